Source: an optimization exercise on an open RTL-to-GDS flow (aim: small area). Production flows keep margins and buffers that such runs may drop. The RTL was checked by simulation tests, not by an equivalence proof against the original design. Runs are listed by start time; runs that overlapped did not see each other's results, and the first one shown may already differ from the original design. Some runs may be left out. An edit can pass the tests and still lose a function that they never use. Power and IR drop assume default switching activity.

===== flow/run.sh =====
#!/bin/bash
# synth_recipe.tcl (not shown) runs the flow's synth.tcl, then flattens the netlist and writes it again
# the make line also repeats each setting of config.mk as NAME=value (left out here)
make -C /OpenROAD-flow-scripts/flow DESIGN_CONFIG=/design/flow/config.mk WORK_HOME=/design/flow/orfs CLKGATE_MAP_FILE= SYNTH_SCRIPT=/design/flow/synth_recipe.tcl finish

===== flow/config.mk =====
export PLATFORM = sky130hd
export DESIGN_NAME = jbeat_crc
export DESIGN_NICKNAME = jbeat_crc
export VERILOG_FILES = /design/flow/design.v
export SDC_FILE = /design/flow/constraint.sdc
export NUM_CORES = 4
export LEC_CHECK = 0
export CAP_MARGIN = 20
export CORE_MARGIN = 2
export CORE_UTILIZATION = 40
export PLACE_DENSITY = 0.6
export SLEW_MARGIN = 20

===== flow/constraint.sdc =====
create_clock -name core_clock -period 7.0 [get_ports {clk}]
set_input_delay 1.4000 -clock core_clock [delete_from_list [all_inputs] [get_ports {clk}]]
set_output_delay 1.4000 -clock core_clock [all_outputs]
set_load 0.01 [all_outputs]

===== flow/design.v =====
module jbeat_crc (
  input  wire        clk,
  input  wire        rst,
  input  wire        req_valid,
  input  wire        req_write,
  input  wire [3:0]  req_addr,
  input  wire [31:0] req_wdata,
  output reg         rsp_valid,
  output wire [31:0] rsp_rdata,
  input  wire [31:0] len_src,
  input  wire [31:0] len_tgt,
  input  wire [31:0] len_pat,
  output reg         mem_en,
  output reg         mem_we,
  output reg  [1:0]  mem_sel,
  output wire [29:0] mem_addr,
  output reg  [3:0]  mem_wstrb,
  output wire [31:0] mem_wdata,
  input  wire [31:0] mem_rdata
);
  localparam [31:0] POLY = 32'hEDB88320;
  localparam [3:0] C_MIS_SRC = 4'd1, C_SIZE = 4'd4, C_TRUNC = 4'd5,
                   C_ILLEGAL = 4'd6, C_NOTREADY = 4'd7;
  localparam [3:0] T_TCHK = 4'd1, T_CCHK = 4'd2, T_RUN = 4'd3, T_COPY = 4'd4,
                   T_LD = 4'd5, T_CHK = 4'd6, T_GATH = 4'd7, T_ALN = 4'd8,
                   T_WR1 = 4'd9, T_WR2 = 4'd10, T_RD = 4'd11, T_SZW = 4'd12;
  localparam [3:0] O_READ = 4'hA, O_SZW = 4'hB;
  localparam [2:0] S_IDLE = 3'd0, S_WAIT = 3'd1, S_STEP = 3'd2,
                   S_BYTE1 = 3'd3, S_BYTE2 = 3'd4;
  function [31:0] crc4(input [31:0] c, input [3:0] d);
    integer k;
    reg [31:0] x;
    begin
      x = c;
      for (k = 0; k < 4; k = k + 1)
        x = (x[0] ^ d[k]) ? ((x >> 1) ^ POLY) : (x >> 1);
      crc4 = x;
    end
  endfunction
  reg [31:0] sz0, sz1, sz2;      
  reg [31:0] sm0, sm1, sm2;      
  reg [31:0] ex0, ex1, ex2;      
  reg [31:0] w;                  
  reg [31:0] r;                  
  reg [31:0] acc;                
  reg        acc_v;
  reg [2:0]  sum_v, exp_v, size_v;
  reg        ok, fault;
  reg [3:0]  cause;
  wire [15:0] status = {cause, fault, ok, size_v, exp_v, sum_v, acc_v};
  reg [2:0]  ph;
  reg [2:0]  st;
  reg [3:0]  op;
  reg [1:0]  cb;
  reg [3:0]  ra;                 
  reg [4:0]  pc;
  reg [2:0]  sc;                 
  reg        fin;                
  reg [2:0]  cnt;                
  reg        b3;                 
  reg        mrd;                
  reg [1:0]  lo;                 
  reg        cw, cn;             
  reg        gt_q, lt_q, eq_q, ps_q;
  reg [1:0]  nlo;
  reg [2:0]  mm_q;
  assign rsp_rdata = r;
  assign mem_wdata = r;
  assign mem_addr  = w[31:2];
  function [6:0] step_of(input [3:0] o, input [1:0] b, input [4:0] p);
    begin
      step_of = {1'b1, 4'd0, 2'd0};
      case (o)
        4'h3: step_of = {1'b1, T_COPY, b};
        4'h4:
          case (p)
            5'd0: step_of = {1'b0, T_CCHK, b};
            5'd1: step_of = {1'b0, T_RUN,  b};
            default: step_of = {1'b1, T_COPY, b};
          endcase
        4'h5:
          case (p)
            5'd0: step_of = {1'b0, T_TCHK, 2'd0};
            default: step_of = {1'b1, T_LD, 2'd0};
          endcase
        4'h6: step_of = {1'b1, T_CHK, 2'd0};
        4'h7:
          case (p)
            5'd0:  step_of = {1'b0, T_TCHK, 2'd0};
            5'd1:  step_of = {1'b0, T_LD,   2'd0};
            5'd2:  step_of = {1'b0, T_CCHK, 2'd0};
            5'd3:  step_of = {1'b0, T_RUN,  2'd0};
            5'd4:  step_of = {1'b0, T_COPY, 2'd0};
            5'd5:  step_of = {1'b0, T_CCHK, 2'd1};
            5'd6:  step_of = {1'b0, T_RUN,  2'd1};
            5'd7:  step_of = {1'b0, T_COPY, 2'd1};
            5'd8:  step_of = {1'b0, T_CCHK, 2'd2};
            5'd9:  step_of = {1'b0, T_RUN,  2'd2};
            5'd10: step_of = {1'b0, T_COPY, 2'd2};
            default: step_of = {1'b1, T_CHK, 2'd0};
          endcase
        4'h8:
          case (p)
            5'd0: step_of = {1'b0, T_TCHK, b};
            5'd1: step_of = {1'b0, T_GATH, b};
            5'd2: step_of = {1'b0, T_ALN,  b};
            5'd3: step_of = {1'b0, T_WR1,  b};
            default: step_of = {1'b1, T_WR2, b};
          endcase
        4'h9:
          case (p)
            5'd0:  step_of = {1'b0, T_TCHK, 2'd0};
            5'd1:  step_of = {1'b0, T_CCHK, 2'd0};
            5'd2:  step_of = {1'b0, T_RUN,  2'd0};
            5'd3:  step_of = {1'b0, T_COPY, 2'd0};
            5'd4:  step_of = {1'b0, T_CCHK, 2'd1};
            5'd5:  step_of = {1'b0, T_RUN,  2'd1};
            5'd6:  step_of = {1'b0, T_COPY, 2'd1};
            5'd7:  step_of = {1'b0, T_TCHK, 2'd0};
            5'd8:  step_of = {1'b0, T_GATH, 2'd0};
            5'd9:  step_of = {1'b0, T_ALN,  2'd0};
            5'd10: step_of = {1'b0, T_WR1,  2'd0};
            5'd11: step_of = {1'b0, T_WR2,  2'd0};
            5'd12: step_of = {1'b0, T_GATH, 2'd1};
            5'd13: step_of = {1'b0, T_ALN,  2'd1};
            5'd14: step_of = {1'b0, T_WR1,  2'd1};
            5'd15: step_of = {1'b0, T_WR2,  2'd1};
            5'd16: step_of = {1'b0, T_CCHK, 2'd2};
            5'd17: step_of = {1'b0, T_RUN,  2'd2};
            5'd18: step_of = {1'b0, T_COPY, 2'd2};
            5'd19: step_of = {1'b0, T_TCHK, 2'd2};
            5'd20: step_of = {1'b0, T_GATH, 2'd2};
            5'd21: step_of = {1'b0, T_ALN,  2'd2};
            5'd22: step_of = {1'b0, T_WR1,  2'd2};
            default: step_of = {1'b1, T_WR2, 2'd2};
          endcase
        O_READ: step_of = {1'b1, T_RD, 2'd0};
        O_SZW:  step_of = {1'b1, T_SZW, b};
        default: ;
      endcase
    end
  endfunction
  wire [6:0] cur   = step_of(op, cb, pc);
  wire       last  = cur[6];
  wire [3:0] ty    = (st == S_STEP) ? cur[5:2] : 4'd0;
  wire [1:0] sb    = cur[1:0];
  wire is_tchk = (ty == T_TCHK);
  wire is_cchk = (ty == T_CCHK);
  wire is_run  = (ty == T_RUN);
  wire is_copy = (ty == T_COPY);
  wire is_ld   = (ty == T_LD);
  wire is_chk  = (ty == T_CHK);
  wire is_gath = (ty == T_GATH);
  wire is_aln  = (ty == T_ALN);
  wire is_wr1  = (ty == T_WR1);
  wire is_wr2  = (ty == T_WR2);
  wire is_rd   = (ty == T_RD);
  wire is_szw  = (ty == T_SZW);
  wire ph0 = (ph == 3'd0);
  wire ph7 = (ph == 3'd7);
  wire [1:0] nb = is_tchk ? 2'd2 : sb;        
  reg [3:0] sz_nib, len_nib;
  always @(*) begin
    case (nb)
      2'd0: begin sz_nib = sz0[3:0]; len_nib = len_src[4*ph +: 4]; end
      2'd1: begin sz_nib = sz1[3:0]; len_nib = len_tgt[4*ph +: 4]; end
      default: begin sz_nib = sz2[3:0]; len_nib = len_pat[4*ph +: 4]; end
    endcase
  end
  wire       kn4   = (nb == 2'd2) && (is_cchk || is_run);
  wire [3:0] kn    = kn4 ? (ph0 ? 4'hB : 4'hF) : 4'h0;
  wire       cn_i  = ph0 ? kn4 : cn;
  wire [4:0] nsum  = {1'b0, sz_nib} + {1'b0, kn} + {4'd0, cn_i};
  wire [3:0] n_nib = nsum[3:0];
  wire       w_inc = is_run || is_ld || is_wr1;
  wire [3:0] wa    = is_tchk ? sz2[3:0] : w[3:0];
  wire [3:0] wk    = is_tchk ? (ph0 ? {sb, 2'b11} : 4'hF)
                             : ((w_inc && ph0) ? 4'h4 : 4'h0);
  wire       cw_i  = ph0 ? is_tchk : cw;
  wire [4:0] wsum  = {1'b0, wa} + {1'b0, wk} + {4'd0, cw_i};
  wire [3:0] w_in  = is_cchk ? 4'h0 : (is_tchk || w_inc) ? wsum[3:0] : w[3:0];
  wire gt_i   = ph0 ? 1'b0 : gt_q;
  wire gt_now = (n_nib > len_nib) || ((n_nib == len_nib) && gt_i);
  wire [3:0] ca = ph0 ? {w_in[3:2], 2'b00} : w_in;
  wire [3:0] cbn = ph0 ? {n_nib[3:2], 2'b00} : n_nib;
  wire lt_i   = ph0 ? 1'b0 : lt_q;
  wire eq_i   = ph0 ? 1'b1 : eq_q;
  wire lt_now = (ca < cbn) || ((ca == cbn) && lt_i);
  wire eq_now = eq_i && (ca == cbn);
  wire ps_now = ph0 ? (sz2[3:0] < 4'd12) : (ps_q && (sz2[3:0] == 4'd0));
  wire [2:0] mm_i   = ph0 ? 3'd0 : mm_q;
  wire [2:0] mm_now = mm_i | {(sm2[3:0] != ex2[3:0]),
                              (sm1[3:0] != ex1[3:0]),
                              (sm0[3:0] != ex0[3:0])};
  wire [3:0] gsel = is_gath ? 4'd6 + {2'd0, sb} : ra;
  reg  [3:0] gsrc;
  always @(*) begin
    case (gsel)
      4'd1:  gsrc = ph[2] ? 4'd0 : status[4*ph[1:0] +: 4];
      4'd2:  gsrc = sz0[3:0];
      4'd3:  gsrc = sz1[3:0];
      4'd4:  gsrc = sz2[3:0];
      4'd5:  gsrc = acc[3:0];
      4'd6:  gsrc = sm0[3:0];
      4'd7:  gsrc = sm1[3:0];
      4'd8:  gsrc = sm2[3:0];
      4'd9:  gsrc = ex0[3:0];
      4'd10: gsrc = ex1[3:0];
      4'd11: gsrc = ex2[3:0];
      default: gsrc = 4'd0;
    endcase
  end
  wire run_full = lt_q;
  wire run_part = eq_q && (nlo != 2'd0);
  wire [2:0] ld_m = (lo == 2'd0) ? 3'd3 : 3'd4;
  reg crc_run_en;
  always @(*) begin
    case (ph)
      3'd2, 3'd3: crc_run_en = (cnt > 3'd0);
      3'd4, 3'd5: crc_run_en = (cnt > 3'd1);
      3'd6, 3'd7: crc_run_en = (cnt > 3'd2);
      default:    crc_run_en = b3;
    endcase
  end
  wire [2:0] ld_m3 = (ph >= 3'd2) ? sc : sc - 3'd1;
  wire       ld_cy = ({1'b0, ph} >= (4'd8 - {1'b0, lo, 1'b0}));
  wire [2:0] ld_k  = ld_m3 - {2'd0, ld_cy};
  wire       ld_w  = is_ld && (ld_k <= 3'd2);
  wire [1:0] tsel  = is_ld ? lo + 2'd1 : 2'd0;
  wire [3:0] rtap  = r[8*tsel +: 4];
  wire [15:0] cw16  = req_wdata[15:0];
  wire [3:0]  c_op  = cw16[15:12];
  wire [1:0]  c_z   = cw16[11:10];
  wire [1:0]  c_b   = cw16[9:8];
  wire [7:0]  c_imm = cw16[7:0];
  reg c_legal;
  always @(*) begin
    case (c_op)
      4'h2:                         c_legal = (c_z == 2'd0) && (c_b == 2'd0);
      4'h3, 4'h4, 4'h8:             c_legal = (c_z == 2'd0) && (c_b != 2'd3) && (c_imm == 8'd0);
      4'h1, 4'h5, 4'h6, 4'h7, 4'h9, 4'hF:
                                    c_legal = (cw16[11:0] == 12'd0);
      default:                      c_legal = 1'b0;
    endcase
  end
  reg c_nr;                          
  always @(*) begin
    case (c_op)
      4'h2, 4'h3: c_nr = !acc_v;
      4'h4:       c_nr = !size_v[c_b];
      4'h5:       c_nr = !size_v[2];
      4'h6:       c_nr = !((&sum_v) && (&exp_v));
      4'h7, 4'h9: c_nr = !(&size_v);
      4'h8:       c_nr = !size_v[2] || !sum_v[c_b];
      default:    c_nr = 1'b0;
    endcase
  end
  wire acc_req  = (st == S_IDLE) && req_valid;
  wire faulted_w = fault && !(req_addr == 4'd0 && cw16 == 16'hF000);
  wire run_rd = is_run && ph0 && (run_full || run_part);
  wire ld_rd  = is_ld && ph0 && (sc < ld_m);
  wire wr1    = is_wr1 && ph0;
  wire wr2    = is_wr2 && ph0 && (lo != 2'd0);
  always @(*) begin
    mem_en    = run_rd || ld_rd || wr1 || wr2;
    mem_we    = wr1 || wr2;
    mem_sel   = is_run ? sb : 2'd2;
    mem_wstrb = wr1 ? (4'hF << lo) : wr2 ? ~(4'hF << lo) : 4'd0;
  end
  wire tchk_fail = ps_now || gt_now;
  wire cchk_fail = (sb == 2'd2 && !nsum[4]) || gt_now;
  wire chk_fail  = |mm_now;
  wire step_end  = (st == S_STEP) && ph7 &&
                   (is_run ? fin : is_ld ? (sc == ld_m) : 1'b1);
  wire step_fail = (is_tchk && tchk_fail) || (is_cchk && cchk_fail) ||
                   (is_chk && chk_fail);
  wire acc_set  = (acc_req && req_write && !faulted_w && req_addr == 4'd0 &&
                   c_legal && c_op == 4'h1) ||
                  (step_end && is_cchk && !cchk_fail);
  wire acc_step = (st == S_BYTE1) || (st == S_BYTE2) || crc_run_en;
  wire acc_rot  = is_copy || (is_rd && ra == 4'd5);
  wire r_ldw   = acc_req && req_write;
  wire r_hold  = (st == S_IDLE) || (st == S_WAIT) ||
                 (is_aln && (ph < {lo, 1'b0})) ||
                 is_tchk || is_cchk || is_copy || is_chk;
  wire r_gath  = is_gath || is_rd;
  always @(posedge clk) begin
    sz0 <= {(is_szw && sb == 2'd0) ? r[3:0] : sz0[3:0], sz0[31:4]};
    sz1 <= {(is_szw && sb == 2'd1) ? r[3:0] : sz1[3:0], sz1[31:4]};
    sz2 <= {(is_szw && sb == 2'd2) ? r[3:0] : sz2[3:0], sz2[31:4]};
    sm0 <= {(is_copy && sb == 2'd0) ? ~acc[3:0] : sm0[3:0], sm0[31:4]};
    sm1 <= {(is_copy && sb == 2'd1) ? ~acc[3:0] : sm1[3:0], sm1[31:4]};
    sm2 <= {(is_copy && sb == 2'd2) ? ~acc[3:0] : sm2[3:0], sm2[31:4]};
    ex0 <= {(ld_w && ld_k == 3'd0) ? rtap : ex0[3:0], ex0[31:4]};
    ex1 <= {(ld_w && ld_k == 3'd1) ? rtap : ex1[3:0], ex1[31:4]};
    ex2 <= {(ld_w && ld_k == 3'd2) ? rtap : ex2[3:0], ex2[31:4]};
    w   <= {w_in, w[31:4]};
    cw   <= wsum[4];
    cn   <= nsum[4];
    gt_q <= gt_now;
    lt_q <= lt_now;
    eq_q <= eq_now;
    ps_q <= ps_now;
    mm_q <= mm_now;
    if (ph0) nlo <= n_nib[1:0];
    if (is_tchk && ph0) lo <= sz2[1:0];
    if (r_ldw)       r <= req_wdata;
    else if (mrd)    r <= mem_rdata;
    else if (!r_hold) r <= {r_gath ? gsrc : r[3:0], r[31:4]};
    if (acc_set)       acc <= 32'hFFFFFFFF;
    else if (acc_step) acc <= crc4(acc, r[3:0]);
    else if (acc_rot)  acc <= {acc[3:0], acc[31:4]};
  end
  always @(posedge clk) begin
    rsp_valid <= 1'b0;
    if (rst) begin
      ph     <= 3'd0;
      st     <= S_IDLE;
      acc_v  <= 1'b0;
      sum_v  <= 3'd0;
      exp_v  <= 3'd0;
      size_v <= 3'd0;
      ok     <= 1'b0;
      fault  <= 1'b0;
      cause  <= 4'd0;
      cnt    <= 3'd0;
      b3     <= 1'b0;
      mrd    <= 1'b0;
    end else begin
      ph  <= ph + 3'd1;
      mrd <= mem_en && !mem_we;
      if (ph7) b3 <= (cnt == 3'd4);
      case (st)
        S_IDLE: if (req_valid) begin
          pc <= 5'd0;
          sc <= 3'd0;
          if (!req_write) begin
            op <= O_READ; ra <= req_addr; st <= S_WAIT;
          end else if (faulted_w) begin
            rsp_valid <= 1'b1;
          end else if (req_addr >= 4'd2 && req_addr <= 4'd4) begin
            op <= O_SZW; cb <= req_addr[1:0] - 2'd2; st <= S_WAIT;
          end else if (req_addr != 4'd0) begin
            rsp_valid <= 1'b1;
          end else if (!c_legal) begin
            fault <= 1'b1; cause <= C_ILLEGAL; ok <= 1'b0;
            rsp_valid <= 1'b1;
          end else if (c_nr) begin
            fault <= 1'b1; cause <= C_NOTREADY; ok <= 1'b0;
            rsp_valid <= 1'b1;
          end else begin
            op <= c_op; cb <= c_b;
            case (c_op)
              4'h1: begin acc_v <= 1'b1; rsp_valid <= 1'b1; end
              4'h2: st <= S_BYTE1;
              4'hF: begin
                acc_v <= 1'b0; sum_v <= 3'd0; exp_v <= 3'd0; size_v <= 3'd0;
                ok <= 1'b0; fault <= 1'b0; cause <= 4'd0;
                rsp_valid <= 1'b1;
              end
              default: st <= S_WAIT;
            endcase
          end
        end
        S_BYTE1: st <= S_BYTE2;
        S_BYTE2: begin st <= S_IDLE; rsp_valid <= 1'b1; end
        S_WAIT: if (ph7) st <= S_STEP;
        S_STEP: begin
          if (is_run && ph0) begin
            fin <= !(run_full || run_part);
            cnt <= run_full ? 3'd4 : run_part ? {1'b0, nlo} : 3'd0;
          end
          if (ph7) sc <= sc + 3'd1;
          if (step_end) begin
            sc <= 3'd0;
            if (step_fail) begin
              fault <= 1'b1; ok <= 1'b0;
              cause <= is_chk ? (mm_now[0] ? C_MIS_SRC :
                                 mm_now[1] ? C_MIS_SRC + 4'd1 : C_MIS_SRC + 4'd2) :
                       (is_cchk && sb != 2'd2) ? C_SIZE : C_TRUNC;
              rsp_valid <= 1'b1;
              st <= S_IDLE;
            end else begin
              if (is_copy) begin
                sum_v[sb] <= 1'b1; acc_v <= 1'b1; ok <= 1'b0;
              end
              if (is_ld) begin
                exp_v <= 3'b111; ok <= 1'b0;
              end
              if (is_chk) ok <= 1'b1;
              if (is_wr2) begin
                exp_v <= 3'd0; ok <= 1'b0;
                if (sb != 2'd2) sum_v[2] <= 1'b0;
              end
              if (is_szw) begin
                size_v[sb] <= 1'b1; sum_v[sb] <= 1'b0; ok <= 1'b0;
                if (sb == 2'd2) exp_v <= 3'd0;
              end
              pc <= pc + 5'd1;
              if (last) begin
                rsp_valid <= 1'b1;
                st <= S_IDLE;
              end
            end
          end
        end
        default: st <= S_IDLE;
      endcase
    end
  end
endmodule

==> results of run 1 <==
[how the worst min path moves through the flow]
stage | from | end | slack [ns]
2_1_floorplan | ex0[4] | ex0[0] | 0.31
3_3_place_gp | sz0[23] | sz0[19] | 0.31
3_5_place_dp | ex0[27] | ex0[23] | 0.31
4_1_cts | sm1[7] | sm1[3] | 0.32
5_1_grt | ex0[5] | ex0[1] | 0.33
6_report | sz0[20] | sz0[16] | 0.32
[Yosys cell counts (6+ instances only)]
library cell,number
xor2_1,37
nor3_1,44
or2_2,9
buf_4,65
nor4_1,14
o21a_1,11
buf_2,10
nand2b_1,17
nand3_1,40
nand3b_1,7
a211oi_1,11
o21ai_0,102
mux2_2,37
a21oi_1,98
a221oi_1,9
dfxtp_1,401
a21boi_0,6
nor2_1,145
edfxtp_1,55
nand2_1,151
a22oi_1,9
o211ai_1,12
o22ai_1,48
nand4_1,10
nor4b_1,6
or3_1,10
inv_1,50
xnor2_1,26
a21o_1,9
ha_1,46
nor2b_1,23
clkbuf_1,65
mux2i_1,50
[layer usage]
metal | global-route usage | wire length [um] | up-vias
met5 | 0 | 10 | -
met4 | 0.0727 | 1450 | 2
met3 | 0.0459 | 3420 | 94
met2 | 0.373 | 24900 | 474
met1 | 0.291 | 22900 | 6517
li1 | - | - | 6551
[where the power goes]
group / internal, uW / switching, uW / total [uW] / leakage [uW]
Combinational: 360 / 374 / 734 / 0.00393
Sequential: 2770 / 107 / 2880 / 0.00375
Clock: 1550 / 1070 / 2620 / 0.000827
[metrics by stage]
step,utilization,std cells,hold WS (ns),setup slack (ns)
3_5_place_dp,0.470,2500,0.312,0.339
3_3_place_gp,0.470,2500,0.309,0.520
6_report,0.509,2592,0.321,0.389
4_1_cts,0.508,2587,0.322,0.290
2_1_floorplan,-,1750,0.310,0.420
5_1_grt,0.509,2592,0.327,0.000670
[final cells by class]
| type | instances | share of cell area |
|---|---|---|
| clock buffer | 61 | 0.0613 |
| clock inverter | 26 | 0.0133 |
| inverter | 52 | 0.00882 |
| tap | 592 | 0.0331 |
| timing repair buffer | 311 | 0.134 |
| sequential | 456 | 0.432 |
| multi-input combinational | 1094 | 0.317 |
[registers in the layout, indices dropped and copies added, names as in the netlist, 32 cells and up, named ones only]
| signal | cells |
|---|---|
| w | 32 |
| ex0 | 32 |
| ex2 | 32 |
| sz1 | 32 |
| sz2 | 32 |
| sm1 | 32 |
| sm0 | 32 |
| ex1 | 32 |
| sm2 | 32 |
| r | 32 |
| acc | 32 |
| sz0 | 32 |
[worst reg2reg max path: stages, from the launching register on]
cell and delay [ns]:
edfxtp_1 0.41, or4_4 0.56, o211a_1 0.28, or4_1 0.57, or4_4 0.60, nand2b_2 0.18
o22a_1 0.15, o21ai_0 0.11, fa_1 0.46, fa_1 0.51, inv_1 0.07, ha_1 0.32
a21oi_1 0.14, nor2b_1 0.06, o31a_1 0.30, o2111ai_1 0.24, and3_1 0.21, nand2_1 0.19
o21ai_1 0.38, ha_1 0.29, nand2_1 0.07, nor4_1 0.18, o211ai_1 0.13, o211ai_1 0.13
[placed cells by master, fill, tap and decap left out, types with 48 or more instances in the layout]
master	instances
a21oi_1	97
clkbuf_16	51
clkdlybuf4s50_1	270
dfxtp_1	400
edfxtp_1	55
inv_1	49
mux2i_1	50
nand2_1	151
nor2_1	145
o21ai_0	101
o22ai_1	48
[cells by family after synthesis]
family / synth area share
XOR/XNOR: 0.0311
flip-flops: 0.545
buffers and inverters: 0.0584
AND/OR/NAND/NOR: 0.140
adder cells (fa/ha/maj): 0.0363
multiplexers: 0.0567
AO/OA/AOI/OAI: 0.133
[timing repair]
item,in CTS,in global routing
hold endpoints to repair,0,0
endpoints found under the setup margin,0,5
resized for setup,0,4
setup buffers,0,5
==> run notes, run 1 <==
* Measured slew at the worst slew-check pin at 0.872 ns
* Crit end category: flop
* R2r worst-path depth at 23
* CP Cell Sequence: or4_4 -> o211a_1 -> or4_1 -> or4_4 -> nand2b_2 -> o22a_1 -> o21ai_0 -> fa_1 -> fa_1 -> inv_1 -> ha_1 -> a21oi_1 -> nor2b_1 -> o31a_1 -> o2111ai_1 -> and3_1 -> nand2_1 -> o21ai_1 -> ha_1 -> nand2_1 -> nor4_1 -> o211ai_1 -> o211ai_1
* Worst Setup Start Kind: flop
* P_leak at 0.00851 uW
* WL final at 52600 um
* CTS HTree Levels at 2
* Delay-heaviest family, CP: simple AND/OR/NAND/NOR gates
* Syn avg cell area at 10.2 um^2
* Starting Density at 0.404
* Post-Syn Nets at 1966
* Synth async-reset ratio at 0
* Skew final at 0.0276 ns
* Final Hold Fails at 0
* WP buf/inv at 1
* CTS Sinks at 456
* Residual DRC at 0
* Row count at 77
* Antenna diode count at 0
* Seq/Total Area, Yosys at 0.545
* CTS max path bufs at 3
* IO Port Bufs at 270
* Die Y at 215 um
* Worst hold path depth at 0
* Slowest-stage cell, CP: or4_4
* Max-slew headroom at 0.417
* Area contributors post-synth: dfxtp_1 45%, edfxtp_1 9.3%, ha_1 3.2%
* Register clock-pin slew on the reported worst setup and hold paths at 0.06 ns
* GR Overflow Total at 0
* Synth warn at 1
* Max cap viols at 0
* Cell taking the most area after synthesis: dfxtp_1
* Post-synthesis register bit count at 456
* Clock Root Buffer: clkbuf_16
* Core Area at 44000 um^2
* TritonRoute pass-1 iters at 6
* Number of nets in the layout at 2178
* CTS tree: done
* Antenna Violating Nets Remaining at 0
* Ports at 271
* First-pass GRT wire length at 80400 um
* Number of enable flip-flop cells after synthesis at 55
* GPL Wtd Cong at 0.928
* Setup crit start: op[1]
* Yosys cell types at 82
* Overall Power at 6230 uW
* Power density cells at 278 nW/um^2
* Share of layout cells above drive strength 1 at 0.0995
* RSZ-0062 raised after global routing: no
* WP data arrival at 7.10 ns
* Tmin final at 6.61 ns
* Finish-stage setup viols at 0
* Reg2reg setup slack at 0.39 ns
* Synth top area share at 0.452
* Worst-Skew Late Latency at 0.59 ns
* Main flop type after synthesis: dfxtp_1
* Peak supply drop at 0.000248 V
* Crit path kind: flop to flop
* Vias in the first global route at 13505
* Status: no timing/DRC/antenna violations
* Number of vias per cell at 5.26
* CP required at 7.49 ns
* Largest net degree at the start of global routing at 63
* Final period utilization at 0.944
* Worst-path fanout max at 12
* Post-DP HPWL at 38900 um
* Fillers at 4012
* Die W at 215 um
* Area growth syn-to-layout at 26.1%
* Post-DR wirelength/cell at 20.3 um
* 1st-iter DRT viols at 1048
* Placement Cell Area at 20700 um^2
* GR Util All Layers at 0.224
* Max frequency at 151 MHz
* Setup TNS at 0 ns
* Die area at 46100 um^2
* Hold-fix buffers at CTS at 0
* Inserted Clock Buffers at 47
* Initial antenna violation count at 2
* Area occupied by multi-input gates at 7100 um^2
* CP peak stage delay at 0.60 ns
* Worst Hold Class: flop to flop
* Routed vias at 13638
* Seq. cell area at 9680 um^2
* Post-route design area at 22400 um^2
* Stages on worst setup path at 23
* Final Max Tran Viols at 0
* Gate Count Post-Synth at 1750
* Area of the mapped netlist at 17800 um^2
* Reg2reg start: op[1]
==> inputs of run 2 (changes only) <==
--- a/flow/config.mk
+++ b/flow/config.mk
@@ -7,2 +7,3 @@
 export LEC_CHECK = 0
+export ABC_AREA = 1
 export CAP_MARGIN = 20
==> run 2 against run 1 <==
Sequential cell count unchanged. Clock-buffer cell count increased by 4. Global-route usage fell by 0.31 points. Cell area is 0.96% lower. Maximum frequency is 2.8% higher. Area after synthesis is 0.42% lower.
==> run notes, run 2 <==
* Status: no timing/DRC/antenna violations
* Max cap viols at 0
* Main flop type after synthesis: dfxtp_1
* WP data arrival at 6.93 ns
* CTS max path bufs at 3
* Slowest-stage cell, CP: fa_1
* Worst Hold Class: flop to flop
* Core Area at 43900 um^2
* Setup TNS at 0 ns
* Routed vias at 14284
* First-pass GRT wire length at 79200 um
* Count leader, synth: dfxtp_1
* Final Max Tran Viols at 0
* Post-synthesis register bit count at 456
* Measured slew at the worst slew-check pin at 1.05 ns
* Starting Density at 0.403
* P_leak at 0.00925 uW
* Syn avg cell area at 8.79 um^2
* Yosys cell types at 56
* Antenna Violating Nets Remaining at 0
* Max frequency at 155 MHz
* Die W at 214 um
* Die Y at 214 um
* CP required at 7.50 ns
* Seq/Total Area, Yosys at 0.547
* Inserted Clock Buffers at 47
* Skew final at 0.0293 ns
* Place WS at 0.553 ns
* TritonRoute pass-1 iters at 5
* Synth warn at 1
* Post-DR wirelength/cell at 17.9 um
* Post-DP HPWL at 38300 um
* Cell taking the most area after synthesis: dfxtp_1
* Post-Syn Nets at 2229
* GR Overflow Total at 0
* Number of nets in the layout at 2439
* Residual DRC at 0
* Clock Root Buffer: clkbuf_16
* CP peak stage delay at 0.48 ns
* GPL Wtd Cong at 0.950
* Die area at 45900 um^2
* Layout Cells excl Fill at 2851
* Vias in the first global route at 13723
* RSZ-0062 raised after global routing: no
* Number of vias per cell at 5.01
* Largest net degree at the start of global routing at 63
* Area growth syn-to-layout at 25.4%
* Synth async-reset ratio at 0
* Worst Setup Start Kind: flop
* Share of layout cells above drive strength 1 at 0.0722
* Worst path most repeated cell: nand2_1
* Worst-Skew Late Latency at 0.60 ns
* Area contributors post-synth: dfxtp_1 45%, edfxtp_1 9.3%, nand2_1 8.0%
* Final period utilization at 0.919
* Synth top area share at 0.454
* Crit path kind: flop to flop
* Peak supply drop at 0.000147 V
* GR Util All Layers at 0.221
* CTS tree: done
* Overall Power at 7130 uW
* CTS HTree Levels at 2
* Xor/xnor share of the synthesized area at 0.0193
* CTS Sinks at 456
* Tmin final at 6.43 ns
* 1st-iter DRT viols at 1035
* Adder-Cell Fraction of Synth Area at 0.0348
* Register clock-pin slew on the reported worst setup and hold paths at 0.06 ns
* Simple-gate area share of the yosys netlist at 0.192
* Finished Core Util at 0.505
* Gate Count Post-Synth at 2013
* Mux contribution to synthesized area at 0.000566
* Final Hold Fails at 0
* Area of the mapped netlist at 17700 um^2
* WL final at 51000 um
* Row count at 77
* Antenna diode count at 0
* Largest family of logic cells by synthesized area: simple AND/OR/NAND/NOR gates
* Max-slew headroom at 0.292
* Commonest non-fill, non-tap cells in the layout: 401 x dfxtp_1, 378 x nand2_1, 270 x clkdlybuf4s50_1, 197 x nor2_1, 195 x inv_1
* Hold-fix buffers at CTS at 0
* Worst-path fanout max at 15
* Commonest non-fill, non-tap cell in the layout: dfxtp_1
* Number of enable flip-flop cells after synthesis at 55
* Finish-stage setup viols at 0
* Ports at 271
* IO Port Bufs at 270
* Cells after DPL at 2764
* Initial antenna violation count at 2
* Post-synthesis compound-gate area fraction at 0.120
* Final worst slack at 0.568 ns
* Crit end category: flop
* Commonest cells post-synth: 401 x dfxtp_1, 379 x nand2_1, 197 x nor2_1, 195 x inv_1, 128 x o21ai_0
* Power density cells at 322 nW/um^2
-- run 2: worst paths after layout --
check,startpoint,to,slack [ns],cells after the start
min reg2reg,ex0[6],ex0[2],0.31,0
min,ex0[6],ex0[2],0.31,0
max,op[3],flop,0.57,39
max reg2reg,op[3],flop,0.57,39
-- run 2: report_power, final --
| group | total (uW) | switching (uW) | internal, uW | leakage, uW |
|---|---|---|---|---|
| Clock | 2590 | 1050 | 1540 | 0.000805 |
| Sequential | 3140 | 220 | 2920 | 0.00377 |
| Combinational | 1400 | 775 | 628 | 0.00468 |
-- run 2: cells by family after synthesis --
group                    count (synthesis)
flip-flops                             456
buffers and inverters                  333
AND/OR/NAND/NOR                        790
AO/OA/AOI/OAI                          346
XOR/XNOR                                39
adder cells (fa/ha/maj)                 48
multiplexers                             1
-- run 2: worst max-delay path: cells and delay by family, from the launching register on --
family / cells / cell delay [ns]
flops: 1 / 0.40
compound gates: 3 / 0.50
buf+inv: 7 / 0.51
xor+xnor: 1 / 0.25
fa+ha+maj: 5 / 1.80
simple gates: 23 / 2.87
-- run 2: timing repair --
action | in CTS | in global routing
setup buffers | 0 | 2
hold endpoints to repair | 0 | 0
endpoints found under the setup margin | 0 | 10
resized for setup | 0 | 4
-- run 2: stage by stage --
step / hold slack [ns] / cell area, um^2
6_report: 0.310 / 22200
5_1_grt: 0.319 / 22200
2_1_floorplan: 0.310 / 17700
4_1_cts: 0.304 / 22200
3_3_place_gp: 0.310 / 20500
3_5_place_dp: 0.312 / 20500
-- run 2: area by class of cell --
class | count | area, um^2
fill | 4142 | 21700
clock inverter | 20 | 282
timing repair buffer | 283 | 2800
inverter | 211 | 795
sequential | 456 | 9680
tap | 592 | 741
multi-input combinational | 1224 | 6520
clock buffer | 65 | 1380
-- run 2: layer usage --
| metal | GRT usage | share of wire | wire (um) | up-vias |
|---|---|---|---|---|
| met3 | 0.0438 | 0.075 | 3820 | 95 |
| met1 | 0.307 | 0.47 | 23700 | 6587 |
| li1 | - | - | - | 7030 |
| met5 | 0 | 0.00045 | 23 | - |
| met4 | 0.0708 | 0.025 | 1260 | 4 |
| met2 | 0.345 | 0.43 | 22100 | 568 |
==> inputs of run 3 (changes only) <==
--- a/flow/config.mk
+++ b/flow/config.mk
@@ -11,2 +11,3 @@
 export CORE_UTILIZATION = 40
+export CTS_BUF_LIST = sky130_fd_sc_hd__clkbuf_4
 export PLACE_DENSITY = 0.6
==> run 3 against run 2 <==
Synthesized cell count did not move. First-iteration DRC count is 6.9% lower. Global-route usage up 0.16 points. Setup slack improved by 0.013 ns. Sequential share of layout area increased by 0.33 points. Combinational power about the same. Cell count increased by 4.2%. Non-clock buffer count grew 1. Worst hold slack lost 0.011 ns. Critical path depth unchanged. Critical path type unchanged. Largest power group unchanged.
==> run notes, run 3 <==
* Switching Share at 0.301
* Adder-Cell Fraction of Synth Area at 0.0348
* GR Overflow Total at 0
* Area occupied by multi-input gates at 6520 um^2
* Commonest non-fill, non-tap cell in the layout: dfxtp_1
* Logic pwr share at 0.208
* Starting Density at 0.403
* Highest routed layer: met5
* Register clock-pin slew on the reported worst setup and hold paths at 0.06 ns
* Fillers at 4224
* RSZ-0062 raised after global routing: no
* Die W at 214 um
* Max cap viols at 0
* Antenna Violating Nets Remaining at 0
* Worst Hold Class: flop to flop
* Gate Count Post-Synth at 2013
* Met3 wire length at 4230 um
* First-pass GRT wire length at 79900 um
* Worst-path fanout max at 15
* Mux contribution to synthesized area at 0.000566
* Clock Root Buffer: clkbuf_4
* Crit end category: flop
* Worst Setup Start Kind: flop
* Slowest-stage cell, CP: fa_1
* Post-route design area at 22000 um^2
* Residual DRC at 0
* Internal at 4720 uW
* Seq/Total Area, Yosys at 0.547
* Core Area at 43900 um^2
* Area of the mapped netlist at 17700 um^2
* Max-slew headroom at 0.306
* Post-Syn Nets at 2229
* Syn avg cell area at 8.79 um^2
* Placement Cell Area at 20500 um^2
* Max frequency at 156 MHz
* GPL Wtd Cong at 0.950
* IO Port Bufs at 270
* Commonest cells post-synth: 401 x dfxtp_1, 379 x nand2_1, 197 x nor2_1, 195 x inv_1, 128 x o21ai_0
* WP data arrival at 7.10 ns
* CTS HTree Levels at 3
* TritonRoute pass-1 iters at 5
* Synth async-reset ratio at 0
* Largest net degree at the start of global routing at 63
* Overall Power at 6760 uW
* Share of layout cells above drive strength 1 at 0.115
* Commonest non-fill, non-tap cells in the layout: 401 x dfxtp_1, 378 x nand2_1, 270 x clkdlybuf4s50_1, 197 x nor2_1, 195 x inv_1
* Setup TNS at 0 ns
* Crit path kind: flop to flop
* Die area at 45900 um^2
* Simple-gate area share of the yosys netlist at 0.192
* WL final at 51500 um
* CTS max path bufs at 3
* Inserted Clock Buffers at 113
* Count leader, synth: dfxtp_1
* Post-synthesis compound-gate area fraction at 0.120
* Ports at 271
* Xor/xnor share of the synthesized area at 0.0193
* Synth warn at 1
* Place WS at 0.553 ns
* Yosys cell types at 56
* Finished Core Util at 0.501
* Routed vias at 14660
* Main flop type after synthesis: dfxtp_1
* CTS tree: done
* Cell taking the most area after synthesis: dfxtp_1
* Worst path most repeated cell: nand2_1
* Number of nets in the layout at 2506
* Number of vias per cell at 4.94
* Vias in the first global route at 14272
* Area growth syn-to-layout at 24.5%
* CTS Sinks at 456
* Post-synthesis register bit count at 456
* Post-DR wirelength/cell at 17.3 um
* Row count at 77
* Peak supply drop at 0.000151 V
* Worst-Skew Late Latency at 0.82 ns
* Final Hold Fails at 0
* Die Y at 214 um
* Final period utilization at 0.917
* Number of enable flip-flop cells after synthesis at 55
* GR Util All Layers at 0.222
* Met2 wire len at 22600 um
* Tmin final at 6.42 ns
* Status: no timing/DRC/antenna violations
* WL met1 at 23500 um
* P_leak at 0.00934 uW
* Power density cells at 307 nW/um^2
* 1st-iter DRT viols at 964
* Initial antenna violation count at 3
* Measured slew at the worst slew-check pin at 1.04 ns
* CP peak stage delay at 0.47 ns
* Clock share of power at 0.327
* Final worst slack at 0.581 ns
* Area contributors post-synth: dfxtp_1 45%, edfxtp_1 9.3%, nand2_1 8.0%
* Skew final at 0.0643 ns
* Final Max Tran Viols at 0
* Switching pwr at 2030 uW
* Reg power frac at 0.465
* Largest family of logic cells by synthesized area: simple AND/OR/NAND/NOR gates
* Seq. cell area at 9680 um^2
* Synth top area share at 0.454
* Finish-stage setup viols at 0
* CP required at 7.68 ns
* Post-DP HPWL at 38300 um
## run 3: cell types whose count changed in the layout (fill, tap and decap cells not counted)
cell	previous run	this run
inv_8	0	1
buf_4	13	14
clkinv_2	6	8
clkbuf_8	11	0
clkbuf_4	0	175
clkinv_16	2	0
inv_4	2	1
clkbuf_1	6	0
clkinv_1	0	13
clkinvlp_4	3	1
diode_2	0	2
clkinv_4	2	0
bufinv_16	4	1
clkbuf_16	48	0
## run 3: final cells by class
cell class                 instances  area share
antenna                            2    0.000227
timing repair buffer             284       0.127
multi-input combinational       1224       0.296
sequential                       456       0.439
clock buffer                     175      0.0597
inverter                         211      0.0361
clock inverter                    26     0.00739
tap                              592      0.0336
## run 3: cell families (layout without fill, tap and decap cells)
| kind of cell | Yosys count | after routing |
|---|---|---|
| XOR/XNOR | 39 | 39 |
| other | 0 | 2 |
| AND/OR/NAND/NOR | 790 | 790 |
| adder cells (fa/ha/maj) | 48 | 48 |
| AO/OA/AOI/OAI | 346 | 346 |
| flip-flops | 456 | 456 |
| buffers and inverters | 333 | 696 |
| multiplexers | 1 | 1 |
## run 3: path summary, 6_finish.rpt
check | startpoint | end | slack [ns] | depth (start not counted)
worst max-delay path | op[3] | flop | 0.58 | 39
worst min-delay path | sm2[13] | sm2[9] | 0.30 | 0
worst max register to register | op[3] | flop | 0.58 | 39
worst min register to register | sm2[13] | sm2[9] | 0.30 | 0
## run 3: worst max-delay path: cells and delay by family, from the launching register on
| kind | cells | cell delay [ns] |
|---|---|---|
| flops | 1 | 0.40 |
| xor+xnor | 1 | 0.25 |
| fa+ha+maj | 5 | 1.80 |
| simple gates | 23 | 2.84 |
| compound gates | 3 | 0.49 |
| buf+inv | 7 | 0.50 |
## run 3: metrics by stage
stage                     hold WS (ns)  cells
after global placement           0.310   2764
after global routing             0.299   2969
after CTS                        0.304   2965
final                            0.300   2970
after floorplan                  0.310   2013
after detailed placement         0.312   2764
## run 3: metal layers
layer  vias up  track usage
met5         -            0
met4         2       0.0731
met3        66       0.0557
met2       611        0.346
met1      6749        0.302
li1       7232            -
## run 3: repair_timing
action / in CTS / in global routing
resized for setup: 0 / 4
hold buffers: 0 / 0
setup endpoints to repair: 0 / 10
setup buffers: 0 / 3
## run 3: power by group through the flow
stage	combinational (uW)	sequential (uW)	clock, uW
2_1_floorplan	912	3110	0
3_3_place_gp	1370	3200	0
3_5_place_dp	1380	3190	0
4_1_cts	1400	3140	2290
5_1_grt	1570	3160	2440
6_report	1410	3140	2210
==> inputs of run 4 (changes only) <==
==> flow/flow/run.sh (new file) <==
#!/bin/bash
# The standard layout, except that the input and output ports are buffered
# with the smallest buffer (sky130_fd_sc_hd__buf_1) instead of the default
# choice of buffer_ports. Every port still gets its own buffer.
set -euo pipefail
bash standard.sh finish 'BUFFER_PORTS_ARGS=-buffer_cell sky130_fd_sc_hd__buf_1' > standard_flow.log 2>&1
==> flow/standard.sh (new file) <==
#!/bin/bash
# synth_recipe.tcl (not shown) runs the flow's synth.tcl, then flattens the netlist and writes it again
# the make line also repeats each setting of config.mk as NAME=value (left out here)
make -C /OpenROAD-flow-scripts/flow DESIGN_CONFIG=/design/flow/config.mk WORK_HOME=/design/flow/orfs CLKGATE_MAP_FILE= SYNTH_SCRIPT=/design/flow/synth_recipe.tcl "${@:-finish}"
removed: flow/run.sh
==> run 4 against run 3 <==
Still clean on timing, DRC and antenna. Global-route usage shrank 0.68 points. Synthesized cell count unchanged. Core utilization shrank 3.9 points. Maximum frequency is 2.7% higher. Clock-buffer cell count decreased by 15. Setup slack better by 0.17 ns. Highest routed layer unchanged. Wire length down 2.6%. Die area did not move. Sequential cell count unchanged. Sequential power about the same. Combinational power is 14% lower. Non-clock buffer count is 1 lower.
==> run notes, run 4 <==
* Worst Hold Path EP: ex0[26]
* Initial antenna violation count at 3
* Residual DRC at 0
* Tmin final at 6.25 ns
* Vias in the first global route at 13936
* Final Hold Fails at 0
* Largest net degree at the start of global routing at 63
* Commonest non-fill, non-tap cells in the layout: 401 x dfxtp_1, 378 x nand2_1, 270 x buf_1, 197 x nor2_1, 195 x inv_1
* Routed vias at 14784
* Die Y at 214 um
* Finish-stage setup viols at 0
* Hold-fix buffers at CTS at 0
* Worst path most repeated cell: nand2_1
* Number of nets in the layout at 2506
* Reg2reg start: pc[1]
* Post-synthesis register bit count at 456
* TritonRoute pass-1 iters at 6
* Status: no timing/DRC/antenna violations
* Commonest cells post-synth: 401 x dfxtp_1, 379 x nand2_1, 197 x nor2_1, 195 x inv_1, 128 x o21ai_0
* Register clock-pin slew on the reported worst setup and hold paths at 0.06 ns
* Reg2reg setup slack at 0.75 ns
* Starting Density at 0.403
* Post-Syn Nets at 2229
* CTS tree: done
* Cells after DPL at 2766
* Yosys cell types at 56
* Area growth syn-to-layout at 14.9%
* Post-cts sizing count at 0
* Number of enable flip-flop cells after synthesis at 55
* Power density cells at 324 nW/um^2
* GR Overflow Total at 0
* Skew final at 0.0976 ns
* Delay-heaviest family, CP: simple AND/OR/NAND/NOR gates
* Total setup buffers inserted after CTS at 0
* Clock share of power at 0.342
* Max cap viols at 0
* Hold_sp: ex0[30]
* Worst-Skew Late Latency at 0.86 ns
* Main flop type after synthesis: dfxtp_1
* Count leader, synth: dfxtp_1
* Max frequency at 160 MHz
* Area contributors post-synth: dfxtp_1 45%, edfxtp_1 9.3%, nand2_1 8.0%
* Inserted Clock Buffers at 114
* Ports at 271
* Area occupied by multi-input gates at 6510 um^2
* Max-slew headroom at 0.311
* Synth async-reset ratio at 0
* First-pass GRT wire length at 77100 um
* Reg power frac at 0.474
* CP required at 7.73 ns
* GPL Wtd Cong at 0.943
* Worst hold path depth at 0
* WP data arrival at 6.98 ns
* Worst hold slack at 0.289 ns
* Measured slew at the worst slew-check pin at 1.02 ns
* Cell taking the most area after synthesis: dfxtp_1
* Crit end category: flop
* Worst-path fanout max at 15
* GR Util All Layers at 0.215
* Switching pwr at 2040 uW
* CTS Sinks at 456
* Logic pwr share at 0.184
* Number of vias per cell at 4.98
* WL final at 50100 um
* Layout Cells excl Fill at 2968
* Share of layout cells above drive strength 1 at 0.111
* Final period utilization at 0.893
* Post-DP HPWL at 37400 um
* Gate Count Post-Synth at 2013
* Switching Share at 0.309
* CTS HTree Levels at 3
* Syn avg cell area at 8.79 um^2
* CTS max path bufs at 3
* Final Max Tran Viols at 0
* Peak supply drop at 0.000185 V
* Worst Hold Class: flop to flop
* R2r worst-path depth at 39
* Worst Setup Start Kind: flop
* Core Area at 43900 um^2
* WP buf/inv at 7
* Post-DR wirelength/cell at 16.9 um
* Die area at 45900 um^2
* Seq. cell area at 9680 um^2
* Commonest non-fill, non-tap cell in the layout: dfxtp_1
* RSZ-0062 raised after global routing: no
* Row count at 77
* Fillers at 4414
* P_leak at 0.00862 uW
* Setup TNS at 0 ns
* 1st-iter DRT viols at 1105
* Synth warn at 1
* Overall Power at 6590 uW
* Crit path kind: flop to flop
* Antenna Violating Nets Remaining at 0
* Clock Root Buffer: clkbuf_4
* IO Port Bufs at 270
* Slowest-stage cell, CP: fa_1
* Synth top area share at 0.454
* Seq/Total Area, Yosys at 0.547
* CP peak stage delay at 0.46 ns
* Internal at 4550 uW
* Area of the mapped netlist at 17700 um^2
* Die W at 214 um
-- run 4: cell types whose count changed in the layout (fill, tap and decap cells not counted), sizes merged --
| cell | change |
|---|---|
| clkinv | +12 |
| clkdlybuf4s50 | -270 |
| buf | +269 |
| clkinvlp | -1 |
| diode | -1 |
| clkbuf | -15 |
| inv | +1 |
| bufinv | +3 |
-- run 4: worst max path at each step --
| stage | start | end | slack, ns | cells past startpoint |
|---|---|---|---|---|
| floorplan | pc[1] | flop | 1.56 | 39 |
| global placement | op[2] | flop | 0.86 | 37 |
| detailed placement | op[2] | flop | 0.68 | 30 |
| CTS | op[3] | flop | 0.64 | 39 |
| global route | op[2] | flop | 0.05 | 32 |
| finish | pc[1] | flop | 0.75 | 39 |
-- run 4: logic make-up (layout without fill, tap and decap cells) --
group,after synthesis,count (layout),share of synthesized area
simple gates,790,790,0.192
flops,456,456,0.547
compound gates,346,346,0.120
buf+inv,333,695,0.0864
fa+ha+maj,48,48,0.0348
xor+xnor,39,39,0.0193
mux,1,1,0.000566
other cells,0,1,0
-- run 4: worst reg2reg max path, delay by kind of cell, from the launching register on --
kind                     cells  cell delay, ns
buffers and inverters        7            0.54
adder cells (fa/ha/maj)      5            1.69
AO/OA/AOI/OAI                3            0.47
flip-flops                   1            0.44
XOR/XNOR                     1            0.20
AND/OR/NAND/NOR             23            2.82
-- run 4: per-stage QoR --
stage / area, um^2 / util / worst slack [ns]
after CTS: 20300 / 0.462 / 0.644
after global placement: 18800 / 0.428 / 0.865
after detailed placement: 18800 / 0.428 / 0.684
after floorplan: 17700 / - / 1.56
after global routing: 20300 / 0.463 / 0.0508
final: 20300 / 0.463 / 0.752
-- run 4: final cells by class --
| class | count | share of cell area |
|---|---|---|
| sequential | 456 | 0.476 |
| multi-input combinational | 1224 | 0.320 |
| clock buffer | 160 | 0.0591 |
| timing repair buffer | 283 | 0.0546 |
| inverter | 211 | 0.0391 |
| tap | 592 | 0.0364 |
| clock inverter | 41 | 0.0143 |
| antenna | 1 | 0.000123 |
-- run 4: power by group through the flow --
stage / registers, uW / logic, uW / clock network [uW]
4_1_cts: 3120 / 1210 / 2340
6_report: 3120 / 1210 / 2250
5_1_grt: 3140 / 1350 / 2480
3_5_place_dp: 3180 / 1200 / 0
2_1_floorplan: 3110 / 912 / 0
3_3_place_gp: 3180 / 1180 / 0
-- run 4: metal layers --
metal	GRT usage	part of all wire
met1	0.289	0.46
met2	0.329	0.43
met3	0.0582	0.078
met4	0.0877	0.028
met5	0	0.00054
==> inputs of run 5 (changes only) <==
==> flow/run.sh (new file) <==
#!/bin/bash
# synth_recipe.tcl (not shown) runs the flow's synth.tcl, then flattens the netlist and writes it again
# the make line also repeats each setting of config.mk as NAME=value (left out here)
make -C /OpenROAD-flow-scripts/flow DESIGN_CONFIG=/design/flow/config.mk WORK_HOME=/design/flow/orfs CLKGATE_MAP_FILE= SYNTH_SCRIPT=/design/flow/synth_recipe.tcl finish
--- a/flow/config.mk
+++ b/flow/config.mk
@@ -8,2 +8,3 @@
 export ABC_AREA = 1
+export ABC_CLOCK_PERIOD_IN_PS = 7000
 export CAP_MARGIN = 20
removed: flow/flow/run.sh
removed: flow/standard.sh
==> run 5 against run 4 <==
Still clean. Cell count about the same. Global-route usage grew 0.68 points. Synthesized cell count is the same. Setup slack got worse by 0.17 ns. Critical path depth stayed put. Die area unchanged. Worst hold slack better by 0.011 ns. Via count shrank 0.84%. Sequential power about the same. First-iteration DRC count fell by 13%. Non-clock buffer count increased by 1. Core utilization rose by 3.9 points. Largest power group unchanged.
==> run notes, run 5 <==
* Status: no timing/DRC/antenna violations
* Syn avg cell area at 8.79 um^2
* Slowest-stage cell, CP: fa_1
* Ports at 271
* Crit end category: flop
* WL final at 51500 um
* Die Y at 214 um
* Place WS at 0.553 ns
* Count leader, synth: dfxtp_1
* Worst Setup Start Kind: flop
* Seq/Total Area, Yosys at 0.547
* Overall Power at 6760 uW
* Worst-Skew Late Latency at 0.82 ns
* Post-DP HPWL at 38300 um
* Final Max Tran Viols at 0
* CP required at 7.68 ns
* Share of layout cells above drive strength 1 at 0.115
* WP data arrival at 7.10 ns
* Area contributors post-synth: dfxtp_1 45%, edfxtp_1 9.3%, nand2_1 8.0%
* CTS Sinks at 456
* Row count at 77
* Commonest non-fill, non-tap cell in the layout: dfxtp_1
* Core Area at 43900 um^2
* Area growth syn-to-layout at 24.5%
* Gate Count Post-Synth at 2013
* Yosys cell types at 56
* CTS max path bufs at 3
* CP peak stage delay at 0.47 ns
* Commonest non-fill, non-tap cells in the layout: 401 x dfxtp_1, 378 x nand2_1, 270 x clkdlybuf4s50_1, 197 x nor2_1, 195 x inv_1
* Initial antenna violation count at 3
* Starting Density at 0.403
* Main flop type after synthesis: dfxtp_1
* P_leak at 0.00934 uW
* Fillers at 4224
* Number of enable flip-flop cells after synthesis at 55
* Antenna Violating Nets Remaining at 0
* Setup TNS at 0 ns
* Final worst slack at 0.581 ns
* Worst Hold Class: flop to flop
* Die W at 214 um
* Synth async-reset ratio at 0
* Synth top area share at 0.454
* Skew final at 0.0643 ns
* Cell taking the most area after synthesis: dfxtp_1
* TritonRoute pass-1 iters at 5
* 1st-iter DRT viols at 964
* GPL Wtd Cong at 0.950
* Largest net degree at the start of global routing at 63
* Vias in the first global route at 14272
* Number of nets in the layout at 2506
* Worst path most repeated cell: nand2_1
* Die area at 45900 um^2
* Post-Syn Nets at 2229
* Crit path kind: flop to flop
* Clock Root Buffer: clkbuf_4
* Routed vias at 14660
* Post-synthesis register bit count at 456
* First-pass GRT wire length at 79900 um
* Max cap viols at 0
* Peak supply drop at 0.000151 V
* Power density cells at 307 nW/um^2
* Worst-path fanout max at 15
* RSZ-0062 raised after global routing: no
* Post-DR wirelength/cell at 17.3 um
* CTS tree: done
* Register clock-pin slew on the reported worst setup and hold paths at 0.06 ns
* Area of the mapped netlist at 17700 um^2
* GR Overflow Total at 0
* GR Util All Layers at 0.222
* Final Hold Fails at 0
* Final period utilization at 0.917
* Commonest cells post-synth: 401 x dfxtp_1, 379 x nand2_1, 197 x nor2_1, 195 x inv_1, 128 x o21ai_0
* Max frequency at 156 MHz
* Finish-stage setup viols at 0
* Max-slew headroom at 0.306
* IO Port Bufs at 270
* CTS HTree Levels at 3
* Tmin final at 6.42 ns
* Number of vias per cell at 4.94
* Residual DRC at 0
* Inserted Clock Buffers at 113
* Measured slew at the worst slew-check pin at 1.04 ns
* Synth warn at 1
## run 5: cell counts after synthesis
Identical to the previous run, type by type.
## run 5: cell families after synthesis
family / count (synthesis) / synth area share
AOI/OAI and AO/OA: 346 / 0.120
xor gates and xnor gates: 39 / 0.0193
adders and majority gates: 48 / 0.0348
buffers and inverters: 333 / 0.0864
DFF: 456 / 0.547
muxes: 1 / 0.000566
and+or+nand+nor: 790 / 0.192
## run 5: repair_timing
| item | in CTS | in global routing |
|---|---|---|
| gates resized for setup | 0 | 4 |
| endpoints found under the hold margin | 0 | 0 |
| hold buffers | 0 | 0 |
| setup buffers | 0 | 3 |
| setup endpoints to repair | 0 | 10 |
## run 5: path summary, 6_finish.rpt
check / slack (ns) / depth (start not counted) / start / to
max: 0.58 / 39 / op[3] / flop
min: 0.30 / 0 / sm2[13] / sm2[9]
max reg2reg: 0.58 / 39 / op[3] / flop
min reg2reg: 0.30 / 0 / sm2[13] / sm2[9]
## run 5: per-stage QoR
stage,area [um^2],std cells,utilization,hold WS (ns)
floorplan,17700,2013,-,0.310
global placement,20500,2764,0.467,0.310
detailed placement,20500,2764,0.467,0.312
CTS,22000,2965,0.500,0.304
global route,22000,2969,0.501,0.299
finish,22000,2970,0.501,0.300
## run 5: report_power, final
group / leakage, uW / internal, uW / switching [uW]
registers: 0.00377 / 2920 / 221
clock network: 0.000889 / 1180 / 1040
logic: 0.00469 / 630 / 777
total: 0.00934 / 4720 / 2030
## run 5: layout make-up
class	count	area, um^2	share of cell area
antenna	2	5.00	0.000227
inverter	211	795	0.0361
clock buffer	175	1310	0.0597
clock inverter	26	163	0.00739
timing repair buffer	284	2810	0.127
sequential	456	9680	0.439
tap	592	741	0.0336
multi-input combinational	1224	6520	0.296
## run 5: layer usage
metal / up-vias / routed length [um] / GRT usage
met1: 6749 / 23500 / 0.302
met5: - / 13 / 0
met4: 2 / 1070 / 0.0731
met2: 611 / 22600 / 0.346
li1: 7232 / - / -
met3: 66 / 4230 / 0.0557
## run 5: worst max-delay path: cells and delay by family (launching register included)
family          cells  cell delay [ns]
compound gates      3             0.49
xor+xnor            1             0.25
fa+ha+maj           5             1.80
buf+inv             7             0.50
flops               1             0.40
simple gates       23             2.84
==> inputs of run 6 (changes only) <==
==> flow/flow/run.sh (new file) <==
#!/bin/bash
# The standard layout, except that the input and output ports are buffered
# with the smallest buffer (sky130_fd_sc_hd__buf_1) instead of the default
# choice of buffer_ports. Every port still gets its own buffer.
set -euo pipefail
bash standard.sh finish 'BUFFER_PORTS_ARGS=-buffer_cell sky130_fd_sc_hd__buf_1' > standard_flow.log 2>&1
==> flow/standard.sh (new file) <==
#!/bin/bash
# synth_recipe.tcl (not shown) runs the flow's synth.tcl, then flattens the netlist and writes it again
# the make line also repeats each setting of config.mk as NAME=value (left out here)
make -C /OpenROAD-flow-scripts/flow DESIGN_CONFIG=/design/flow/config.mk WORK_HOME=/design/flow/orfs CLKGATE_MAP_FILE= SYNTH_SCRIPT=/design/flow/synth_recipe.tcl "${@:-finish}"
--- a/flow/config.mk
+++ b/flow/config.mk
@@ -8,3 +8,3 @@
 export ABC_AREA = 1
-export ABC_CLOCK_PERIOD_IN_PS = 7000
+export ABC_CLOCK_PERIOD_IN_PS = 50000
 export CAP_MARGIN = 20
@@ -12,3 +12,4 @@
 export CORE_UTILIZATION = 40
-export CTS_BUF_LIST = sky130_fd_sc_hd__clkbuf_4
+export CTS_CLUSTER_DIAMETER = 80
+export CTS_CLUSTER_SIZE = 30
 export PLACE_DENSITY = 0.6
removed: flow/run.sh
==> run 6 against run 5 <==
Still clean on timing, DRC and antenna. Clock power is 23% lower. Via count fell by 3.3%. Sequential share of layout area up 5.1 points. Non-clock buffer count fell by 1. Global-route usage is 1.5 points lower. Power shrank 11%. First-iteration DRC count rose by 37%. Critical path depth did not move. Sequential power about the same. Clock-buffer cell count fell by 146. Maximum frequency up 2.2%. Combinational power shrank 14%. Critical path type unchanged. Largest cell class unchanged. Largest power group unchanged.
==> run notes, run 6 <==
* Area growth syn-to-layout at 11.5%
* Main flop type after synthesis: dfxtp_1
* Total setup buffers inserted after CTS at 0
* Tmin final at 6.28 ns
* Area contributors post-synth: dfxtp_1 45%, edfxtp_1 9.3%, nand2_1 8.0%
* Worst hold slack at 0.323 ns
* Status: no timing/DRC/antenna violations
* Final period utilization at 0.897
* Antenna Violating Nets Remaining at 0
* Post-synthesis register bit count at 456
* Worst-Skew Late Latency at 0.59 ns
* WP data arrival at 6.77 ns
* Place WS at 0.684 ns
* Synth async-reset ratio at 0
* Measured slew at the worst slew-check pin at 1.08 ns
* Synth top area share at 0.454
* Vias in the first global route at 13125
* CTS Sinks at 456
* CTS HTree Levels at 1
* Max cap viols at 0
* CP required at 7.49 ns
* GR Util All Layers at 0.207
* Core Area at 43900 um^2
* Slowest-stage cell, CP: edfxtp_1
* Row count at 77
* P_leak at 0.00815 uW
* Yosys cell types at 56
* Largest net degree at the start of global routing at 63
* Clock Root Buffer: clkbuf_16
* Commonest cells post-synth: 401 x dfxtp_1, 379 x nand2_1, 197 x nor2_1, 195 x inv_1, 128 x o21ai_0
* TritonRoute pass-1 iters at 6
* Power density cells at 306 nW/um^2
* Starting Density at 0.403
* Ports at 271
* Overall Power at 6040 uW
* Number of vias per cell at 5.05
* Initial antenna violation count at 2
* Post-DR wirelength/cell at 17.4 um
* Final Max Tran Viols at 0
* GR Overflow Total at 0
* Synth warn at 1
* CP peak stage delay at 0.46 ns
* Peak supply drop at 0.000191 V
* Fillers at 4375
* Finish-stage setup viols at 0
* Max-slew headroom at 0.272
* Die W at 214 um
* IO Port Bufs at 270
* Worst Hold Class: flop to flop
* Area of the mapped netlist at 17700 um^2
* Skew final at 0.0302 ns
* GPL Wtd Cong at 0.943
* Routed vias at 14170
* Post-Syn Nets at 2229
* Gate Count Post-Synth at 2013
* Die area at 45900 um^2
* Seq/Total Area, Yosys at 0.547
* Share of layout cells above drive strength 1 at 0.0542
* Final worst slack at 0.722 ns
* Commonest non-fill, non-tap cell in the layout: dfxtp_1
* Number of enable flip-flop cells after synthesis at 55
* Worst Setup Start Kind: flop
* Die Y at 214 um
* Setup TNS at 0 ns
* WL final at 49000 um
* CTS max path bufs at 3
* Cell taking the most area after synthesis: dfxtp_1
* Final Hold Fails at 0
* Inserted Clock Buffers at 24
* Register clock-pin slew on the reported worst setup and hold paths at 0.10 ns
* 1st-iter DRT viols at 1319
* Count leader, synth: dfxtp_1
* CTS tree: done
* Number of nets in the layout at 2416
* Crit end category: flop
* Syn avg cell area at 8.79 um^2
* Max frequency at 159 MHz
* Worst path most repeated cell: nand2_1
* Post-DP HPWL at 37400 um
* RSZ-0062 raised after global routing: no
* First-pass GRT wire length at 74900 um
* Worst-path fanout max at 15
* Residual DRC at 0
* Commonest non-fill, non-tap cells in the layout: 401 x dfxtp_1, 378 x nand2_1, 270 x buf_1, 197 x nor2_1, 195 x inv_1
* Crit path kind: flop to flop
* Antenna diode count at 0
[run 6: final timing paths]
check / from / slack, ns / cells past startpoint / endpoint
setup reg to reg: pc[1] / 0.72 / 39 / flop
hold / removal: sz2[6] / 0.32 / 0 / sz2[2]
hold reg to reg: sz2[6] / 0.32 / 0 / sz2[2]
setup / recovery: pc[1] / 0.72 / 39 / flop
[run 6: timing repair]
action,in CTS,in global routing
setup endpoints to repair,0,10
endpoints found under the hold margin,0,0
hold buffers,0,0
gates resized for setup,0,2
[run 6: critical path: cells and delay by family (launching register included)]
kind                     cells  cell delay, ns
AND/OR/NAND/NOR             23            2.83
adder cells (fa/ha/maj)      5            1.72
buffers and inverters        7            0.51
AO/OA/AOI/OAI                3            0.47
flip-flops                   1            0.46
XOR/XNOR                     1            0.22
[run 6: per-stage QoR]
stage               std cells   util  instance area, um^2
CTS                      2807  0.449                19700
finish                   2807  0.449                19700
global placement         2766  0.428                18800
floorplan                2013      -                17700
detailed placement       2766  0.428                18800
global route             2807  0.449                19700
[run 6: final cells by class]
class / count / area (um^2) / share of cell area
Clock buffer: 29 / 641 / 0.0325
Tap cell: 592 / 741 / 0.0375
Inverter: 211 / 795 / 0.0403
Multi-Input combinational cell: 1224 / 6510 / 0.330
Clock inverter: 12 / 258 / 0.0131
Timing Repair Buffer: 283 / 1110 / 0.0563
Sequential cell: 456 / 9680 / 0.490
[run 6: routing by layer]
| metal | GRT usage | vias up | wire length (um) |
|---|---|---|---|
| li1 | - | 6956 | - |
| met1 | 0.292 | 6565 | 22900 |
| met2 | 0.326 | 578 | 21100 |
| met3 | 0.0413 | 67 | 3800 |
| met4 | 0.0512 | 4 | 1100 |
| met5 | 0 | - | 29 |
[run 6: logic make-up (layout without fill, tap and decap cells)]
logic type	Yosys count	after routing	synth area share
multiplexers	1	1	0.000566
AO/OA/AOI/OAI	346	346	0.120
AND/OR/NAND/NOR	790	790	0.192
buffers and inverters	333	535	0.0864
adder cells (fa/ha/maj)	48	48	0.0348
flip-flops	456	456	0.547
XOR/XNOR	39	39	0.0193
[run 6: power breakdown]
part	switching, uW	leakage (uW)	internal (uW)	total [uW]
combinational	782	0.00396	428	1210
clock	950	0.000422	758	1710
sequential	208	0.00377	2910	3120
==> inputs of run 7 (changes only) <==
--- a/flow/design.v
+++ b/flow/design.v
@@ -26,3 +26,2 @@
                    T_WR1 = 4'd9, T_WR2 = 4'd10, T_RD = 4'd11, T_SZW = 4'd12;
-  localparam [3:0] O_READ = 4'hA, O_SZW = 4'hB;
   localparam [2:0] S_IDLE = 3'd0, S_WAIT = 3'd1, S_STEP = 3'd2,
@@ -52,6 +51,2 @@
   reg [2:0]  st;
-  reg [3:0]  op;
-  reg [1:0]  cb;
-  reg [3:0]  ra;                 
-  reg [4:0]  pc;
   reg [2:0]  sc;                 
@@ -69,79 +64,44 @@
   assign mem_addr  = w[31:2];
-  function [6:0] step_of(input [3:0] o, input [1:0] b, input [4:0] p);
-    begin
-      step_of = {1'b1, 4'd0, 2'd0};
-      case (o)
-        4'h3: step_of = {1'b1, T_COPY, b};
-        4'h4:
-          case (p)
-            5'd0: step_of = {1'b0, T_CCHK, b};
-            5'd1: step_of = {1'b0, T_RUN,  b};
-            default: step_of = {1'b1, T_COPY, b};
-          endcase
-        4'h5:
-          case (p)
-            5'd0: step_of = {1'b0, T_TCHK, 2'd0};
-            default: step_of = {1'b1, T_LD, 2'd0};
-          endcase
-        4'h6: step_of = {1'b1, T_CHK, 2'd0};
-        4'h7:
-          case (p)
-            5'd0:  step_of = {1'b0, T_TCHK, 2'd0};
-            5'd1:  step_of = {1'b0, T_LD,   2'd0};
-            5'd2:  step_of = {1'b0, T_CCHK, 2'd0};
-            5'd3:  step_of = {1'b0, T_RUN,  2'd0};
-            5'd4:  step_of = {1'b0, T_COPY, 2'd0};
-            5'd5:  step_of = {1'b0, T_CCHK, 2'd1};
-            5'd6:  step_of = {1'b0, T_RUN,  2'd1};
-            5'd7:  step_of = {1'b0, T_COPY, 2'd1};
-            5'd8:  step_of = {1'b0, T_CCHK, 2'd2};
-            5'd9:  step_of = {1'b0, T_RUN,  2'd2};
-            5'd10: step_of = {1'b0, T_COPY, 2'd2};
-            default: step_of = {1'b1, T_CHK, 2'd0};
-          endcase
-        4'h8:
-          case (p)
-            5'd0: step_of = {1'b0, T_TCHK, b};
-            5'd1: step_of = {1'b0, T_GATH, b};
-            5'd2: step_of = {1'b0, T_ALN,  b};
-            5'd3: step_of = {1'b0, T_WR1,  b};
-            default: step_of = {1'b1, T_WR2, b};
+  reg [3:0] ty_q;
+  reg [1:0] sb, md;
+  wire [3:0] ty = (st == S_STEP) ? ty_q : 4'd0;
+  wire [3:0] ra = {md, sb};
+  reg [3:0] nty;                 
+  reg [1:0] nsb;
+  always @(*) begin
+    nty = 4'd0;
+    nsb = sb;
+    case (ty_q)
+      T_TCHK:
+        if (sb == 2'd3)  begin nty = T_CCHK; nsb = 2'd0; end
+        else if (md[0])  nty = T_GATH;
+        else             nty = T_LD;
+      T_LD:   if (md[1]) begin nty = T_CCHK; nsb = 2'd0; end
+      T_CCHK: nty = T_RUN;
+      T_RUN:  nty = T_COPY;
+      T_COPY:
+        if (md == 2'b10) begin                  
+          if (sb == 2'd2) nty = T_CHK;
+          else begin nty = T_CCHK; nsb = sb + 2'd1; end
+        end else if (md == 2'b11) begin         
+          case (sb)
+            2'd0:    begin nty = T_CCHK; nsb = 2'd1; end
+            2'd1:    begin nty = T_TCHK; nsb = 2'd0; end
+            default: begin nty = T_TCHK; nsb = 2'd2; end
           endcase
-        4'h9:
-          case (p)
-            5'd0:  step_of = {1'b0, T_TCHK, 2'd0};
-            5'd1:  step_of = {1'b0, T_CCHK, 2'd0};
-            5'd2:  step_of = {1'b0, T_RUN,  2'd0};
-            5'd3:  step_of = {1'b0, T_COPY, 2'd0};
-            5'd4:  step_of = {1'b0, T_CCHK, 2'd1};
-            5'd5:  step_of = {1'b0, T_RUN,  2'd1};
-            5'd6:  step_of = {1'b0, T_COPY, 2'd1};
-            5'd7:  step_of = {1'b0, T_TCHK, 2'd0};
-            5'd8:  step_of = {1'b0, T_GATH, 2'd0};
-            5'd9:  step_of = {1'b0, T_ALN,  2'd0};
-            5'd10: step_of = {1'b0, T_WR1,  2'd0};
-            5'd11: step_of = {1'b0, T_WR2,  2'd0};
-            5'd12: step_of = {1'b0, T_GATH, 2'd1};
-            5'd13: step_of = {1'b0, T_ALN,  2'd1};
-            5'd14: step_of = {1'b0, T_WR1,  2'd1};
-            5'd15: step_of = {1'b0, T_WR2,  2'd1};
-            5'd16: step_of = {1'b0, T_CCHK, 2'd2};
-            5'd17: step_of = {1'b0, T_RUN,  2'd2};
-            5'd18: step_of = {1'b0, T_COPY, 2'd2};
-            5'd19: step_of = {1'b0, T_TCHK, 2'd2};
-            5'd20: step_of = {1'b0, T_GATH, 2'd2};
-            5'd21: step_of = {1'b0, T_ALN,  2'd2};
-            5'd22: step_of = {1'b0, T_WR1,  2'd2};
-            default: step_of = {1'b1, T_WR2, 2'd2};
+        end
+      T_GATH: nty = T_ALN;
+      T_ALN:  nty = T_WR1;
+      T_WR1:  nty = T_WR2;
+      T_WR2:
+        if (md == 2'b11) begin                  
+          case (sb)
+            2'd0:    begin nty = T_TCHK; nsb = 2'd1; end
+            2'd1:    begin nty = T_CCHK; nsb = 2'd2; end
+            default: ;
           endcase
-        O_READ: step_of = {1'b1, T_RD, 2'd0};
-        O_SZW:  step_of = {1'b1, T_SZW, b};
-        default: ;
-      endcase
-    end
-  endfunction
-  wire [6:0] cur   = step_of(op, cb, pc);
-  wire       last  = cur[6];
-  wire [3:0] ty    = (st == S_STEP) ? cur[5:2] : 4'd0;
-  wire [1:0] sb    = cur[1:0];
+        end
+      default: ;
+    endcase
+  end
   wire is_tchk = (ty == T_TCHK);
@@ -161,10 +121,12 @@
   wire [1:0] nb = is_tchk ? 2'd2 : sb;        
-  reg [3:0] sz_nib, len_nib;
+  reg [3:0] sz_nib;
+  reg [31:0] lenb;
   always @(*) begin
     case (nb)
-      2'd0: begin sz_nib = sz0[3:0]; len_nib = len_src[4*ph +: 4]; end
-      2'd1: begin sz_nib = sz1[3:0]; len_nib = len_tgt[4*ph +: 4]; end
-      default: begin sz_nib = sz2[3:0]; len_nib = len_pat[4*ph +: 4]; end
+      2'd0: begin sz_nib = sz0[3:0]; lenb = len_src; end
+      2'd1: begin sz_nib = sz1[3:0]; lenb = len_tgt; end
+      default: begin sz_nib = sz2[3:0]; lenb = len_pat; end
     endcase
   end
+  wire [3:0] len_nib = lenb[4*ph +: 4];
   wire       kn4   = (nb == 2'd2) && (is_cchk || is_run);
@@ -334,6 +296,5 @@
         S_IDLE: if (req_valid) begin
-          pc <= 5'd0;
           sc <= 3'd0;
           if (!req_write) begin
-            op <= O_READ; ra <= req_addr; st <= S_WAIT;
+            ty_q <= T_RD; {md, sb} <= req_addr; st <= S_WAIT;
           end else if (faulted_w) begin
@@ -341,3 +302,3 @@
           end else if (req_addr >= 4'd2 && req_addr <= 4'd4) begin
-            op <= O_SZW; cb <= req_addr[1:0] - 2'd2; st <= S_WAIT;
+            ty_q <= T_SZW; sb <= req_addr[1:0] - 2'd2; st <= S_WAIT;
           end else if (req_addr != 4'd0) begin
@@ -351,3 +312,4 @@
           end else begin
-            op <= c_op; cb <= c_b;
+            sb <= c_b;
+            md <= 2'b00;
             case (c_op)
@@ -355,3 +317,10 @@
               4'h2: st <= S_BYTE1;
-              4'hF: begin
+              4'h3: begin ty_q <= T_COPY; st <= S_WAIT; end
+              4'h4: begin ty_q <= T_CCHK; st <= S_WAIT; end
+              4'h5: begin ty_q <= T_TCHK; sb <= 2'd0; st <= S_WAIT; end
+              4'h6: begin ty_q <= T_CHK;  st <= S_WAIT; end
+              4'h7: begin ty_q <= T_TCHK; sb <= 2'd0; md <= 2'b10; st <= S_WAIT; end
+              4'h8: begin ty_q <= T_TCHK; md <= 2'b01; st <= S_WAIT; end
+              4'h9: begin ty_q <= T_TCHK; sb <= 2'd3; md <= 2'b11; st <= S_WAIT; end
+              default: begin                    
                 acc_v <= 1'b0; sum_v <= 3'd0; exp_v <= 3'd0; size_v <= 3'd0;
@@ -360,3 +329,2 @@
               end
-              default: st <= S_WAIT;
             endcase
@@ -398,4 +366,5 @@
               end
-              pc <= pc + 5'd1;
-              if (last) begin
+              ty_q <= nty;
+              sb   <= nsb;
+              if (nty == 4'd0) begin
                 rsp_valid <= 1'b1;
==> flow/flow/run.sh (replaced) <==
#!/bin/bash
# The standard layout (standard.sh) with three changes that do not touch what
# is built or measured:
#  - synthesis maps the logic with an area-oriented ABC script (abc_area.script
#    here, in a copy of the ORFS scripts folder; the registers are mapped
#    before ABC runs, so they are the standard synthesis's);
#  - every input and output port is buffered with sky130_fd_sc_hd__buf_1;
#  - CTS inserts no dummy loads.
# Each tool's output goes to the ORFS logs under orfs/logs; make's own output
# goes to standard_flow.log here.
set -euo pipefail
here=$(pwd)
rm -rf "$here/scripts"
cp -r "$FLOW_HOME/scripts" "$here/scripts"
cp "$here/flow/abc_area.script" "$here/scripts/abc_area.script"
bash standard.sh finish \
  "SCRIPTS_DIR=$here/scripts" \
  'BUFFER_PORTS_ARGS=-buffer_cell sky130_fd_sc_hd__buf_1' \
  'CTS_ARGS=-sink_clustering_enable -repair_clock_nets -sink_clustering_size 30 -sink_clustering_max_diameter 80 -dont_use_dummy_load' \
  > standard_flow.log 2>&1
==> flow/flow/abc_area.script (new file) <==
strash
dch
amap
--- a/flow/config.mk
+++ b/flow/config.mk
@@ -8,3 +8,2 @@
 export ABC_AREA = 1
-export ABC_CLOCK_PERIOD_IN_PS = 50000
 export CAP_MARGIN = 20
==> run 7 against run 6 <==
Clock-buffer cell count decreased by 7. Combinational power rose by about 50%. Clock power shrank 24%. Clock skew rose by 0.026 ns.
==> run notes, run 7 <==
* Status: no timing/DRC/antenna violations
* Worst Hold Class: flop to flop
* Area of the mapped netlist at 15600 um^2
* Commonest non-fill, non-tap cells in the layout: 388 x dfxtp_1, 270 x buf_1, 217 x nor2_1, 169 x clkinv_1, 132 x o22ai_1
* Gate Count Post-Synth at 1575
* Measured slew at the worst slew-check pin at 0.814 ns
* RSZ-0062 raised after global routing: no
* Number of nets in the layout at 2033
* Worst hold path depth at 0
* Worst Setup Start Kind: flop
* Register clock-pin slew on the reported worst setup and hold paths at 0.10 ns
* Area contributors post-synth: dfxtp_1 50%, edfxtp_1 9.3%, o22ai_1 5.3%
* R2r worst-path depth at 23
* CTS HTree Levels at 1
* P_leak at 0.00630 uW
* Reg2reg setup slack at 0.73 ns
* Max frequency at 159 MHz
* Clock Root Buffer: clkbuf_16
* TritonRoute pass-1 iters at 6
* Core Area at 38600 um^2
* Reg2reg start: st[1]
* GPL Wtd Cong at 0.954
* Count leader, synth: dfxtp_1
* Synth async-reset ratio at 0
* GR Overflow Total at 0
* Initial antenna violation count at 0
* Die Y at 201 um
* Synth warn at 1
* Commonest cells post-synth: 388 x dfxtp_1, 219 x nor2_1, 169 x clkinv_1, 132 x o22ai_1, 92 x o21ai_0
* Post-route design area at 17500 um^2
* Max cap viols at 0
* Starting Density at 0.404
* WP data arrival at 6.69 ns
* Main flop type after synthesis: dfxtp_1
* Post-synthesis register bit count at 436
* 1st-iter DRT viols at 1135
* Crit end category: flop
* Vias in the first global route at 11909
* Worst-path fanout max at 11
* Hold_sp: sz2[30]
* WL final at 44200 um
* Worst-Skew Late Latency at 0.56 ns
* Skew final at 0.0562 ns
* Final period utilization at 0.896
* CTS tree: done
* Ports at 271
* Residual DRC at 0
* Placement Cell Area at 16900 um^2
* Cells after DPL at 2319
* CTS Sinks at 436
* CTS max path bufs at 3
* Area growth syn-to-layout at 12.4%
* Final Max Tran Viols at 0
* Finish-stage setup viols at 0
* Largest net degree at the start of global routing at 56
* Antenna Violating Nets Remaining at 0
* Share of layout cells above drive strength 1 at 0.0258
* Final Hold Fails at 0
* Commonest non-fill, non-tap cell in the layout: dfxtp_1
* Post-DP HPWL at 34000 um
* Crit path kind: flop to flop
* Syn avg cell area at 9.88 um^2
* Tmin final at 6.27 ns
* Post-Syn Nets at 1783
* Post-DR wirelength/cell at 18.9 um
* Die area at 40500 um^2
* Peak supply drop at 0.000190 V
* Power density cells at 366 nW/um^2
* Number of vias per cell at 5.39
* Row count at 72
* GR Util All Layers at 0.211
* Worst hold slack at 0.293 ns
* First-pass GRT wire length at 66900 um
* Seq/Total Area, Yosys at 0.592
* Finished Core Util at 0.454
* Worst Hold Path EP: sz2[26]
* Synth top area share at 0.499
* CP required at 7.42 ns
* Layout Cells excl Fill at 2341
* Die W at 201 um
* Yosys cell types at 50
* Max-slew headroom at 0.451
* Inserted Clock Buffers at 22
* IO Port Bufs at 270
* Routed vias at 12624
* Number of enable flip-flop cells after synthesis at 48
* Cell taking the most area after synthesis: dfxtp_1
* Reg2reg end: sum_v[1]
* Setup TNS at 0 ns
* Antenna diode count at 0
[run 7: changes by cell type after synthesis, moves of 29 or more]
| cell | change |
|---|---|
| o211ai_1 | -45 |
| xor2_1 | -30 |
| nand3_1 | -108 |
| inv_1 | -195 |
| o21ai_0 | -36 |
| clkbuf_1 | -33 |
| a21oi_1 | +29 |
| clkinv_1 | +169 |
| nand2_1 | -294 |
| o22ai_1 | +94 |
[run 7: cell families (layout without fill, tap and decap cells)]
| family | count (synthesis) | in the layout | share of synthesized area |
|---|---|---|---|
| xor gates and xnor gates | 1 | 1 | 0.000563 |
| adders and majority gates | 40 | 40 | 0.0331 |
| AOI/OAI and AO/OA | 451 | 451 | 0.189 |
| buffers and inverters | 232 | 480 | 0.0711 |
| and+or+nand+nor | 415 | 415 | 0.115 |
| DFF | 436 | 436 | 0.592 |
[run 7: critical path, cell delays in order, from the launching register on]
cell and delay [ns]:
dfxtp_1 0.43, clkinv_1 0.20, nor2_1 0.21, clkinv_1 0.11, nor2_1 0.40, clkinv_1 0.41, nand2_1 0.20, o211ai_1 0.25
clkinv_1 0.16, o22ai_1 0.11, fa_1 0.41, fa_1 0.50, clkinv_1 0.13, ha_1 0.33, nand4_1 0.09, a21oi_1 0.12
a31oi_1 0.08, o21bai_1 0.19, nand2_1 0.08, o221ai_1 0.30, or4b_1 0.78, o21ai_1 0.38, clkinv_1 0.16, o211a_1 0.15
[run 7: routing by layer]
metal	vias up	share of wire	global-route usage
met5	-	0	0
met4	0	0.033	0.0678
met3	88	0.067	0.0308
met2	529	0.46	0.350
met1	5926	0.44	0.284
li1	6081	-	-
[run 7: how the worst max path moves through the flow]
stage,cells after the start,start,slack [ns],to
3_5_place_dp,23,st[0],0.65,sum_v[1]
5_1_grt,23,st[1],0.18,sum_v[1]
3_3_place_gp,24,st[0],0.86,sum_v[0]
6_report,23,st[1],0.73,sum_v[1]
4_1_cts,23,st[0],0.63,sum_v[1]
2_1_floorplan,25,st[0],0.08,sum_v[0]
[run 7: metrics by stage]
| stage | setup WS, ns | total power [uW] |
|---|---|---|
| 2_1_floorplan | 0.0820 | 4620 |
| 3_3_place_gp | 0.860 | 5120 |
| 3_5_place_dp | 0.645 | 5140 |
| 4_1_cts | 0.634 | 6450 |
| 5_1_grt | 0.176 | 6770 |
| 6_report | 0.726 | 6410 |
[run 7: area by class of cell]
cell class	count	area, um^2
multi-input combinational	907	5300
timing repair buffer	289	1160
clock buffer	22	551
fill	3782	21100
inverter	169	634
tap	518	648
sequential	436	9210
[run 7: where the power goes]
| part | total (uW) | switching [uW] | internal (uW) | leakage, uW |
|---|---|---|---|---|
| Combinational | 1810 | 1160 | 643 | 0.00242 |
| Clock | 1300 | 742 | 563 | 0.000271 |
| Sequential | 3300 | 331 | 2970 | 0.00361 |
| Total | 6410 | 2240 | 4170 | 0.00630 |
[run 7: what timing repair did]
item	CTS	global route
setup buffers	0	0
endpoints found under the setup margin	0	2
endpoints found under the hold margin	0	0
gates resized for setup	0	1
hold buffers	0	0
==> inputs of run 8 (changes only) <==
==> flow/run.sh (new file) <==
#!/bin/bash
# synth_recipe.tcl (not shown) runs the flow's synth.tcl, then flattens the netlist and writes it again
# the make line also repeats each setting of config.mk as NAME=value (left out here)
make -C /OpenROAD-flow-scripts/flow DESIGN_CONFIG=/design/flow/config.mk WORK_HOME=/design/flow/orfs CLKGATE_MAP_FILE= SYNTH_SCRIPT=/design/flow/synth_recipe.tcl finish
removed: flow/flow/run.sh
removed: flow/flow/abc_area.script
removed: flow/standard.sh
==> run 8 against run 7 <==
Wire length grew 14%. Sequential cell count is the same. Via count grew 11%. Largest cell class unchanged. Largest power group unchanged. Combinational power grew 17%. Clock skew decreased by 0.023 ns. Sequential power fell by 4%. Area after synthesis rose by 10%. Critical endpoint is now ty_q[0]. Clock power rose by 28%.
==> run notes, run 8 <==
* Vias in the first global route at 13509
* Finish-stage setup viols at 0
* Main flop type after synthesis: dfxtp_1
* Place WS at 1.34 ns
* CP peak stage delay at 0.55 ns
* WP data arrival at 5.95 ns
* Logic pwr share at 0.305
* Worst-path fanout max at 25
* Worst-Skew Late Latency at 0.58 ns
* Yosys cell types at 51
* Worst Hold Class: flop to flop
* First-pass GRT wire length at 76900 um
* Antenna Violating Nets Remaining at 0
* Measured slew at the worst slew-check pin at 0.958 ns
* RSZ-0062 raised after global routing: no
* Gate Count Post-Synth at 2020
* Final worst slack at 1.24 ns
* Power density cells at 335 nW/um^2
* Clock Root Buffer: clkbuf_16
* GR Overflow Total at 0
* Inserted Clock Buffers at 24
* Fillers at 4025
* Post-cts sizing count at 0
* Worst Setup Start Kind: flop
* CTS max path bufs at 3
* Die Y at 211 um
* WL final at 50600 um
* Residual DRC at 0
* Number of enable flip-flop cells after synthesis at 48
* Ports at 271
* Share of layout cells above drive strength 1 at 0.0509
* Post-DR wirelength/cell at 18.4 um
* Syn avg cell area at 8.49 um^2
* Register clock-pin slew on the reported worst setup and hold paths at 0.11 ns
* Starting Density at 0.407
* Largest net degree at the start of global routing at 63
* IO Port Bufs at 270
* Status: no timing/DRC/antenna violations
* Max-slew headroom at 0.361
* Switching pwr at 2440 uW
* Final period utilization at 0.823
* Core Area at 42100 um^2
* Area contributors post-synth: dfxtp_1 45%, nand2_1 10%, edfxtp_1 8.4%
* CTS HTree Levels at 1
* Peak supply drop at 0.000167 V
* Finished Core Util at 0.492
* Synth warn at 1
* Slowest-stage cell, CP: clkinv_1
* Die area at 44600 um^2
* GR Util All Layers at 0.222
* Hold-fix buffers at CTS at 0
* GPL Wtd Cong at 0.892
* Initial antenna violation count at 0
* CTS Sinks at 436
* Tmin final at 5.76 ns
* Number of vias per cell at 5.10
* Skew final at 0.0330 ns
* Post-DP HPWL at 38900 um
* Worst path most repeated cell: nand2_1
* Count leader, synth: nand2_1
* 1st-iter DRT viols at 1081
* Overall Power at 6940 uW
* P_leak at 0.00867 uW
* Row count at 75
* Clock share of power at 0.238
* Max cap viols at 0
* Post-Syn Nets at 2228
* CP required at 7.19 ns
* Reg power frac at 0.457
* Total setup buffers inserted after CTS at 0
* Seq/Total Area, Yosys at 0.537
* Final Hold Fails at 0
* Area occupied by multi-input gates at 6490 um^2
* Commonest non-fill, non-tap cell in the layout: nand2_1
* Post-synthesis register bit count at 436
* Commonest non-fill, non-tap cells in the layout: 456 x nand2_1, 388 x dfxtp_1, 270 x clkdlybuf4s50_1, 228 x nor2_1, 168 x inv_1
* Internal at 4510 uW
* Antenna diode count at 0
* Synth top area share at 0.453
* Switching Share at 0.351
* Synth async-reset ratio at 0
* Cell taking the most area after synthesis: dfxtp_1
* Routed vias at 14058
* Area growth syn-to-layout at 20.9%
* CTS tree: done
* Crit end category: flop
* Area of the mapped netlist at 17200 um^2
* Commonest cells post-synth: 456 x nand2_1, 388 x dfxtp_1, 228 x nor2_1, 168 x inv_1, 125 x o21ai_0
* Crit path kind: flop to flop
* Die W at 211 um
* TritonRoute pass-1 iters at 7
* Setup TNS at 0 ns
* Number of nets in the layout at 2415
* Max frequency at 174 MHz
* Final Max Tran Viols at 0
* Seq. cell area at 9210 um^2
run 8: changes by cell type in the layout (fill, tap and decap cells not counted), moves of 25 or more:
cell,change
nand2_1,+371
buf_1,-270
clkdlybuf4s50_1,+270
inv_1,+168
clkinv_1,-165
o22ai_1,-113
nand3_1,+77
o21ai_0,+34
xor2_1,+25
run 8: kinds of logic (layout without fill, tap and decap cells):
logic type | count (synthesis) | in the layout | synth area share
AOI/OAI and AO/OA | 325 | 325 | 0.114
muxes | 1 | 1 | 0.000583
DFF | 436 | 436 | 0.537
buffers and inverters | 310 | 509 | 0.0847
xor gates and xnor gates | 37 | 37 | 0.0189
and+or+nand+nor | 871 | 871 | 0.215
adders and majority gates | 40 | 40 | 0.0300
run 8: worst paths after layout:
kind	startpoint	end	cells after the start	slack, ns
min	ex0[24]	ex0[20]	0	0.31
max reg2reg	ph[0]	ty_q[0]	25	1.24
max	ph[0]	ty_q[0]	25	1.24
min reg2reg	ex0[24]	ex0[20]	0	0.31
run 8: critical path: cells and delay by family, from the launching register on:
family | cells | cell delay [ns]
AND/OR/NAND/NOR | 12 | 1.59
XOR/XNOR | 1 | 0.23
flip-flops | 1 | 0.32
AO/OA/AOI/OAI | 2 | 0.19
adder cells (fa/ha/maj) | 4 | 1.56
buffers and inverters | 6 | 1.50
run 8: final cells by class:
type                    count  share of cell area
flip-flops and latches    436               0.444
clock inverters            12              0.0118
multi-input cells        1274               0.313
inverters                 190              0.0344
repair buffers            281               0.134
well taps                 539              0.0325
clock buffers              26              0.0303
run 8: metrics by stage:
step / std cells / hold WS, ns / area [um^2]
after floorplan: 2020 / 0.310 / 17200
after global placement: 2720 / 0.310 / 19900
after detailed placement: 2720 / 0.312 / 19900
after CTS: 2758 / 0.316 / 20700
after global routing: 2758 / 0.321 / 20700
final: 2758 / 0.311 / 20700
run 8: power groups by stage:
stage          Sequential (uW)  Clock, uW  Combinational, uW
2_1_floorplan             3140          0               1410
3_3_place_gp              3230          0               2080
3_5_place_dp              3230          0               2100
4_1_cts                   3180       1700               2110
5_1_grt                   3220       1780               2330
6_report                  3170       1660               2120
run 8: per-layer routing:
metal / vias to the layer above / routed length, um / GRT usage
met1: 6604 / 23700 / 0.309
li1: 6907 / - / -
met5: - / 0 / 0
met4: 0 / 1120 / 0.0539
met3: 60 / 3280 / 0.0335
met2: 487 / 22600 / 0.364
==> inputs of run 9 (changes only) <==
==> flow/flow/run.sh (new file) <==
#!/bin/bash
# The standard layout (standard.sh) with three changes that do not touch what
# is built or measured:
#  - synthesis maps the logic with an area-oriented ABC script (abc_area.script
#    here, in a copy of the ORFS scripts folder; the registers are mapped
#    before ABC runs, so they are the standard synthesis's);
#  - every input and output port is buffered with sky130_fd_sc_hd__buf_1;
#  - CTS inserts no dummy loads.
# Each tool's output goes to the ORFS logs under orfs/logs; make's own output
# goes to standard_flow.log here.
set -euo pipefail
here=$(pwd)
rm -rf "$here/scripts"
cp -r "$FLOW_HOME/scripts" "$here/scripts"
cp "$here/flow/abc_area.script" "$here/scripts/abc_area.script"
bash standard.sh finish \
  "SCRIPTS_DIR=$here/scripts" \
  'BUFFER_PORTS_ARGS=-buffer_cell sky130_fd_sc_hd__buf_1' \
  'CTS_ARGS=-sink_clustering_enable -repair_clock_nets -sink_clustering_size 30 -sink_clustering_max_diameter 80 -dont_use_dummy_load' \
  > standard_flow.log 2>&1
==> flow/flow/abc_area.script (new file) <==
strash
dch
amap
==> flow/standard.sh (new file) <==
#!/bin/bash
# synth_recipe.tcl (not shown) runs the flow's synth.tcl, then flattens the netlist and writes it again
# the make line also repeats each setting of config.mk as NAME=value (left out here)
make -C /OpenROAD-flow-scripts/flow DESIGN_CONFIG=/design/flow/config.mk WORK_HOME=/design/flow/orfs CLKGATE_MAP_FILE= SYNTH_SCRIPT=/design/flow/synth_recipe.tcl "${@:-finish}"
--- a/flow/config.mk
+++ b/flow/config.mk
@@ -8,3 +8,3 @@
 export ABC_AREA = 1
-export CAP_MARGIN = 20
+export CAP_MARGIN = 0
 export CORE_MARGIN = 2
@@ -14,2 +14,2 @@
 export PLACE_DENSITY = 0.6
-export SLEW_MARGIN = 20
+export SLEW_MARGIN = 0
removed: flow/run.sh
==> run 9 against run 8 <==
Global-route usage decreased by 1.1 points. Via count shrank 10%. Clock power fell by 22%. Core utilization fell by 3.9 points. Area after synthesis fell by 9.3%.
==> run notes, run 9 <==
* Status: no timing/DRC/antenna violations
* Placement Cell Area at 16900 um^2
* Vias in the first global route at 11909
* Reg2reg setup slack at 0.73 ns
* Core Area at 38600 um^2
* RSZ-0062 raised after global routing: no
* Yosys cell types at 50
* Die area at 40500 um^2
* Adder-Cell Fraction of Synth Area at 0.0331
* Power density cells at 366 nW/um^2
* Area growth syn-to-layout at 12.4%
* Number of enable flip-flop cells after synthesis at 48
* Worst path most repeated cell: clkinv_1
* Initial antenna violation count at 0
* Worst Setup Start Kind: flop
* GR Util All Layers at 0.211
* Largest family of logic cells by synthesized area: compound AO/OA/AOI/OAI gates
* Xor/xnor share of the synthesized area at 0.000563
* Skew final at 0.0562 ns
* Post-DR wirelength/cell at 18.9 um
* Largest net degree at the start of global routing at 56
* First-pass GRT wire length at 66900 um
* CTS Sinks at 436
* Inserted Clock Buffers at 22
* Reg power frac at 0.515
* Logic pwr share at 0.282
* Reg2reg start: st[1]
* Seq/Total Area, Yosys at 0.592
* Worst-path fanout max at 11
* Register clock-pin slew on the reported worst setup and hold paths at 0.10 ns
* Antenna Violating Nets Remaining at 0
* Routed vias at 12624
* Number of nets in the layout at 2033
* Clock share of power at 0.204
* Ports at 271
* Max-slew headroom at 0.451
* CP peak stage delay at 0.78 ns
* Max cap viols at 0
* Post-synthesis compound-gate area fraction at 0.189
* Post-synthesis register bit count at 436
* Switching Share at 0.349
* Setup crit start: st[1]
* Commonest non-fill, non-tap cells in the layout: 388 x dfxtp_1, 270 x buf_1, 217 x nor2_1, 169 x clkinv_1, 132 x o22ai_1
* Gate Count Post-Synth at 1575
* WP buf/inv at 6
* Starting Density at 0.404
* Worst Hold Class: flop to flop
* Clock Root Buffer: clkbuf_16
* Switching pwr at 2240 uW
* Overall Power at 6410 uW
* Commonest cells post-synth: 388 x dfxtp_1, 219 x nor2_1, 169 x clkinv_1, 132 x o22ai_1, 92 x o21ai_0
* Internal at 4170 uW
* Final period utilization at 0.896
* IO Port Bufs at 270
* Synth warn at 1
* Die Y at 201 um
* CTS HTree Levels at 1
* Peak supply drop at 0.000190 V
* Setup TNS at 0 ns
* Number of vias per cell at 5.39
* CTS max path bufs at 3
* CP required at 7.42 ns
* Crit end category: flop
* Max frequency at 159 MHz
* Residual DRC at 0
* Cell taking the most area after synthesis: dfxtp_1
* Fillers at 3782
* Cells after DPL at 2319
* Row count at 72
* Slowest-stage cell, CP: or4b_1
* Simple-gate area share of the yosys netlist at 0.115
* Mux contribution to synthesized area at 0
* CP Cell Sequence: clkinv_1 -> nor2_1 -> clkinv_1 -> nor2_1 -> clkinv_1 -> nand2_1 -> o211ai_1 -> clkinv_1 -> o22ai_1 -> fa_1 -> fa_1 -> clkinv_1 -> ha_1 -> nand4_1 -> a21oi_1 -> a31oi_1 -> o21bai_1 -> nand2_1 -> o221ai_1 -> or4b_1 -> o21ai_1 -> clkinv_1 -> o211a_1
* WL final at 44200 um
* Hold_sp: sz2[30]
* Synth top area share at 0.499
* Post-DP HPWL at 34000 um
* Worst hold slack at 0.293 ns
* Antenna diode count at 0
* GPL Wtd Cong at 0.954
* Area of the mapped netlist at 15600 um^2
* Final Max Tran Viols at 0
* Measured slew at the worst slew-check pin at 0.814 ns
* Worst-Skew Late Latency at 0.56 ns
* Final Hold Fails at 0
* Main flop type after synthesis: dfxtp_1
* Delay-heaviest family, CP: simple AND/OR/NAND/NOR gates
* Post-route design area at 17500 um^2
* Share of layout cells above drive strength 1 at 0.0258
* P_leak at 0.00630 uW
* Layout Cells excl Fill at 2341
* CTS tree: done
* TritonRoute pass-1 iters at 6
* Finish-stage setup viols at 0
* Commonest non-fill, non-tap cell in the layout: dfxtp_1
* Syn avg cell area at 9.88 um^2
* Count leader, synth: dfxtp_1
* 1st-iter DRT viols at 1135
* WP data arrival at 6.69 ns
* Synth async-reset ratio at 0
* Post-Syn Nets at 1783
* Crit path kind: flop to flop
* GR Overflow Total at 0
* Area contributors post-synth: dfxtp_1 50%, edfxtp_1 9.3%, o22ai_1 5.3%
* Die W at 201 um
* Tmin final at 6.27 ns
-- run 9: cell count changes in the layout (fill, tap and decap cells not counted), moves of 113 or more --
cell / delta
clkinv_1: +165
buf_1: +270
nand2_1: -371
clkdlybuf4s50_1: -270
inv_1: -168
o22ai_1: +113
-- run 9: timing repair --
| action | 4_1_cts | 5_1_grt |
|---|---|---|
| setup buffers | 0 | 0 |
| hold buffers | 0 | 0 |
| setup endpoints to repair | 0 | 2 |
| resized for setup | 0 | 1 |
-- run 9: stage by stage --
| step | setup WS [ns] | util |
|---|---|---|
| finish | 0.726 | 0.454 |
| global route | 0.176 | 0.454 |
| CTS | 0.634 | 0.454 |
| detailed placement | 0.645 | 0.440 |
| global placement | 0.860 | 0.440 |
| floorplan | 0.0820 | - |
-- run 9: worst paths after layout --
kind                   end  cells after the start
hold / removal     sz2[26]                      0
setup reg to reg  sum_v[1]                     23
hold reg to reg    sz2[26]                      0
setup / recovery  sum_v[1]                     23
-- run 9: final cells by class --
class	count	area, um^2	area share
sequential	436	9210	0.526
tap	518	648	0.0370
inverter	169	634	0.0363
clock buffer	22	551	0.0315
timing repair buffer	289	1160	0.0661
multi-input combinational	907	5300	0.303
-- run 9: power by group through the flow --
stage	combinational (uW)	clock, uW	sequential [uW]
finish	1810	1300	3300
floorplan	1340	0	3280
CTS	1790	1350	3300
detailed placement	1790	0	3350
global route	1990	1430	3350
global placement	1770	0	3340
-- run 9: cells by family after synthesis --
| group | Yosys count |
|---|---|
| AND/OR/NAND/NOR | 415 |
| XOR/XNOR | 1 |
| flip-flops | 436 |
| adder cells (fa/ha/maj) | 40 |
| buffers and inverters | 232 |
| AO/OA/AOI/OAI | 451 |
-- run 9: per-layer routing --
metal / global-route usage / routed length (um)
met1: 0.284 / 19400
met2: 0.350 / 20300
met3: 0.0308 / 2960
met4: 0.0678 / 1480
met5: 0 / 0
-- run 9: worst reg2reg max path, cell delays in order, from the launching register on --
cell,delay (ns)
dfxtp_1,0.43
clkinv_1,0.20
nor2_1,0.21
clkinv_1,0.11
nor2_1,0.40
clkinv_1,0.41
nand2_1,0.20
o211ai_1,0.25
clkinv_1,0.16
o22ai_1,0.11
fa_1,0.41
fa_1,0.50
clkinv_1,0.13
ha_1,0.33
nand4_1,0.09
a21oi_1,0.12
a31oi_1,0.08
o21bai_1,0.19
nand2_1,0.08
o221ai_1,0.30
or4b_1,0.78
o21ai_1,0.39
clkinv_1,0.16
o211a_1,0.15
==> inputs of run 10 (changes only) <==
--- a/flow/flow/run.sh
+++ b/flow/flow/run.sh
@@ -18,3 +18,3 @@
   'BUFFER_PORTS_ARGS=-buffer_cell sky130_fd_sc_hd__buf_1' \
-  'CTS_ARGS=-sink_clustering_enable -repair_clock_nets -sink_clustering_size 30 -sink_clustering_max_diameter 80 -dont_use_dummy_load' \
+  'CTS_ARGS=-sink_clustering_enable -repair_clock_nets -sink_clustering_size 40 -sink_clustering_max_diameter 70 -dont_use_dummy_load' \
   > standard_flow.log 2>&1
--- a/flow/config.mk
+++ b/flow/config.mk
@@ -8,3 +8,3 @@
 export ABC_AREA = 1
-export CAP_MARGIN = 0
+export CAP_MARGIN = 20
 export CORE_MARGIN = 2
@@ -14,2 +14,2 @@
 export PLACE_DENSITY = 0.6
-export SLEW_MARGIN = 0
+export SLEW_MARGIN = 20
==> run 10 against run 9 <==
Die area is the same. Wire length shrank 0.25%. Sequential cell count is the same. Cell area is the same. Setup slack lost 0.041 ns. Clock power is essentially flat. Combinational power is essentially flat. Global-route usage is essentially flat. Sequential share of layout area is the same. Critical endpoint unchanged.
==> run notes, run 10 <==
* CP required at 7.42 ns
* Count leader, synth: dfxtp_1
* Commonest non-fill, non-tap cell in the layout: dfxtp_1
* Starting Density at 0.404
* Syn avg cell area at 9.88 um^2
* Finish-stage setup viols at 0
* Power density cells at 366 nW/um^2
* Share of layout cells above drive strength 1 at 0.0258
* CTS max path bufs at 3
* Number of enable flip-flop cells after synthesis at 48
* Post-synthesis register bit count at 436
* Largest family of logic cells by synthesized area: compound AO/OA/AOI/OAI gates
* TritonRoute pass-1 iters at 5
* Skew final at 0.0720 ns
* Synth warn at 1
* Simple-gate area share of the yosys netlist at 0.115
* Routed vias at 12653
* CTS Sinks at 436
* Inserted Clock Buffers at 22
* Setup crit start: st[1]
* WP data arrival at 6.73 ns
* Adder-Cell Fraction of Synth Area at 0.0331
* P_leak at 0.00630 uW
* Row count at 72
* Residual DRC at 0
* Number of nets in the layout at 2033
* Crit path capture: sum_v[1]
* Vias in the first global route at 11903
* Post-route design area at 17500 um^2
* Worst Setup Start Kind: flop
* Xor/xnor share of the synthesized area at 0.000563
* Max cap viols at 0
* Register clock-pin slew on the reported worst setup and hold paths at 0.13 ns
* Final Max Tran Viols at 0
* Worst Hold Class: flop to flop
* Antenna diode count at 0
* Status: no timing/DRC/antenna violations
* Area contributors post-synth: dfxtp_1 50%, edfxtp_1 9.3%, o22ai_1 5.3%
* IO Port Bufs at 270
* Commonest non-fill, non-tap cells in the layout: 388 x dfxtp_1, 270 x buf_1, 217 x nor2_1, 169 x clkinv_1, 132 x o22ai_1
* Total setup buffers inserted after CTS at 0
* Post-DR wirelength/cell at 18.8 um
* Die Y at 201 um
* WL final at 44100 um
* Commonest cells post-synth: 388 x dfxtp_1, 219 x nor2_1, 169 x clkinv_1, 132 x o22ai_1, 92 x o21ai_0
* Max frequency at 158 MHz
* GR Overflow Total at 0
* Hold_sp: ex2[7]
* Max-slew headroom at 0.461
* Measured slew at the worst slew-check pin at 0.798 ns
* Antenna Violating Nets Remaining at 0
* GR Util All Layers at 0.211
* Worst-Skew Late Latency at 0.58 ns
* Crit path kind: flop to flop
* Post-synthesis compound-gate area fraction at 0.189
* Reg2reg end: sum_v[1]
* Setup TNS at 0 ns
* Yosys cell types at 50
* Area occupied by multi-input gates at 5300 um^2
* Initial antenna violation count at 0
* Die area at 40500 um^2
* Number of vias per cell at 5.40
* Area growth syn-to-layout at 12.4%
* Largest net degree at the start of global routing at 56
* Die W at 201 um
* Tmin final at 6.32 ns
* Area of the mapped netlist at 15600 um^2
* Peak supply drop at 0.000190 V
* Crit end category: flop
* Cell taking the most area after synthesis: dfxtp_1
* Seq. cell area at 9210 um^2
* Fillers at 3773
* Main flop type after synthesis: dfxtp_1
* Gate Count Post-Synth at 1575
* Post-DP HPWL at 34000 um
* R2r worst-path depth at 23
* 1st-iter DRT viols at 1225
* GPL Wtd Cong at 0.954
* Reg2reg setup slack at 0.68 ns
* CTS tree: done
* Final Hold Fails at 0
* Hold-fix buffers at CTS at 0
* Clock Root Buffer: clkbuf_16
* Seq/Total Area, Yosys at 0.592
* First-pass GRT wire length at 66800 um
* Post-Syn Nets at 1783
* RSZ-0062 raised after global routing: no
* Post-cts sizing count at 0
* Final period utilization at 0.902
* Reg2reg start: st[1]
* Mux contribution to synthesized area at 0
* Synth async-reset ratio at 0
* CTS HTree Levels at 1
* Placement Cell Area at 16900 um^2
* Worst-path fanout max at 11
* Synth top area share at 0.499
* Core Area at 38600 um^2
* Ports at 271
run 10: cell counts in the layout (fill, tap and decap cells not counted):
No cell type changed its count.
run 10: cell type report:
type	count	share of cell area
Inverter	169	0.0363
Timing Repair Buffer	289	0.0661
Sequential cell	436	0.526
Clock buffer	22	0.0315
Multi-Input combinational cell	907	0.303
Tap cell	518	0.0370
run 10: worst min path at each step:
stage | endpoint | depth (start not counted) | slack (ns)
floorplan | ex0[0] | 0 | 0.31
global placement | sm1[18] | 0 | 0.31
detailed placement | ex0[25] | 0 | 0.31
CTS | ex2[3] | 0 | 0.27
global route | ex2[3] | 0 | 0.26
finish | ex2[3] | 0 | 0.27
run 10: critical path: stages (launching register included):
cell and delay (ns):
dfxtp_1 0.42, clkinv_1 0.20, nor2_1 0.21, clkinv_1 0.11, nor2_1 0.41, clkinv_1 0.42
nand2_1 0.21, o211ai_1 0.25, clkinv_1 0.16, o22ai_1 0.11, fa_1 0.42, fa_1 0.50
clkinv_1 0.13, ha_1 0.33, nand4_1 0.09, a21oi_1 0.12, a31oi_1 0.08, o21bai_1 0.19
nand2_1 0.08, o221ai_1 0.29, or4b_1 0.79, o21ai_1 0.39, clkinv_1 0.16, o211a_1 0.15
run 10: kinds of logic after synthesis:
group | Yosys count
flops | 436
xor+xnor | 1
compound gates | 451
buf+inv | 232
fa+ha+maj | 40
simple gates | 415
run 10: stage by stage:
step / instances / power [uW] / setup WS, ns / hold WS (ns) / util
floorplan: 1575 / 4620 / 0.0820 / 0.310 / -
global placement: 2319 / 5120 / 0.860 / 0.310 / 0.440
detailed placement: 2319 / 5140 / 0.645 / 0.312 / 0.440
CTS: 2341 / 6440 / 0.631 / 0.267 / 0.454
global route: 2341 / 6760 / 0.173 / 0.264 / 0.454
finish: 2341 / 6400 / 0.684 / 0.267 / 0.454
run 10: power breakdown:
group / switching, uW / leakage, uW / total, uW / internal (uW)
registers: 329 / 0.00361 / 3300 / 2970
logic: 1160 / 0.00242 / 1810 / 643
clock network: 737 / 0.000271 / 1300 / 562
total: 2230 / 0.00630 / 6400 / 4170
run 10: routing by layer:
| layer | part of all wire | wire (um) | GRT usage |
|---|---|---|---|
| met5 | 0 | 0 | 0 |
| met4 | 0.030 | 1340 | 0.0717 |
| met3 | 0.074 | 3280 | 0.0298 |
| met2 | 0.46 | 20300 | 0.350 |
| met1 | 0.43 | 19200 | 0.282 |
==> inputs of run 11 (changes only) <==
--- a/flow/design.v
+++ b/flow/design.v
@@ -52,3 +52,2 @@
   reg [2:0]  sc;                 
-  reg        fin;                
   reg [2:0]  cnt;                
@@ -186,5 +185,4 @@
   end
-  wire [2:0] ld_m3 = (ph >= 3'd2) ? sc : sc - 3'd1;
   wire       ld_cy = ({1'b0, ph} >= (4'd8 - {1'b0, lo, 1'b0}));
-  wire [2:0] ld_k  = ld_m3 - {2'd0, ld_cy};
+  wire [2:0] ld_k  = sc - 3'd1 - {2'd0, ld_cy};
   wire       ld_w  = is_ld && (ld_k <= 3'd2);
@@ -235,3 +233,3 @@
   wire step_end  = (st == S_STEP) && ph7 &&
-                   (is_run ? fin : is_ld ? (sc == ld_m) : 1'b1);
+                   (is_run ? (cnt == 3'd0) : is_ld ? (sc == ld_m + 3'd1) : 1'b1);
   wire step_fail = (is_tchk && tchk_fail) || (is_cchk && cchk_fail) ||
@@ -337,6 +335,5 @@
           if (is_run && ph0) begin
-            fin <= !(run_full || run_part);
             cnt <= run_full ? 3'd4 : run_part ? {1'b0, nlo} : 3'd0;
           end
-          if (ph7) sc <= sc + 3'd1;
+          if (is_ld && ph == 3'd1) sc <= sc + 3'd1;
           if (step_end) begin
--- a/flow/flow/run.sh
+++ b/flow/flow/run.sh
@@ -18,3 +18,3 @@
   'BUFFER_PORTS_ARGS=-buffer_cell sky130_fd_sc_hd__buf_1' \
-  'CTS_ARGS=-sink_clustering_enable -repair_clock_nets -sink_clustering_size 40 -sink_clustering_max_diameter 70 -dont_use_dummy_load' \
+  'CTS_ARGS=-sink_clustering_enable -repair_clock_nets -sink_clustering_size 30 -sink_clustering_max_diameter 80 -dont_use_dummy_load' \
   > standard_flow.log 2>&1
==> run 11 against run 10 <==
Sequential power grew 2%. Critical path depth rose by 4. Register-to-register slack worse by 0.03 ns. Power increased by 0.85%. Worst hold slack improved by 0.042 ns. Clock power is 5% lower. Sequential cell count down 1. First-iteration DRC count shrank 12%. Global-route usage fell by 0.76 points. Non-clock buffer count grew 5. Synthesized cell count fell by 1.2%. Core utilization increased by 0.32 points. Largest cell class unchanged.
==> run notes, run 11 <==
* Status: no timing/DRC/antenna violations
* Die Y at 200 um
* TritonRoute pass-1 iters at 5
* Setup crit start: ty_q[3]
* Area growth syn-to-layout at 12.2%
* Seq/Total Area, Yosys at 0.596
* Logic pwr share at 0.291
* Internal at 4200 uW
* GPL Wtd Cong at 0.967
* Final Hold Fails at 0
* Row count at 71
* Initial antenna violation count at 0
* Crit end category: flop
* CTS HTree Levels at 1
* CTS max path bufs at 3
* 1st-iter DRT viols at 1073
* Max frequency at 158 MHz
* Vias in the first global route at 11336
* Synth warn at 1
* Hold-fix buffers at CTS at 0
* Final Max Tran Viols at 0
* Number of vias per cell at 5.28
* Power density cells at 373 nW/um^2
* Largest net degree at the start of global routing at 57
* IO Port Bufs at 270
* Ports at 271
* WP data arrival at 6.51 ns
* Cell taking the most area after synthesis: dfxtp_1
* Crit path kind: flop to flop
* CP peak stage delay at 0.70 ns
* Residual DRC at 0
* Place WS at 0.768 ns
* Worst Setup Start Kind: flop
* Antenna Violating Nets Remaining at 0
* Switching Share at 0.350
* Worst hold slack at 0.309 ns
* Worst path most repeated cell: clkinv_1
* Post-DP HPWL at 32600 um
* Tmin final at 6.35 ns
* Setup TNS at 0 ns
* Max-slew headroom at 0.377
* Gate Count Post-Synth at 1556
* Slowest-stage cell, CP: clkinv_1
* Starting Density at 0.407
* GR Overflow Total at 0
* RSZ-0062 raised after global routing: no
* Clock Root Buffer: clkbuf_16
* Yosys cell types at 49
* Synth async-reset ratio at 0
* Area contributors post-synth: dfxtp_1 50%, edfxtp_1 9.2%, o22ai_1 5.9%
* Share of layout cells above drive strength 1 at 0.0266
* Inserted Clock Buffers at 20
* Switching pwr at 2260 uW
* Final worst slack at 0.655 ns
* CP required at 7.16 ns
* Peak supply drop at 0.000153 V
* Commonest cells post-synth: 388 x dfxtp_1, 231 x nor2_1, 173 x clkinv_1, 145 x o22ai_1, 78 x a21oi_1
* Die area at 40100 um^2
* Clock share of power at 0.190
* CTS Sinks at 435
* Main flop type after synthesis: dfxtp_1
* Antenna diode count at 0
* WL final at 42300 um
* Reg power frac at 0.519
* Commonest non-fill, non-tap cells in the layout: 388 x dfxtp_1, 270 x buf_1, 229 x nor2_1, 173 x clkinv_1, 145 x o22ai_1
* Worst Hold Class: flop to flop
* Syn avg cell area at 9.90 um^2
* Worst-path fanout max at 24
* Post-synthesis register bit count at 435
* First-pass GRT wire length at 64900 um
* Commonest non-fill, non-tap cell in the layout: dfxtp_1
* Reg2reg start: ty_q[3]
* Finish-stage setup viols at 0
* Register clock-pin slew on the reported worst setup and hold paths at 0.10 ns
* Number of enable flip-flop cells after synthesis at 47
* Core Area at 37800 um^2
* Measured slew at the worst slew-check pin at 0.910 ns
* Post-Syn Nets at 1763
* Worst-Skew Late Latency at 0.54 ns
* Skew final at 0.0440 ns
* Count leader, synth: dfxtp_1
* Hold_sp: w[28]
* Finished Core Util at 0.457
* GR Util All Layers at 0.203
* Die W at 200 um
* CTS tree: done
* Post-DR wirelength/cell at 18.3 um
* Post-cts sizing count at 0
* Area of the mapped netlist at 15400 um^2
* Total setup buffers inserted after CTS at 0
* Synth top area share at 0.504
* Routed vias at 12248
* Final period utilization at 0.906
* Number of nets in the layout at 2016
* Max cap viols at 0
* P_leak at 0.00626 uW
[run 11: metal layers]
metal  up-vias  share of wire  global-route usage
met1      5786           0.47               0.301
met3        55          0.058              0.0215
met4         0          0.019              0.0442
li1       6012              -                   -
met2       395           0.45               0.320
met5         -              0                   0
[run 11: path summary, 6_finish.rpt]
kind	to	slack (ns)	cells after the start
min	w[24]	0.31	0
min reg2reg	w[24]	0.31	0
max reg2reg	sb[1]	0.65	27
max	sb[1]	0.65	27
[run 11: final cells by class]
cell class / instances / area (um^2)
inverters: 173 / 649
clock buffers: 20 / 500
fillers: 3754 / 20500
well taps: 511 / 639
multi-input cells: 885 / 5130
flip-flops and latches: 435 / 9180
repair buffers: 294 / 1190
[run 11: worst max-delay path: cells and delay by family (launching register included)]
kind / cells / cell delay [ns]
AOI/OAI and AO/OA: 9 / 2.28
DFF: 1 / 0.37
adders and majority gates: 1 / 0.24
buffers and inverters: 6 / 1.37
and+or+nand+nor: 11 / 1.72
[run 11: logic make-up (layout without fill, tap and decap cells)]
family	after synthesis	in the layout	synth area share
fa+ha+maj	39	39	0.0326
compound gates	437	437	0.186
simple gates	409	409	0.113
buf+inv	236	487	0.0728
flops	435	435	0.596
[run 11: power groups by stage]
stage,combinational (uW),sequential (uW),clock [uW]
final,1880,3350,1230
after CTS,1870,3350,1270
after detailed placement,1860,3410,0
after global routing,2070,3400,1360
after global placement,1850,3400,0
after floorplan,1390,3330,0
[run 11: per-stage QoR]
stage	std cells	power, uW	area, um^2
final	2318	6460	17300
after global routing	2318	6830	17300
after CTS	2318	6490	17300
after detailed placement	2298	5270	16800
after global placement	2298	5250	16800
after floorplan	1556	4720	15400
==> inputs of run 12 (changes only) <==
--- a/flow/flow/run.sh
+++ b/flow/flow/run.sh
@@ -18,3 +18,3 @@
   'BUFFER_PORTS_ARGS=-buffer_cell sky130_fd_sc_hd__buf_1' \
-  'CTS_ARGS=-sink_clustering_enable -repair_clock_nets -sink_clustering_size 30 -sink_clustering_max_diameter 80 -dont_use_dummy_load' \
+  'CTS_ARGS=-sink_clustering_enable -repair_clock_nets -buf_list sky130_fd_sc_hd__clkbuf_8 -sink_clustering_size 20 -sink_clustering_max_diameter 60 -dont_use_dummy_load' \
   > standard_flow.log 2>&1
==> run 12 against run 11 <==
Still clean. Via count grew 0.58%. Maximum frequency shrank 0.86%. First-iteration DRC count grew 11%. Sequential power is essentially flat. Sequential share of layout area grew 0.23 points. Setup slack lost 0.055 ns. Global-route usage grew 0.20 points. Worst hold slack lost 0.030 ns. Largest cell class unchanged. Highest routed layer unchanged.
==> run notes, run 12 <==
* Status: no timing/DRC/antenna violations
* Register clock-pin slew on the reported worst setup and hold paths at 0.11 ns
* Finish-stage setup viols at 0
* Starting Density at 0.407
* CTS max path bufs at 3
* Max frequency at 156 MHz
* Routed vias at 12319
* Worst-path fanout max at 24
* Antenna Violating Nets Remaining at 0
* Post-DP HPWL at 32600 um
* Tmin final at 6.40 ns
* Post-Syn Nets at 1763
* CP required at 7.17 ns
* Count leader, synth: dfxtp_1
* Measured slew at the worst slew-check pin at 0.894 ns
* Peak supply drop at 0.000151 V
* CTS HTree Levels at 1
* CTS tree: done
* Die area at 40100 um^2
* Post-route design area at 17200 um^2
* Yosys cell types at 49
* Syn avg cell area at 9.90 um^2
* Antenna diode count at 0
* Worst Setup Start Kind: flop
* Number of vias per cell at 5.29
* GPL Wtd Cong at 0.967
* Number of nets in the layout at 2027
* Final Hold Fails at 0
* Skew final at 0.112 ns
* Worst Hold Class: flop to flop
* Commonest non-fill, non-tap cell in the layout: dfxtp_1
* Crit path kind: flop to flop
* Die W at 200 um
* Seq/Total Area, Yosys at 0.596
* Clock Root Buffer: clkbuf_8
* Post-DR wirelength/cell at 18.3 um
* IO Port Bufs at 270
* First-pass GRT wire length at 65400 um
* Max cap viols at 0
* Die Y at 200 um
* CTS Sinks at 435
* Core Area at 37800 um^2
* Largest net degree at the start of global routing at 57
* WL final at 42700 um
* Hold-fix buffers at CTS at 0
* Commonest cells post-synth: 388 x dfxtp_1, 231 x nor2_1, 173 x clkinv_1, 145 x o22ai_1, 78 x a21oi_1
* Inserted Clock Buffers at 31
* Post-synthesis register bit count at 435
* Row count at 71
* GR Util All Layers at 0.205
* Main flop type after synthesis: dfxtp_1
* Initial antenna violation count at 0
* Area of the mapped netlist at 15400 um^2
* Max-slew headroom at 0.389
* RSZ-0062 raised after global routing: no
* Share of layout cells above drive strength 1 at 0.0325
* Worst-Skew Late Latency at 0.64 ns
* Synth async-reset ratio at 0
* GR Overflow Total at 0
* Cell taking the most area after synthesis: dfxtp_1
* Final period utilization at 0.914
* Ports at 271
* Final Max Tran Viols at 0
* P_leak at 0.00623 uW
* Synth warn at 1
* Setup TNS at 0 ns
* Number of enable flip-flop cells after synthesis at 47
* TritonRoute pass-1 iters at 5
* Synth top area share at 0.504
* 1st-iter DRT viols at 1195
* Gate Count Post-Synth at 1556
* Total setup buffers inserted after CTS at 0
* Area growth syn-to-layout at 11.7%
* WP data arrival at 6.57 ns
* Crit end category: flop
* Residual DRC at 0
* Post-cts sizing count at 0
* Placement Cell Area at 16800 um^2
* Commonest non-fill, non-tap cells in the layout: 388 x dfxtp_1, 270 x buf_1, 229 x nor2_1, 173 x clkinv_1, 145 x o22ai_1
* Power density cells at 368 nW/um^2
* Vias in the first global route at 11459
* Area contributors post-synth: dfxtp_1 50%, edfxtp_1 9.2%, o22ai_1 5.9%
-- run 12: cell families after synthesis --
logic type | after synthesis | share of synthesized area
buf+inv | 236 | 0.0728
compound gates | 437 | 0.186
simple gates | 409 | 0.113
flops | 435 | 0.596
fa+ha+maj | 39 | 0.0326
-- run 12: worst max-delay path, cell delays in order (launching register included) --
cell and delay [ns]:
edfxtp_1 0.37, clkinv_1 0.13, nand2_1 0.10, nor3_1 0.06, clkinv_1 0.08, nor2_1 0.04, buf_4 0.16, nor2_2 0.11
clkinv_1 0.18, nor2_1 0.34, clkinv_1 0.70, o22ai_1 0.40, nor3_1 0.08, o31ai_1 0.32, o22a_1 0.23, ha_1 0.24
nor2b_1 0.14, o211ai_1 0.15, a21oi_1 0.08, a31oi_1 0.22, clkinv_1 0.12, nor2_1 0.11, nor2_1 0.05, a21oi_1 0.14
o31ai_1 0.16, or2_0 0.29, or3_1 0.42, a2111oi_0 0.58
-- run 12: final cells by class --
type	count	area, um^2
Clock buffer	31	427
Fill cell	3775	20600
Inverter	173	649
Multi-Input combinational cell	885	5130
Sequential cell	435	9180
Tap cell	511	639
Timing Repair Buffer	294	1190
-- run 12: final timing paths --
kind | from | end | slack [ns] | cells past startpoint
setup / recovery | ty_q[3] | sb[1] | 0.60 | 27
hold / removal | sz0[27] | sz0[23] | 0.28 | 0
setup reg to reg | ty_q[3] | sb[1] | 0.60 | 27
hold reg to reg | sz0[27] | sz0[23] | 0.28 | 0
-- run 12: metal layers --
layer  GRT usage  vias to the layer above  routed length, um
li1            -                     6027                  -
met1       0.302                     5769              20000
met2       0.321                      448              19000
met3      0.0251                       75               2790
met4      0.0489                        0                906
met5           0                        -                  0
-- run 12: power breakdown --
part | total, uW | internal [uW] | switching [uW] | leakage [uW]
sequential | 3350 | 3010 | 339 | 0.00361
clock | 1120 | 395 | 721 | 0.000223
combinational | 1880 | 671 | 1210 | 0.00240
-- run 12: metrics by stage --
| stage | hold slack (ns) | std cells | utilization | power (uW) | worst slack, ns |
|---|---|---|---|---|---|
| floorplan | 0.310 | 1556 | - | 4720 | 0.0222 |
| global placement | 0.310 | 2298 | 0.444 | 5250 | 0.976 |
| detailed placement | 0.312 | 2298 | 0.444 | 5270 | 0.768 |
| CTS | 0.297 | 2329 | 0.455 | 6390 | 0.715 |
| global route | 0.287 | 2329 | 0.455 | 6730 | 0.0589 |
| finish | 0.279 | 2329 | 0.455 | 6340 | 0.600 |
==> inputs of run 13 (changes only) <==
==> flow/flow/run.sh (replaced) <==
#!/bin/bash
# The standard layout (standard.sh) with three changes that do not touch what
# is built or measured:
#  - synthesis maps the logic with an area-oriented ABC script (abc_area.script
#    here, put into a copy of the ORFS scripts folder; the registers are mapped
#    before ABC runs, so they are the standard synthesis's, with their names);
#  - every input and output port is buffered with sky130_fd_sc_hd__buf_1;
#  - CTS builds the tree from sky130_fd_sc_hd__clkbuf_8 with smaller sink
#    clusters and inserts no dummy loads.
# Each tool's output goes to its own log under orfs/logs; make's output goes
# to standard_flow.log here.
set -euo pipefail
here=$(pwd)
rm -rf "$here/scripts"
cp -r "$FLOW_HOME/scripts" "$here/scripts"
cp "$here/flow/abc_area.script" "$here/scripts/abc_area.script"
bash standard.sh finish \
  "SCRIPTS_DIR=$here/scripts" \
  'BUFFER_PORTS_ARGS=-buffer_cell sky130_fd_sc_hd__buf_1' \
  'CTS_ARGS=-sink_clustering_enable -repair_clock_nets -buf_list sky130_fd_sc_hd__clkbuf_8 -sink_clustering_size 16 -sink_clustering_max_diameter 50 -dont_use_dummy_load' \
  > standard_flow.log 2>&1
==> run 13 against run 12 <==
Sequential cell count unchanged. Core utilization up 0.40 points. Global-route usage up 0.13 points. Setup slack better by 0.064 ns. Clock-buffer cell count up 11. Cell area up 0.88%. Clock power up 14%. Critical path type unchanged. Critical endpoint is now sb[0]. Largest power group unchanged.
==> run notes, run 13 <==
* First-pass GRT wire length at 65400 um
* Skew final at 0.0642 ns
* Area of the mapped netlist at 15400 um^2
* Worst-path fanout max at 24
* Tmin final at 6.34 ns
* Max-slew headroom at 0.381
* Hold-fix buffers at CTS at 0
* Final Max Tran Viols at 0
* Commonest non-fill, non-tap cell in the layout: dfxtp_1
* CTS Sinks at 435
* Die Y at 200 um
* CTS HTree Levels at 2
* Main flop type after synthesis: dfxtp_1
* Total setup buffers inserted after CTS at 0
* Starting Density at 0.407
* Crit end category: flop
* Commonest non-fill, non-tap cells in the layout: 388 x dfxtp_1, 270 x buf_1, 229 x nor2_1, 173 x clkinv_1, 145 x o22ai_1
* Placement Cell Area at 16800 um^2
* Vias in the first global route at 11535
* Worst-Skew Late Latency at 0.57 ns
* Reg2reg setup slack at 0.66 ns
* Count leader, synth: dfxtp_1
* Finish-stage setup viols at 0
* Antenna Violating Nets Remaining at 0
* Die area at 40100 um^2
* Max frequency at 158 MHz
* Max cap viols at 0
* Post-DP HPWL at 32600 um
* Worst Hold Class: flop to flop
* Post-synthesis register bit count at 435
* CP required at 7.17 ns
* 1st-iter DRT viols at 1106
* Crit path kind: flop to flop
* Gate Count Post-Synth at 1556
* Worst Setup Start Kind: flop
* Post-cts sizing count at 0
* Row count at 71
* CTS max path bufs at 3
* Die W at 200 um
* GR Util All Layers at 0.206
* Number of nets in the layout at 2038
* Final period utilization at 0.905
* Seq/Total Area, Yosys at 0.596
* Cell taking the most area after synthesis: dfxtp_1
* Post-DR wirelength/cell at 18.3 um
* Core Area at 37800 um^2
* Measured slew at the worst slew-check pin at 0.905 ns
* Initial antenna violation count at 0
* R2r worst-path depth at 26
* Residual DRC at 0
* P_leak at 0.00631 uW
* Clock Root Buffer: clkbuf_8
* Peak supply drop at 0.000153 V
* Setup TNS at 0 ns
* Syn avg cell area at 9.90 um^2
* Reg2reg start: ty_q[0]
* Crit path capture: sb[0]
* GR Overflow Total at 0
* Ports at 271
* Setup crit start: ty_q[0]
* Reg2reg end: sb[0]
* Number of vias per cell at 5.30
* Antenna diode count at 0
* Status: no timing/DRC/antenna violations
* Area contributors post-synth: dfxtp_1 50%, edfxtp_1 9.2%, o22ai_1 5.9%
* RSZ-0062 raised after global routing: no
* GPL Wtd Cong at 0.967
* Synth top area share at 0.504
* TritonRoute pass-1 iters at 5
* WP data arrival at 6.50 ns
* Final Hold Fails at 0
* Commonest cells post-synth: 388 x dfxtp_1, 231 x nor2_1, 173 x clkinv_1, 145 x o22ai_1, 78 x a21oi_1
* Post-Syn Nets at 1763
* CTS tree: done
* Area growth syn-to-layout at 12.7%
* Power density cells at 375 nW/um^2
* Share of layout cells above drive strength 1 at 0.0383
* Inserted Clock Buffers at 42
* Register clock-pin slew on the reported worst setup and hold paths at 0.09 ns
* Synth warn at 1
* Number of enable flip-flop cells after synthesis at 47
* Yosys cell types at 49
* IO Port Bufs at 270
* WL final at 42800 um
* Synth async-reset ratio at 0
* Routed vias at 12396
* Post-route design area at 17400 um^2
* Largest net degree at the start of global routing at 57
run 13: cell type report:
| class | instances | area, um^2 |
|---|---|---|
| Multi-Input combinational cell | 885 | 5130 |
| Tap cell | 511 | 639 |
| Clock buffer | 42 | 578 |
| Inverter | 173 | 649 |
| Sequential cell | 435 | 9180 |
| Timing Repair Buffer | 294 | 1190 |
| Fill cell | 3773 | 20500 |
run 13: cells by family after synthesis:
| family | Yosys count | share of synthesized area |
|---|---|---|
| flip-flops | 435 | 0.596 |
| AND/OR/NAND/NOR | 409 | 0.113 |
| buffers and inverters | 236 | 0.0728 |
| AO/OA/AOI/OAI | 437 | 0.186 |
| adder cells (fa/ha/maj) | 39 | 0.0326 |
run 13: worst min path at each step:
stage | cells past startpoint | start | end | slack, ns
finish | 0 | w[28] | w[24] | 0.29
CTS | 0 | w[28] | w[24] | 0.27
floorplan | 0 | ex0[4] | ex0[0] | 0.31
global placement | 0 | sm2[14] | sm2[10] | 0.31
detailed placement | 0 | ex1[16] | ex1[12] | 0.31
global route | 0 | w[28] | w[24] | 0.28
run 13: metal layers:
| metal | share of wire | GRT usage | wire length, um |
|---|---|---|---|
| met5 | 0 | 0 | 0 |
| met4 | 0.021 | 0.0553 | 918 |
| met3 | 0.055 | 0.0290 | 2360 |
| met2 | 0.45 | 0.322 | 19300 |
| met1 | 0.47 | 0.300 | 20300 |
run 13: where the power goes:
group | leakage, uW | internal, uW | switching (uW) | total (uW)
registers | 0.00361 | 3010 | 341 | 3350
logic | 0.00240 | 671 | 1210 | 1880
clock network | 0.000302 | 534 | 744 | 1280
total | 0.00631 | 4220 | 2290 | 6510
run 13: metrics by stage:
| step | setup WS (ns) | util | std cells | hold slack (ns) | power [uW] |
|---|---|---|---|---|---|
| final | 0.664 | 0.459 | 2340 | 0.292 | 6510 |
| after global routing | 0.0873 | 0.459 | 2340 | 0.276 | 6900 |
| after CTS | 0.732 | 0.459 | 2340 | 0.275 | 6560 |
| after detailed placement | 0.768 | 0.444 | 2298 | 0.312 | 5270 |
| after global placement | 0.976 | 0.444 | 2298 | 0.310 | 5250 |
| after floorplan | 0.0222 | - | 1556 | 0.310 | 4720 |
run 13: worst max-delay path, cell delays in order, from the launching register on:
cell,delay [ns]
edfxtp_1,0.44
clkinv_1,0.13
nor3_1,0.08
clkinv_1,0.08
nor2_1,0.04
buf_4,0.16
nor2_2,0.11
clkinv_1,0.17
nor2_1,0.33
clkinv_1,0.71
o22ai_1,0.41
nor3_1,0.08
o31ai_1,0.31
o22a_1,0.23
ha_1,0.24
nor2b_1,0.14
o211ai_1,0.15
a21oi_1,0.08
a31oi_1,0.22
clkinv_1,0.12
nor2_1,0.11
nor2_1,0.05
a21oi_1,0.14
o31ai_1,0.15
or2_0,0.28
or3_1,0.41
a2111oi_0,0.56
==> inputs of run 14 (changes only) <==
--- a/flow/flow/run.sh
+++ b/flow/flow/run.sh
@@ -7,3 +7,3 @@
 #  - every input and output port is buffered with sky130_fd_sc_hd__buf_1;
-#  - CTS builds the tree from sky130_fd_sc_hd__clkbuf_8 with smaller sink
+#  - CTS builds the tree from sky130_fd_sc_hd__clkbuf_4 with small sink
 #    clusters and inserts no dummy loads.
@@ -19,3 +19,3 @@
   'BUFFER_PORTS_ARGS=-buffer_cell sky130_fd_sc_hd__buf_1' \
-  'CTS_ARGS=-sink_clustering_enable -repair_clock_nets -buf_list sky130_fd_sc_hd__clkbuf_8 -sink_clustering_size 16 -sink_clustering_max_diameter 50 -dont_use_dummy_load' \
+  'CTS_ARGS=-sink_clustering_enable -repair_clock_nets -buf_list sky130_fd_sc_hd__clkbuf_4 -sink_clustering_size 10 -sink_clustering_max_diameter 40 -dont_use_dummy_load' \
   > standard_flow.log 2>&1
==> run 14 against run 13 <==
Critical path type unchanged. Synthesized cell count stayed put. Wire length rose by 0.58%. Largest cell class unchanged. Global-route usage increased by 0.28 points. Clock-buffer cell count grew 18. Clock skew rose by 0.039 ns. Sequential share of layout area grew 0.38 points. Power down 2.2%. Still clean. Cell count up 0.81%. First-iteration DRC count decreased by 2.5%. Setup slack worse by 0.0071 ns. Via count grew 0.80%. Largest power group unchanged. Cell area down 0.72%.
==> run notes, run 14 <==
* Status: no timing/DRC/antenna violations
* Die Y at 200 um
* Main flop type after synthesis: dfxtp_1
* Area contributors post-synth: dfxtp_1 50%, edfxtp_1 9.2%, o22ai_1 5.9%
* Final Hold Fails at 0
* Max cap viols at 0
* Layout Cells excl Fill at 2359
* Row count at 71
* Switching Share at 0.360
* Ports at 271
* Finish-stage setup viols at 0
* IO Port Bufs at 270
* Skew final at 0.104 ns
* Commonest non-fill, non-tap cells in the layout: 388 x dfxtp_1, 270 x buf_1, 229 x nor2_1, 173 x clkinv_1, 145 x o22ai_1
* CTS tree: done
* Area growth syn-to-layout at 11.9%
* RSZ-0062 raised after global routing: no
* Yosys cell types at 49
* Largest net degree at the start of global routing at 57
* Hold-fix buffers at CTS at 0
* Worst path most repeated cell: clkinv_1
* Post-cts sizing count at 0
* Initial antenna violation count at 1
* Clock share of power at 0.178
* Count leader, synth: dfxtp_1
* Die area at 40100 um^2
* TritonRoute pass-1 iters at 18
* Max frequency at 158 MHz
* Switching pwr at 2290 uW
* WP data arrival at 6.67 ns
* Synth async-reset ratio at 0
* Total setup buffers inserted after CTS at 0
* Peak supply drop at 0.000153 V
* Placement Cell Area at 16800 um^2
* Overall Power at 6360 uW
* Cells after DPL at 2298
* CP peak stage delay at 0.68 ns
* Internal at 4070 uW
* Seq/Total Area, Yosys at 0.596
* Worst-Skew Late Latency at 0.77 ns
* GR Util All Layers at 0.209
* Worst Setup Start Kind: flop
* Cell taking the most area after synthesis: dfxtp_1
* Fillers at 3792
* Register clock-pin slew on the reported worst setup and hold paths at 0.10 ns
* Routed vias at 12495
* Delay-heaviest family, CP: compound AO/OA/AOI/OAI gates
* Synth warn at 1
* Vias in the first global route at 11711
* Post-DR wirelength/cell at 18.3 um
* Residual DRC at 0
* Logic pwr share at 0.295
* Starting Density at 0.407
* Final period utilization at 0.906
* Number of enable flip-flop cells after synthesis at 47
* WP buf/inv at 6
* Crit path kind: flop to flop
* Commonest cells post-synth: 388 x dfxtp_1, 231 x nor2_1, 173 x clkinv_1, 145 x o22ai_1, 78 x a21oi_1
* Antenna Violating Nets Remaining at 0
* Number of vias per cell at 5.30
* Area of the mapped netlist at 15400 um^2
* Share of layout cells above drive strength 1 at 0.0476
* Gate Count Post-Synth at 1556
* Max-slew headroom at 0.385
* P_leak at 0.00629 uW
* Power density cells at 369 nW/um^2
* GR Overflow Total at 0
* Inserted Clock Buffers at 60
* Syn avg cell area at 9.90 um^2
* Commonest non-fill, non-tap cell in the layout: dfxtp_1
* CTS Sinks at 435
* Post-Syn Nets at 1763
* Post-DP HPWL at 32600 um
* Tmin final at 6.34 ns
* Post-route design area at 17200 um^2
* Slowest-stage cell, CP: clkinv_1
* Final Max Tran Viols at 0
* WL final at 43100 um
* Worst-path fanout max at 24
* Worst Hold Class: flop to flop
* Finished Core Util at 0.456
* GPL Wtd Cong at 0.967
* CP required at 7.33 ns
* 1st-iter DRT viols at 1078
* Synth top area share at 0.504
* First-pass GRT wire length at 66000 um
* Post-synthesis register bit count at 435
* Measured slew at the worst slew-check pin at 0.917 ns
* Core Area at 37800 um^2
* CTS HTree Levels at 2
* Reg power frac at 0.527
* CTS max path bufs at 3
* Setup TNS at 0 ns
* Crit end category: flop
* Clock Root Buffer: clkbuf_4
* Die W at 200 um
* Number of nets in the layout at 2056
==> run 14: metrics by stage <==
stage	worst slack, ns	hold slack [ns]
floorplan	0.0222	0.310
global placement	0.976	0.310
detailed placement	0.768	0.312
CTS	0.716	0.280
global route	0.0611	0.272
finish	0.657	0.281
==> run 14: cell families (layout without fill, tap and decap cells) <==
| kind of cell | after synthesis | count (layout) | synth area share |
|---|---|---|---|
| fa+ha+maj | 39 | 39 | 0.0326 |
| compound gates | 437 | 437 | 0.186 |
| simple gates | 409 | 409 | 0.113 |
| other cells | 0 | 1 | 0 |
| buf+inv | 236 | 527 | 0.0728 |
| flops | 435 | 435 | 0.596 |
==> run 14: power by group through the flow <==
stage	clock network [uW]	registers [uW]	logic, uW
after floorplan	0	3330	1390
after global placement	0	3400	1850
after detailed placement	0	3410	1860
after CTS	1200	3350	1870
after global routing	1300	3400	2070
final	1130	3350	1880
==> run 14: cell type report <==
type	count	area, um^2	share of cell area
Tap cell	511	639	0.0371
Sequential cell	435	9180	0.532
Inverter	173	649	0.0377
Timing Repair Buffer	294	1190	0.0692
Multi-Input combinational cell	885	5130	0.298
Antenna cell	1	2.50	0.000145
Clock buffer	60	450	0.0261
==> run 14: worst paths after layout <==
kind / startpoint / to / slack (ns) / cells past startpoint
max: ty_q[3] / sb[1] / 0.66 / 27
min: sm0[15] / sm0[11] / 0.28 / 0
min reg2reg: sm0[15] / sm0[11] / 0.28 / 0
max reg2reg: ty_q[3] / sb[1] / 0.66 / 27
==> run 14: metal layers <==
metal	part of all wire	vias to the layer above	GRT usage
met4	0.023	0	0.0683
met5	0	-	0
met1	0.46	5855	0.298
met3	0.064	84	0.0329
li1	-	6115	-
met2	0.45	441	0.325

-- what the ideal ports hide --
No port has a modelled driver above. Below, the same layouts with a new extraction and two added sets of constraints. Step 1, drivers: a clkbuf_16 drives clk and a buf_2 each remaining input, both assumed. Step 2 times the ports against the registers' clock, not the clock port: input delays grow and output delays shrink by t, the midpoint of the rising clock arrivals with the driver on. a / b / c = no drivers / after step 1 / after step 2; a / b = the first two.
| run | t, ns | setup WS [ns] | worst setup path at the end |
|---|---|---|---|
| run 1 | 0.629 | 0.389 / 0.389 / 0.389 | register to register |
| run 2 | 0.641 | 0.568 / 0.568 / 0.568 | register to register |
| run 3 | 0.837 | 0.581 / 0.581 / 0.581 | register to register |
| run 4 | 0.861 | 0.752 / 0.752 / 0.752 | register to register |
| run 5 | 0.837 | 0.581 / 0.581 / 0.581 | register to register |
| run 6 | 0.625 | 0.722 / 0.722 / 0.722 | register to register |
| run 7 | 0.586 | 0.726 / 0.726 / 0.726 | register to register |
| run 8 | 0.619 | 1.238 / 1.238 / 1.238 | register to register |
| run 9 | 0.586 | 0.726 / 0.726 / 0.726 | register to register |
| run 10 | 0.597 | 0.684 / 0.684 / 0.684 | register to register |
| run 11 | 0.576 | 0.655 / 0.655 / 0.655 | register to register |
| run 12 | 0.644 | 0.600 / 0.600 / 0.600 | register to register |
| run 13 | 0.601 | 0.664 / 0.664 / 0.664 | register to register |
| run 14 | 0.776 | 0.657 / 0.657 / 0.657 | register to register |
After both steps every run listed still meets setup and hold.
